This is an optimization exercise on Yosys and OpenROAD, whose aim is small area, a short achievable clock period and few clock cycles, not a production implementation.
RTL that was checked went through simulation tests only; none was proved equivalent to the original.
The runs stand in the order in which they began. Some may have run side by side, so a run need not build on the results above it, and the first need not be the original design.
The series may have gaps, and a smaller design here may also do less where the tests do not look.
No functional check of the RTL was part of runs 1 to 4.
Power figures rest on the tool's default switching activity, not on a simulated workload.

[flow/run.sh]
#!/bin/bash
# synth_recipe.tcl (not shown) runs the flow's synth.tcl, then flattens the netlist and writes it again
# the make line also repeats each setting of config.mk as NAME=value (left out here)
make -C /OpenROAD-flow-scripts/flow DESIGN_CONFIG=/design/flow/config.mk WORK_HOME=/design/flow/orfs CLKGATE_MAP_FILE= SYNTH_SCRIPT=/design/flow/synth_recipe.tcl finish
[flow/config.mk]
export PLATFORM = sky130hd
export DESIGN_NAME = nibble_packer
export DESIGN_NICKNAME = nibble_packer
export VERILOG_FILES = /design/flow/design.v
export SDC_FILE = /design/flow/constraint.sdc
export NUM_CORES = 4
export LEC_CHECK = 0
export ABC_CLOCK_PERIOD_IN_PS = 4000
export CAP_MARGIN = 20
export CORE_MARGIN = 2
export CORE_UTILIZATION = 35
export SETUP_SLACK_MARGIN = 3.4
export SLEW_MARGIN = 20
export SYNTH_HIERARCHICAL = 1
[flow/constraint.sdc]
create_clock -name core_clock -period 7.5 [get_ports {clk}]
set_input_delay 1.5000 -clock core_clock [delete_from_list [all_inputs] [get_ports {clk}]]
set_output_delay 1.5000 -clock core_clock [all_outputs]
set_load 0.01 [all_outputs]
[flow/design.v]
module nibble_packer #(
    parameter BMAX = 64
) (
    input  wire       clk,
    input  wire       rst,      
    input  wire       sel,
    input  wire       we,
    input  wire [7:0] addr,
    input  wire [7:0] wdata,
    output wire [7:0] rdata,
    output wire       ready
);
    localparam NMAX = 2 * BMAX;
    localparam [1:0] OP_NOP    = 2'd0;
    localparam [1:0] OP_PACK   = 2'd1;
    localparam [1:0] OP_UNPACK = 2'd2;
    localparam [1:0] OP_CLEAR  = 2'd3;
    localparam [1:0] E_NONE        = 2'd0;
    localparam [1:0] E_INVALID_LEN = 2'd1;
    localparam [1:0] E_LEN_RANGE   = 2'd2;
    localparam [1:0] E_ILLEGAL_CMD = 2'd3;
    reg [7:0]          cmd_q;
    reg [7:0]          len_q;
    reg                done_q;
    reg [1:0]          ecode_q;
    reg [7:0]          olen_q;
    reg [8*BMAX-1:0]   byte_q;    
    reg [4*NMAX-1:0]   nib_q;     
    reg [7:0]          pa_q;      
    reg                fm_q;      
    reg [7:0]          rd_q;      
    wire hit    = ~fm_q & (addr == pa_q);
    assign ready = we | hit;
    assign rdata = rd_q;
    wire wr     = sel & we;
    wire rd_hit = sel & ~we & hit;
    wire rd_mis = sel & ~we & ~hit & ~fm_q;
    wire wr_cmd = wr & (addr == 8'h00);
    wire wr_len = wr & (addr == 8'h01);
    wire       c_illegal = (wdata[7:3] != 5'd0);
    wire [1:0] c_op      = wdata[1:0];
    wire       c_zs      = wdata[2];
    wire pack_odd     = len_q[0];
    wire pack_range   = (len_q > NMAX);
    wire unpack_range = (len_q > BMAX);
    wire is_nop    = wr_cmd & ~c_illegal & (c_op == OP_NOP);
    wire is_pack   = wr_cmd & ~c_illegal & (c_op == OP_PACK);
    wire is_unpack = wr_cmd & ~c_illegal & (c_op == OP_UNPACK);
    wire is_clear  = wr_cmd & ~c_illegal & (c_op == OP_CLEAR);
    wire pack_ok   = is_pack & ~pack_odd & ~pack_range;
    wire unpack_ok = is_unpack & ~unpack_range;
    reg [1:0] cmd_ecode;
    always @(*) begin
        if (c_illegal)
            cmd_ecode = E_ILLEGAL_CMD;
        else if (c_op == OP_PACK && pack_odd)
            cmd_ecode = E_INVALID_LEN;
        else if (c_op == OP_PACK && pack_range)
            cmd_ecode = E_LEN_RANGE;
        else if (c_op == OP_UNPACK && unpack_range)
            cmd_ecode = E_LEN_RANGE;
        else
            cmd_ecode = E_NONE;
    end
    always @(posedge clk) begin
        if (rst) begin
            cmd_q   <= 8'h00;
            len_q   <= 8'h00;
            done_q  <= 1'b0;
            ecode_q <= E_NONE;
            olen_q  <= 8'h00;
        end else begin
            if (wr_len)
                len_q <= wdata;
            if (wr_cmd) begin
                cmd_q   <= wdata;
                done_q  <= 1'b1;
                ecode_q <= cmd_ecode;
                if (pack_ok)
                    olen_q <= len_q >> 1;
                else if (unpack_ok)
                    olen_q <= len_q << 1;
                else if (!is_nop)
                    olen_q <= 8'h00;    
                if (is_clear)
                    len_q <= 8'h00;
            end
        end
    end
    wire zero_b = rst | is_clear | (unpack_ok & c_zs);    
    wire zero_n = rst | is_clear | (pack_ok & c_zs);      
    wire [BMAX-1:0] b_pk, b_w, b_h;
    wire [NMAX-1:0] n_uk, n_w, n_h;
    wire [8*BMAX-1:0] byte_d;
    wire [4*NMAX-1:0] nib_d;
    genvar g;
    generate
        for (g = 0; g < BMAX; g = g + 1) begin : bcell
            assign b_pk[g] = pack_ok & (g < (len_q >> 1));
            assign b_w[g]  = wr & (addr == 8'h40 + g);
            assign b_h[g]  = ~(pack_ok | zero_b | b_w[g]);
            np_sel3 #(.W(8)) u_sel (
                .a(b_pk[g]), .x({nib_q[8*g +: 4], nib_q[8*g+4 +: 4]}),
                .b(b_w[g]),  .y(wdata),
                .c(b_h[g]),  .z(byte_q[8*g +: 8]),
                .o(byte_d[8*g +: 8]));
        end
        for (g = 0; g < NMAX; g = g + 1) begin : ncell
            assign n_uk[g] = unpack_ok & ((g >> 1) < len_q);
            assign n_w[g]  = wr & (addr == 8'h80 + g);
            assign n_h[g]  = ~(unpack_ok | zero_n | n_w[g]);
            np_sel3 #(.W(4)) u_sel (
                .a(n_uk[g]), .x((g % 2 == 0) ? byte_q[8*(g/2) + 4 +: 4] : byte_q[8*(g/2) +: 4]),
                .b(n_w[g]),  .y(wdata[3:0]),
                .c(n_h[g]),  .z(nib_q[4*g +: 4]),
                .o(nib_d[4*g +: 4]));
        end
    endgenerate
    always @(posedge clk) begin
        byte_q <= byte_d;
        nib_q  <= nib_d;
    end
    wire [7:0] status_q = {4'b0000, ecode_q, (ecode_q != E_NONE), done_q};
    wire [7:0] fa = fm_q ? pa_q : pa_q + 8'd1;    
    wire [BMAX-1:0] rs_b;
    wire [NMAX-1:0] rs_n;
    wire [7:0] rb;
    wire [3:0] rn;
    generate
        for (g = 0; g < BMAX; g = g + 1) begin : rsb
            assign rs_b[g] = (fa == 8'h40 + g);
        end
        for (g = 0; g < NMAX; g = g + 1) begin : rsn
            assign rs_n[g] = (fa == 8'h80 + g);
        end
    endgenerate
    np_aomux #(.N(BMAX), .W(8)) u_rb (.s(rs_b), .d(byte_q), .o(rb));
    np_aomux #(.N(NMAX), .W(4)) u_rn (.s(rs_n), .d(nib_q), .o(rn));
    reg [7:0] fdata;
    always @(*) begin
        case (fa)
            8'h00: fdata = cmd_q;
            8'h01: fdata = len_q;
            8'h02: fdata = status_q;
            8'h03: fdata = olen_q;
            8'h04: fdata = BMAX[7:0];
            default: fdata = rb | {4'b0000, rn};
        endcase
    end
    always @(posedge clk) begin
        if (rst) begin
            pa_q <= 8'h00;
            fm_q <= 1'b0;
            rd_q <= 8'h00;
        end else if (wr) begin
            pa_q <= 8'h02;
            fm_q <= 1'b0;
            rd_q <= wr_cmd ? {4'b0000, cmd_ecode, (cmd_ecode != E_NONE), 1'b1} : status_q;
        end else if (fm_q | rd_hit) begin
            pa_q <= fa;
            fm_q <= 1'b0;
            rd_q <= fdata;
        end else if (rd_mis) begin
            pa_q <= addr;
            fm_q <= 1'b1;
        end
    end
endmodule
module np_sel3 #(
    parameter W = 8
) (
    input  wire         a,
    input  wire         b,
    input  wire         c,
    input  wire [W-1:0] x,
    input  wire [W-1:0] y,
    input  wire [W-1:0] z,
    output wire [W-1:0] o
);
    assign o = ({W{a}} & x) | ({W{b}} & y) | ({W{c}} & z);
endmodule
module np_aomux #(
    parameter N = 64,
    parameter W = 8
) (
    input  wire [N-1:0]   s,
    input  wire [N*W-1:0] d,
    output reg  [W-1:0]   o
);
    integer i;
    always @(*) begin
        o = {W{1'b0}};
        for (i = 0; i < N; i = i + 1)
            o = o | ({W{s[i]}} & d[W*i +: W]);
    end
endmodule
==> impl_metrics.csv, run 1 <==
group,metric,value,unit
run_status,run_status,"finished clean",
sta,hold_viol,0,
clock_tree,clockBufferDepth,3,
sta,min_period,4.49,ns
worst_setup_path,crit_path_start_kind,"register",
clock_tree,root_buffer,"clkbuf_16",
logic_synthesis,synth_edf_count,0,
grt,grt-ovfl-total,0,
worst_setup_path,crit_end,"rd_q[1]",
sta,period_share,59.8,%
clock_tree,cts_tree,"done",
worst_setup_path,path_depth,16,
power,p_leak,0.0270,uW
clock_tree,cts_buffers,116,
logic_synthesis,yosysMostFrequentCell,"dfxtp_1",
logic_synthesis,syn_nets,5259,
logic_synthesis,syn-instance-count,5238,
grt,antenna_found_initial,15,
clock_tree,cts_sinks,1068,
min_path,worstHoldStart,"cmd_q[6]",
worst_setup_path,cp-startpoint,"pa_q[0]",
min_path,min_path_type,"register to register",
clock_tree,ctsHtreeMaxLevel,3,
logic_synthesis,yosysWarningCount,9,
worst_setup_path,r2r_slack,3.01,ns
sta,fin_setup_tns,0,ns
grt,gr-usage-all-layers,38.7,%
worst_setup_path,r2r_cells,16,
worst_setup_path,reg2reg_from,"pa_q[0]",
worst_setup_path,path_cells,"ha_4 -> nand3b_1 -> buf_4 -> nor2_1 -> a21oi_1 -> o22a_2 -> nand3b_1 -> buf_4 -> clkbuf_16 -> nor2_1 -> a221oi_2 -> nand4_1 -> or4_1 -> or2_2 -> a2111oi_4 -> a2111oi_2",
logic_synthesis,synth_seq_cells,1068,
logic_synthesis,yosysTopAreaCell,"dfxtp_1",
sta,fin_skew,0.0669,ns
worst_setup_path,cp_data_arrival_time,5.15,ns
logic_synthesis,syn_area,47900,um^2
worst_setup_path,worstPathRequired,8.16,ns
route,wirelength,286000,um
sta,setup_viol,0,
logic_synthesis,synth.area.top_cells,"dfxtp_1 (45%), a222oi_1 (21%), inv_1 (8.2%), nor2_1 (5.1%), a22o_1 (4.0%)",
floorplanning,die_w,374,um
cells_and_area,nNetsFinal,5264,
sta,rsz0062_at_grt,"yes",
floorplanning,num_io_pins,29,
route,dr.pass1.iters,17,
route,ant_nets,0,
placement,dp_slack,1.58,ns
floorplanning,rows,135,
floorplanning,die_area,140000,um^2
cells_and_area,syn2layout_area_growth,19.0,%
grt,grt_pass1_vias,45600,
placement,numPortBuffers,28,
logic_synthesis,yosysTopAreaCellShare,44.6,%
worst_setup_path,path_buf_inv,3,
logic_synthesis,synth_ff_type,"dfxtp_1",
route,routedWlPerCell,40.1,um
floorplanning,coreArea,136000,um^2
sta,maxSlewHeadroom,10.8,%
worst_setup_path,worst-path-max-fanout,8,
cells_and_area,post-route-util,42.1,%
cells_and_area,drive_gt1_share,15.4,%
clock_tree,clk_latency,0.81,ns
worst_setup_path,r2r-end,"rd_q[1]",
logic_synthesis,synth_cell_types,80,
sta,fmax,223,MHz
worst_setup_path,cp_top_family,"simple AND/OR/NAND/NOR gates",
floorplanning,dieHeight,374,um
worst_setup_path,cp_slowest_stage_delay,0.52,ns
logic_synthesis,synthArstFlopShare,0,%
worst_setup_path,path_class,"register to register",
power,ir_drop,0.219,mV
grt,grt_first_pass_wirelength,382000,um
route,drt_iter0_markers,15800,
power,power.density,217,nW/um^2
placement,hpwl,203000,um
route,vias,52800,
logic_synthesis,ys_seq_area_share,44.6,%
logic_synthesis,synthTopCellsByCount,"dfxtp_1 (1068), inv_1 (1041), a222oi_1 (1027), nor2_1 (657), a22o_1 (217)",
clock_tree,path_clk_slew,0.07,ns
sta,slew_violations,0,
placement,gp_congestion,1.11,
route,drcViolationCount,0,
route,drt-vias-per-instance,7.40,
sta,fin_ws,3.01,ns
sta,tightest_slew,1.33,ns
worst_setup_path,crit_path_top_delay_cell,"or4_1",
floorplanning,start_util,35.3,%
flow_run,drv_cap,0,
logic_synthesis,syn_avg_cell_area,9.15,um^2
worst_setup_path,endpoint_kind,"register",
grt,grt_max_degree,145,
worst min path at each step:
stage | to | slack [ns] | cells after the start
floorplan | cmd_q[4] | 0.44 | 2
global placement | cmd_q[7] | 0.45 | 2
detailed placement | cmd_q[4] | 0.46 | 2
CTS | cmd_q[4] | 0.46 | 2
global route | cmd_q[6] | 0.49 | 2
finish | cmd_q[6] | 0.46 | 2
stage by stage:
stage                     power (uW)  hold slack, ns  std cells  instance area [um^2]
after floorplan                 6030           0.436       5238                 47900
after CTS                      12300           0.464       7090                 55800
after detailed placement        6330           0.455       6828                 49800
after global placement          6330           0.448       6827                 49800
after global routing           12600           0.491       7120                 57000
final                          12400           0.462       7130                 57000
sequential cells by signal, summed over array words and instances, names as in the netlist:
register / cells
byte_q: 512
nib_q: 512
cmd_q: 8
len_q: 8
olen_q: 8
pa_q: 8
rd_q: 8
ecode_q: 2
done_q: 1
fm_q: 1
worst min-delay path: stages (launching register included):
cell	delay, ns
dfxtp_1	0.31
nand2_1	0.05
a21oi_1	0.05
layer usage:
layer  track usage (%)  share of wire, %  vias up
met3              16.6                16     1275
met5             0.995              0.12        -
met1              48.1                35    25500
met2              52.4                38     5258
li1                  -                 -    20700
met4              28.6               9.8       12
what timing repair did:
item                                   in CTS  in global routing
setup endpoints to repair                1033                693
hold buffers                                0                  0
setup buffers                              48                 28
endpoints found under the hold margin       0                  0
pin swaps                                  33                 47
resized for setup                         354                175
gates cloned                                1                  1
cell families after synthesis:
| family | synth area share, % |
|---|---|
| compound gates | 33.7 |
| mux | 0.522 |
| buf+inv | 11.7 |
| flops | 44.6 |
| xor+xnor | 0.253 |
| simple gates | 9.20 |
| fa+ha+maj | 0.0261 |
final cells by class:
type | instances | area [um^2]
Timing Repair Buffer | 215 | 2020
Sequential cell | 1068 | 21400
Fill cell | 13200 | 78600
Inverter | 1042 | 3910
Antenna cell | 11 | 27.5
Clock inverter | 37 | 528
Tap cell | 1781 | 2230
Clock buffer | 176 | 3470
Multi-Input combinational cell | 2800 | 23500
power breakdown:
part | leakage, uW | switching, uW | total, uW | internal [uW]
Combinational | 0.0165 | 488 | 594 | 106
Sequential | 0.00860 | 21.6 | 5700 | 5680
Clock | 0.00195 | 2570 | 6100 | 3530
placed cells by master, fill, tap and decap left out, drive strengths merged, types with 13 or more instances in the layout:
cell type,n
a21oi,134
a221oi,218
a222oi,1027
a22o,217
a22oi,87
buf,198
clkbuf,181
clkinv,19
dfxtp,1068
inv,1045
mux2i,16
nand2,97
nand3,40
nand4,78
nor2,669
nor2b,15
nor3,18
nor4,16
o21ai,34
or2,13
==> run 2, diff against run 1 <==
--- a/flow/design.v
+++ b/flow/design.v
@@ -28,6 +28,7 @@
     reg [4*NMAX-1:0]   nib_q;     
     reg [7:0]          pa_q;      
     reg                fm_q;      
+    reg [7:0]          fa_q;      
     reg [7:0]          rd_q;      
     wire hit    = ~fm_q & (addr == pa_q);
     assign ready = we | hit;
@@ -121,7 +122,7 @@
         nib_q  <= nib_d;
     end
     wire [7:0] status_q = {4'b0000, ecode_q, (ecode_q != E_NONE), done_q};
-    wire [7:0] fa = fm_q ? pa_q : pa_q + 8'd1;    
+    wire [7:0] fa = fa_q;
     wire [BMAX-1:0] rs_b;
     wire [NMAX-1:0] rs_n;
     wire [7:0] rb;
@@ -150,18 +151,22 @@
     always @(posedge clk) begin
         if (rst) begin
             pa_q <= 8'h00;
+            fa_q <= 8'h01;
             fm_q <= 1'b0;
             rd_q <= 8'h00;
         end else if (wr) begin
             pa_q <= 8'h02;
+            fa_q <= 8'h03;
             fm_q <= 1'b0;
             rd_q <= wr_cmd ? {4'b0000, cmd_ecode, (cmd_ecode != E_NONE), 1'b1} : status_q;
         end else if (fm_q | rd_hit) begin
-            pa_q <= fa;
+            pa_q <= fa_q;
+            fa_q <= fa_q + 8'd1;
             fm_q <= 1'b0;
             rd_q <= fdata;
         end else if (rd_mis) begin
             pa_q <= addr;
+            fa_q <= addr;
             fm_q <= 1'b1;
         end
     end
==> run 2 against run 1 <==
Net effect: final area is 2.7% lower; sequential cell count is 8 higher; non-clock buffer count is 25 lower; first-iteration DRC count is 4.6% higher; combinational power hardly changed; largest cell class unchanged; synthesized cell count is 0.38% lower; hold slack worse by 0.0048 ns; global-route usage is 1.6 points lower; synthesized area is 0.47% lower; sequential power is 0.9% higher; still clean; highest routed layer unchanged.
==> impl_metrics.csv, run 2 <==
group,metric,value,unit
worst_setup_path,worst-path-max-fanout,11,
clock_tree,cts_sinks,1076,
logic_synthesis,synth_simple_gate_area_share,8.79,%
logic_synthesis,yosysMostFrequentCell,"dfxtp_1",
logic_synthesis,synth-xor-area-share,0.147,%
worst_setup_path,worstPathRequired,8.16,ns
logic_synthesis,synthArstFlopShare,0,%
floorplanning,die_w,373,um
worst_setup_path,cp_slowest_stage_delay,0.96,ns
cells_and_area,biggestRegsByFlops,"byte_q x512, nib_q x512",
clock_tree,path_clk_slew,0.06,ns
route,drcViolationCount,0,
route,ant_nets,0,
sta,tightest_slew,1.42,ns
floorplanning,rows,135,
logic_synthesis,yosysTopAreaCellShare,45.1,%
clock_tree,cts_tree,"done",
logic_synthesis,synth-adder-area-share,0.105,%
logic_synthesis,syn-instance-count,5218,
power,p_leak,0.0268,uW
clock_tree,ctsHoldBuffers,0,
cells_and_area,final_common_cell,"dfxtp_1",
sta,hold_viol,0,
logic_synthesis,synth_ff_type,"dfxtp_1",
grt,gr-usage-all-layers,37.0,%
power,ir_drop,0.172,mV
worst_setup_path,crit_path_start_kind,"register",
logic_synthesis,synth_cell_types,72,
logic_synthesis,synth.area.top_cells,"dfxtp_1 (45%), a222oi_1 (22%), inv_1 (8.2%), nor2_1 (5.1%), a22o_1 (4.0%)",
sta,whs,0.457,ns
logic_synthesis,synth_compound_area_share,33.9,%
cells_and_area,post-route-util,41.0,%
sta,slew_violations,0,
logic_synthesis,yosysTopAreaCell,"dfxtp_1",
logic_synthesis,synth_mux_area_share,0.399,%
logic_synthesis,synth_seq_cells,1076,
grt,grt_first_pass_wirelength,368000,um
logic_synthesis,syn_avg_cell_area,9.14,um^2
logic_synthesis,yosysWarningCount,9,
worst_setup_path,crit_path_top_delay_cell,"a221oi_1",
logic_synthesis,ys_seq_area_share,45.1,%
logic_synthesis,synth_comb_area_leader,"compound AO/OA/AOI/OAI gates",
flow_run,drv_cap,0,
clock_tree,root_buffer,"clkbuf_16",
grt,grt-ovfl-total,0,
route,vias,51800,
grt,grt_max_degree,151,
cells_and_area,syn2layout_area_growth,16.3,%
cells_and_area,final_cell_mix,"dfxtp_1 (1070), inv_1 (1043), a222oi_1 (1025)",
worst_setup_path,cp_data_arrival_time,4.99,ns
floorplanning,dieHeight,373,um
min_path,min_path_type,"register to register",
sta,maxSlewHeadroom,5.17,%
sta,fin_skew,0.0296,ns
clock_tree,clockBufferDepth,3,
sta,period_share,57.7,%
cells_and_area,stdcell_area,55500,um^2
clock_tree,cts_buffers,116,
cells_and_area,num-fill-cells,13400,
worst_setup_path,path_class,"register to register",
sta,min_period,4.33,ns
floorplanning,start_util,35.2,%
placement,numPortBuffers,28,
floorplanning,die_area,139000,um^2
logic_synthesis,syn_nets,5242,
floorplanning,num_io_pins,29,
placement,gp_congestion,1.06,
grt,grt_pass1_vias,44700,
floorplanning,coreArea,135000,um^2
logic_synthesis,synthTopCellsByCount,"dfxtp_1 (1076), inv_1 (1043), a222oi_1 (1025), nor2_1 (650), a22o_1 (216)",
worst_setup_path,path_cells,"nor2b_2 -> nand2_4 -> buf_4 -> nor2_1 -> a22o_1 -> a221oi_1 -> nand4_1 -> or4_1 -> nor3_4 -> or4_1 -> o211ai_1",
worst_setup_path,cpMostUsedCell,"or4_1",
sta,setup_viol,0,
sta,fin_setup_tns,0,ns
route,dr.pass1.iters,15,
route,routedWlPerCell,38.8,um
clock_tree,ctsHtreeMaxLevel,3,
run_status,run_status,"finished clean",
logic_synthesis,synth_edf_count,0,
sta,rsz0062_at_grt,"yes",
placement,hpwl,190000,um
sta,fmax,231,MHz
route,drt_iter0_markers,16500,
worst_setup_path,endpoint_kind,"register",
logic_synthesis,syn_area,47700,um^2
route,wirelength,275000,um
cells_and_area,drive_gt1_share,12.7,%
clock_tree,clk_latency,0.79,ns
placement,place_area,49700,um^2
grt,antenna_found_initial,22,
power,power.density,223,nW/um^2
route,drt-vias-per-instance,7.32,
cells_and_area,nNetsFinal,5212,
-- run 2: changes by cell type after synthesis, moves of 7 or more --
cell | before | now
buf_6 | 21 | 12
clkbuf_1 | 104 | 131
nor2_2 | 12 | 0
dfxtp_1 | 1068 | 1076
nor2_1 | 657 | 650
buf_4 | 20 | 6
nand2_1 | 96 | 80
buf_2 | 35 | 44
and2_1 | 7 | 14
a21oi_2 | 9 | 1
-- run 2: cells by family (layout without fill, tap and decap cells) --
kind of cell             after synthesis  after routing
AO/OA/AOI/OAI                       1769           1769
buffers and inverters               1381           1444
flip-flops                          1076           1076
AND/OR/NAND/NOR                      961            961
multiplexers                          19             19
XOR/XNOR                               8              8
adder cells (fa/ha/maj)                4              4
other                                  0             12
-- run 2: cell type report --
type / count / area (um^2) / area share, %
clock buffer: 170 / 3440 / 6.20
sequential: 1076 / 21500 / 38.8
inverter: 1043 / 3920 / 7.05
tap: 1781 / 2230 / 4.01
multi-input combinational: 2761 / 22200 / 39.9
clock inverter: 41 / 475 / 0.856
timing repair buffer: 190 / 1720 / 3.09
antenna: 12 / 30.0 / 0.0541
-- run 2: repair_timing --
action                      CTS  global route
gates resized for setup     191           137
pin swaps                    12            13
gates cloned                  0             2
setup buffers                33            18
setup endpoints to repair  1033           952
-- run 2: metrics by stage --
stage / power [uW] / setup WS, ns / instances
finish: 12400 / 3.17 / 7074
global route: 12600 / 3.10 / 7064
CTS: 12300 / 3.23 / 7040
detailed placement: 6390 / 1.79 / 6796
global placement: 6390 / 1.87 / 6795
floorplan: 6080 / 3.46 / 5218
-- run 2: path summary, 6_finish.rpt --
check	from	to	slack (ns)	depth (start not counted)
worst max-delay path	fa_q[5]	rd_q[1]	3.17	11
worst min register to register	cmd_q[0]	cmd_q[0]	0.46	2
worst max register to register	fa_q[5]	rd_q[1]	3.17	11
worst min-delay path	cmd_q[0]	cmd_q[0]	0.46	2
-- run 2: worst max-delay path, delay by kind of cell (launching register included) --
family,cells,cell delay [ns]
flops,1,0.52
buf+inv,1,0.35
compound gates,3,1.28
simple gates,7,2.03
-- run 2: layer usage --
metal / track usage, % / part of all wire (%) / vias to the layer above
met5: 0.652 / 0.16 / -
met2: 50.3 / 38 / 5164
met4: 26.3 / 9.1 / 32
met3: 14.2 / 17 / 1137
li1: - / - / 20600
met1: 47.5 / 35 / 24900
-- run 2: report_power, final --
| part | internal [uW] | switching, uW |
|---|---|---|
| clock network | 3500 | 2560 |
| logic | 101 | 495 |
| registers | 5730 | 22.7 |
==> run 3, diff against run 2 <==
--- a/flow/design.v
+++ b/flow/design.v
@@ -27,10 +27,12 @@
     reg [8*BMAX-1:0]   byte_q;    
     reg [4*NMAX-1:0]   nib_q;     
     reg [7:0]          pa_q;      
+    reg [7:0]          rd_q;      
     reg                fm_q;      
-    reg [7:0]          fa_q;      
-    reg [7:0]          rd_q;      
-    wire hit    = ~fm_q & (addr == pa_q);
+    reg                wv_q;      
+    reg [7:0]          ba_q;      
+    reg [7:0]          wd_q;      
+    wire hit = ~fm_q & (addr == pa_q);
     assign ready = we | hit;
     assign rdata = rd_q;
     wire wr     = sel & we;
@@ -88,31 +90,50 @@
             end
         end
     end
-    wire zero_b = rst | is_clear | (unpack_ok & c_zs);    
-    wire zero_n = rst | is_clear | (pack_ok & c_zs);      
+    wire [7:0] status_q = {4'b0000, ecode_q, (ecode_q != E_NONE), done_q};
+    reg x_pack_q;      
+    reg x_unpack_q;    
+    reg x_zb_q;        
+    reg x_zn_q;        
+    always @(posedge clk) begin
+        x_pack_q   <= ~rst & pack_ok;
+        x_unpack_q <= ~rst & unpack_ok;
+        x_zb_q     <= rst | is_clear | (unpack_ok & c_zs);
+        x_zn_q     <= rst | is_clear | (pack_ok & c_zs);
+    end
+    wire [BMAX-1:0] dec_b;
+    wire [NMAX-1:0] dec_n;
+    genvar g;
+    generate
+        for (g = 0; g < BMAX; g = g + 1) begin : decb
+            assign dec_b[g] = (ba_q == 8'h40 + g);
+        end
+        for (g = 0; g < NMAX; g = g + 1) begin : decn
+            assign dec_n[g] = (ba_q == 8'h80 + g);
+        end
+    endgenerate
     wire [BMAX-1:0] b_pk, b_w, b_h;
     wire [NMAX-1:0] n_uk, n_w, n_h;
     wire [8*BMAX-1:0] byte_d;
     wire [4*NMAX-1:0] nib_d;
-    genvar g;
     generate
         for (g = 0; g < BMAX; g = g + 1) begin : bcell
-            assign b_pk[g] = pack_ok & (g < (len_q >> 1));
-            assign b_w[g]  = wr & (addr == 8'h40 + g);
-            assign b_h[g]  = ~(pack_ok | zero_b | b_w[g]);
+            assign b_w[g]  = wv_q & dec_b[g];
+            assign b_pk[g] = x_pack_q & (g < (len_q >> 1));
+            assign b_h[g]  = ~(x_pack_q | x_zb_q | b_w[g]);
             np_sel3 #(.W(8)) u_sel (
                 .a(b_pk[g]), .x({nib_q[8*g +: 4], nib_q[8*g+4 +: 4]}),
-                .b(b_w[g]),  .y(wdata),
+                .b(b_w[g]),  .y(wd_q),
                 .c(b_h[g]),  .z(byte_q[8*g +: 8]),
                 .o(byte_d[8*g +: 8]));
         end
         for (g = 0; g < NMAX; g = g + 1) begin : ncell
-            assign n_uk[g] = unpack_ok & ((g >> 1) < len_q);
-            assign n_w[g]  = wr & (addr == 8'h80 + g);
-            assign n_h[g]  = ~(unpack_ok | zero_n | n_w[g]);
+            assign n_w[g]  = wv_q & dec_n[g];
+            assign n_uk[g] = x_unpack_q & ((g >> 1) < len_q);
+            assign n_h[g]  = ~(x_unpack_q | x_zn_q | n_w[g]);
             np_sel3 #(.W(4)) u_sel (
                 .a(n_uk[g]), .x((g % 2 == 0) ? byte_q[8*(g/2) + 4 +: 4] : byte_q[8*(g/2) +: 4]),
-                .b(n_w[g]),  .y(wdata[3:0]),
+                .b(n_w[g]),  .y(wd_q[3:0]),
                 .c(n_h[g]),  .z(nib_q[4*g +: 4]),
                 .o(nib_d[4*g +: 4]));
         end
@@ -121,25 +142,13 @@
         byte_q <= byte_d;
         nib_q  <= nib_d;
     end
-    wire [7:0] status_q = {4'b0000, ecode_q, (ecode_q != E_NONE), done_q};
-    wire [7:0] fa = fa_q;
-    wire [BMAX-1:0] rs_b;
-    wire [NMAX-1:0] rs_n;
     wire [7:0] rb;
     wire [3:0] rn;
-    generate
-        for (g = 0; g < BMAX; g = g + 1) begin : rsb
-            assign rs_b[g] = (fa == 8'h40 + g);
-        end
-        for (g = 0; g < NMAX; g = g + 1) begin : rsn
-            assign rs_n[g] = (fa == 8'h80 + g);
-        end
-    endgenerate
-    np_aomux #(.N(BMAX), .W(8)) u_rb (.s(rs_b), .d(byte_q), .o(rb));
-    np_aomux #(.N(NMAX), .W(4)) u_rn (.s(rs_n), .d(nib_q), .o(rn));
+    np_aomux #(.N(BMAX), .W(8)) u_rb (.s(dec_b), .d(byte_q), .o(rb));
+    np_aomux #(.N(NMAX), .W(4)) u_rn (.s(dec_n), .d(nib_q), .o(rn));
     reg [7:0] fdata;
     always @(*) begin
-        case (fa)
+        case (ba_q)
             8'h00: fdata = cmd_q;
             8'h01: fdata = len_q;
             8'h02: fdata = status_q;
@@ -151,22 +160,38 @@
     always @(posedge clk) begin
         if (rst) begin
             pa_q <= 8'h00;
-            fa_q <= 8'h01;
+            ba_q <= 8'h01;
             fm_q <= 1'b0;
+            wv_q <= 1'b0;
             rd_q <= 8'h00;
         end else if (wr) begin
             pa_q <= 8'h02;
-            fa_q <= 8'h03;
+            ba_q <= addr;
+            wd_q <= wdata;
             fm_q <= 1'b0;
+            wv_q <= 1'b1;
             rd_q <= wr_cmd ? {4'b0000, cmd_ecode, (cmd_ecode != E_NONE), 1'b1} : status_q;
+        end else if (wv_q) begin
+            if (rd_hit) begin
+                pa_q <= 8'h03;
+                ba_q <= 8'h04;
+                rd_q <= olen_q;
+            end else if (rd_mis) begin
+                pa_q <= addr;
+                ba_q <= addr;
+                fm_q <= 1'b1;
+            end else begin
+                ba_q <= 8'h03;
+            end
+            wv_q <= 1'b0;
         end else if (fm_q | rd_hit) begin
-            pa_q <= fa_q;
-            fa_q <= fa_q + 8'd1;
+            pa_q <= ba_q;
+            ba_q <= ba_q + 8'd1;
             fm_q <= 1'b0;
             rd_q <= fdata;
         end else if (rd_mis) begin
             pa_q <= addr;
-            fa_q <= addr;
+            ba_q <= addr;
             fm_q <= 1'b1;
         end
     end
--- a/flow/config.mk
+++ b/flow/config.mk
@@ -7,6 +7,7 @@
 export LEC_CHECK = 0
 export ABC_CLOCK_PERIOD_IN_PS = 4000
 export CAP_MARGIN = 20
+export CELL_PAD_IN_SITES_DETAIL_PLACEMENT = 1
 export CORE_MARGIN = 2
 export CORE_UTILIZATION = 35
 export SETUP_SLACK_MARGIN = 3.4
==> run 3 against run 2 <==
Net effect: clock skew about the same; sequential power is 2% higher; clock power up 6.4%; register-to-register slack improved by 0.02 ns; fmax up 0.38%; largest cell class unchanged.
==> impl_metrics.csv, run 3 <==
group,metric,value,unit
run_status,run_status,"finished clean",
sta,min_period,4.31,ns
power,power,12900,uW
clock_tree,cts_tree,"done",
worst_setup_path,crit_path_top_delay_cell,"a221oi_1",
grt,grt-ovfl-total,0,
power,p_leak,0.0267,uW
clock_tree,root_buffer,"clkbuf_16",
sta,period_share,57.5,%
clock_tree,path_clk_slew,0.06,ns
worst_setup_path,cp_data_arrival_time,4.98,ns
placement,place_area,50000,um^2
sta,rsz0062_at_grt,"yes",
floorplanning,coreArea,137000,um^2
sta,maxSlewHeadroom,15.4,%
cells_and_area,biggestRegsByFlops,"byte_q x512, nib_q x512",
logic_synthesis,synth_comb_area_leader,"compound AO/OA/AOI/OAI gates",
logic_synthesis,yosysMostFrequentCell,"dfxtp_1",
clock_tree,cts_buffers,120,
clock_tree,ctsHtreeMaxLevel,3,
sta,tightest_slew,1.27,ns
worst_setup_path,worst-path-max-fanout,13,
placement,gp_congestion,1.10,
grt,antenna_found_initial,15,
cells_and_area,stdcell_area,55500,um^2
clock_tree,clockBufferDepth,3,
clock_tree,clk_latency,0.79,ns
floorplanning,die_w,375,um
logic_synthesis,syn-instance-count,5271,
worst_setup_path,cp-startpoint,"ba_q[1]",
logic_synthesis,synth_cell_types,66,
floorplanning,rows,136,
route,routedWlPerCell,39.5,um
power,ir_drop,0.192,mV
logic_synthesis,yosysTopAreaCell,"dfxtp_1",
sta,fmax,232,MHz
sta,fin_skew,0.0293,ns
cells_and_area,nNetsFinal,5200,
logic_synthesis,syn_avg_cell_area,9.16,um^2
worst_setup_path,worstPathRequired,8.16,ns
logic_synthesis,syn_nets,5295,
logic_synthesis,syn_area,48300,um^2
worst_setup_path,reg2reg_from,"ba_q[1]",
sta,slew_violations,0,
worst_setup_path,crit_end,"rd_q[1]",
logic_synthesis,synth-adder-area-share,0.104,%
min_path,min_path_type,"register to register",
route,vias,52600,
worst_setup_path,path_cells,"inv_1 -> ha_2 -> nand2_4 -> buf_4 -> nor2_1 -> a22o_1 -> a221oi_1 -> nand4_1 -> nor3_2 -> nand3_1 -> o311ai_1 -> a31oi_1",
placement,numPlacedInstances,6834,
grt,grt_max_degree,157,
worst_setup_path,path_buf_inv,2,
worst_setup_path,endpoint_kind,"register",
worst_setup_path,crit_path_start_kind,"register",
cells_and_area,final_cell_mix,"dfxtp_1 (1073), inv_1 (1049), a222oi_1 (1025)",
floorplanning,start_util,35.2,%
worst_setup_path,cp_slowest_stage_delay,0.63,ns
floorplanning,die_area,141000,um^2
worst_setup_path,path_depth,12,
sta,setup_viol,0,
logic_synthesis,synth_edf_count,8,
cells_and_area,fin_cells,7082,
route,drcViolationCount,0,
logic_synthesis,synth.area.top_cells,"dfxtp_1 (45%), a222oi_1 (21%), inv_1 (8.2%), nor2_1 (5.2%), a22o_1 (4.0%)",
logic_synthesis,synth_mux_area_share,0.290,%
worst_setup_path,r2r_slack,3.19,ns
logic_synthesis,synthArstFlopShare,0,%
grt,grt_pass1_vias,48300,
flow_run,drv_cap,0,
placement,hpwl,194000,um
route,drt_iter0_markers,14600,
sta,fin_setup_tns,0,ns
power,power.density,232,nW/um^2
worst_setup_path,r2r-end,"rd_q[1]",
route,ant_nets,0,
route,wirelength,280000,um
clock_tree,ctsHoldBuffers,0,
cells_and_area,syn2layout_area_growth,15.0,%
grt,grt_first_pass_wirelength,383000,um
logic_synthesis,synth_seq_cells,1089,
floorplanning,dieHeight,375,um
logic_synthesis,yosysWarningCount,9,
route,drt-vias-per-instance,7.43,
cells_and_area,drive_gt1_share,9.33,%
logic_synthesis,synth_compound_area_share,33.7,%
placement,numPortBuffers,28,
logic_synthesis,yosysTopAreaCellShare,44.8,%
worst_setup_path,path_class,"register to register",
logic_synthesis,synth-xor-area-share,0.181,%
logic_synthesis,synth_ff_type,"dfxtp_1",
cells_and_area,final_common_cell,"dfxtp_1",
worst_setup_path,r2r_cells,12,
grt,gr-usage-all-layers,37.9,%
worst_setup_path,cp_top_family,"simple AND/OR/NAND/NOR gates",
clock_tree,cts_sinks,1089,
floorplanning,num_io_pins,29,
logic_synthesis,synthTopCellsByCount,"dfxtp_1 (1081), inv_1 (1049), a222oi_1 (1025), nor2_1 (667), a22o_1 (218)",
logic_synthesis,synth_simple_gate_area_share,9.00,%
logic_synthesis,ys_seq_area_share,45.3,%
sta,hold_viol,0,
route,dr.pass1.iters,17,
## run 3: cell types whose count changed after synthesis, sizes merged, moves of 7 or more
cell / before / now
a21boi: 1 / 14
a21oi: 126 / 90
a22oi: 85 / 104
a31o: 1 / 8
a31oi: 3 / 12
and2: 14 / 22
buf: 76 / 51
clkbuf: 262 / 290
edfxtp: 0 / 8
nand4: 74 / 82
nor2: 650 / 667
o21a: 3 / 12
o21ai: 41 / 29
## run 3: worst reg2reg max path: cells and delay by family (launching register included)
kind | cells | cell delay [ns]
AO/OA/AOI/OAI | 4 | 1.44
adder cells (fa/ha/maj) | 1 | 0.29
buffers and inverters | 2 | 0.44
flip-flops | 1 | 0.39
AND/OR/NAND/NOR | 5 | 1.63
## run 3: kinds of logic after synthesis
family,Yosys count
AO/OA/AOI/OAI,1773
XOR/XNOR,10
adder cells (fa/ha/maj),4
buffers and inverters,1391
flip-flops,1089
multiplexers,14
AND/OR/NAND/NOR,990
## run 3: metal layers
| metal | track usage [%] | part of all wire [%] | vias up |
|---|---|---|---|
| met3 | 15.0 | 16 | 1223 |
| met2 | 52.7 | 39 | 4742 |
| met4 | 28.0 | 9.4 | 12 |
| met5 | 0.515 | 0.061 | - |
| met1 | 46.8 | 35 | 26000 |
| li1 | - | - | 20600 |
## run 3: metrics by stage
step / hold slack, ns / utilization, % / worst slack [ns]
6_report: 0.471 / 40.5 / 3.19
5_1_grt: 0.501 / 40.4 / 3.22
4_1_cts: 0.466 / 40.1 / 3.25
3_5_place_dp: 0.451 / 36.5 / 2.17
3_3_place_gp: 0.453 / 36.5 / 2.22
2_1_floorplan: 0.432 / - / 3.32
## run 3: how the worst min path moves through the flow
stage / startpoint / end / slack (ns) / depth (start not counted)
after floorplan: cmd_q[1] / cmd_q[1] / 0.43 / 2
after detailed placement: cmd_q[2] / cmd_q[2] / 0.45 / 2
after global routing: cmd_q[2] / cmd_q[2] / 0.50 / 2
after CTS: cmd_q[2] / cmd_q[2] / 0.47 / 2
after global placement: cmd_q[2] / cmd_q[2] / 0.45 / 2
final: cmd_q[2] / cmd_q[2] / 0.47 / 2
## run 3: final cells by class
class | instances | area (um^2)
inverters | 1050 | 3940
fillers | 15600 | 81700
clock inverters | 52 | 791
well taps | 1794 | 2240
multi-input cells | 2791 | 21900
diodes | 13 | 32.5
repair buffers | 124 | 1230
flip-flops and latches | 1089 | 21900
clock buffers | 169 | 3420
## run 3: power by group
group	internal (uW)	leakage (uW)	switching, uW	total, uW
clock network	3790	0.00206	2650	6440
registers	5810	0.00878	31.5	5840
logic	111	0.0158	472	583
total	9700	0.0267	3160	12900
## run 3: repair_timing
item                       CTS  global route
hold endpoints to repair     0             0
resized for setup          177            63
pin swaps                   12            12
gates cloned                 1             0
setup endpoints to repair   46            87
setup buffers                8             3
==> run 4, diff against run 3 <==
--- a/flow/config.mk
+++ b/flow/config.mk
@@ -7,9 +7,9 @@
 export LEC_CHECK = 0
 export ABC_CLOCK_PERIOD_IN_PS = 4000
 export CAP_MARGIN = 20
-export CELL_PAD_IN_SITES_DETAIL_PLACEMENT = 1
 export CORE_MARGIN = 2
 export CORE_UTILIZATION = 35
+export PLACE_DENSITY = 0.45
 export SETUP_SLACK_MARGIN = 3.4
 export SLEW_MARGIN = 20
 export SYNTH_HIERARCHICAL = 1
==> run 4 against run 3 <==
Net effect: still clean; clock power about the same; clock skew increased by 0.012 ns; fmax increased by 1.7%; critical path depth decreased by 6; power increased by 0.22%; combinational power about the same; final area about the same; die area unchanged; synthesized area unchanged; non-clock buffer count increased by 19; critical endpoint is now ready.
==> impl_metrics.csv, run 4 <==
group,metric,value,unit
power,ir_drop,0.137,mV
logic_synthesis,syn_area,48300,um^2
sta,min_period,4.24,ns
clock_tree,cts_tree,"done",
sta,slew_violations,0,
power,sw_frac_of_total,24.8,%
power,pwr-share-comb,4.5,%
logic_synthesis,synth_edf_count,8,
flow_run,drv_cap,0,
floorplanning,num_io_pins,29,
route,vias,51000,
logic_synthesis,synth_cell_types,66,
clock_tree,cts_sinks,1089,
grt,grt-ovfl-total,0,
floorplanning,die_area,141000,um^2
route,drcViolationCount,0,
placement,hpwl,200000,um
grt,grt_first_pass_wirelength,381000,um
floorplanning,dieHeight,375,um
logic_synthesis,yosysTopAreaCell,"dfxtp_1",
cells_and_area,fin_cells,7107,
worst_setup_path,worstPathRequired,6.00,ns
floorplanning,coreArea,137000,um^2
power,p_sw,3200,uW
grt,antenna_found_initial,15,
worst_setup_path,cp_data_arrival_time,2.74,ns
placement,numPlacedInstances,6851,
sta,fmax,236,MHz
route,wirelength,285000,um
logic_synthesis,syn_avg_cell_area,9.16,um^2
route,routedWlPerCell,40.0,um
worst_setup_path,crit_path_start_kind,"input port",
grt,grt_pass1_vias,44700,
power,clkPwrFrac,50.2,%
route,drt_iter0_markers,14500,
worst_setup_path,path_class,"input port to primary output",
logic_synthesis,yosysWarningCount,9,
cells_and_area,final_cell_mix,"dfxtp_1 (1073), inv_1 (1049), a222oi_1 (1025)",
route,dr.pass1.iters,15,
sta,rsz0062_at_grt,"yes",
clock_tree,cts_buffers,131,
clock_tree,clk_latency,0.82,ns
floorplanning,rows,136,
logic_synthesis,synth_ff_type,"dfxtp_1",
placement,numPortBuffers,28,
logic_synthesis,synth.area.top_cells,"dfxtp_1 (45%), a222oi_1 (21%), inv_1 (8.2%), nor2_1 (5.2%), a22o_1 (4.0%)",
placement,gp_congestion,1.08,
clock_tree,root_buffer,"clkbuf_16",
logic_synthesis,syn-instance-count,5271,
sta,fin_skew,0.0411,ns
route,drt-vias-per-instance,7.18,
power,p_leak,0.0267,uW
cells_and_area,syn2layout_area_growth,15.0,%
sta,hold_viol,0,
sta,period_share,56.5,%
min_path,min_path_type,"register to register",
floorplanning,start_util,35.2,%
logic_synthesis,ys_seq_area_share,45.3,%
clock_tree,ctsHtreeMaxLevel,4,
route,ant_nets,0,
clock_tree,path_clk_slew,0.05,ns
sta,maxSlewHeadroom,5.98,%
cells_and_area,nNetsFinal,5230,
min_path,worstHoldStart,"cmd_q[5]",
clock_tree,clockBufferDepth,3,
cells_and_area,num-fill-cells,13800,
logic_synthesis,yosysMostFrequentCell,"dfxtp_1",
worst_setup_path,reg2reg_from,"ba_q[0]",
power,power.density,232,nW/um^2
logic_synthesis,synth_seq_cells,1089,
power,p_int,9690,uW
sta,tightest_slew,1.40,ns
run_status,run_status,"finished clean",
floorplanning,die_w,375,um
logic_synthesis,syn_nets,5295,
power,power.share.sequential,45.3,%
grt,grt_max_degree,138,
logic_synthesis,yosysTopAreaCellShare,44.8,%
grt,gr-usage-all-layers,38.6,%
worst_setup_path,endpoint_kind,"primary output",
sta,setup_viol,0,
logic_synthesis,synthTopCellsByCount,"dfxtp_1 (1081), inv_1 (1049), a222oi_1 (1025), nor2_1 (667), a22o_1 (218)",
logic_synthesis,synthArstFlopShare,0,%
cells_and_area,biggestRegsByFlops,"byte_q x512, nib_q x512",
worst_setup_path,cp-startpoint,"addr[3]",
sta,fin_setup_tns,0,ns
cells_and_area,drive_gt1_share,9.24,%
worst_setup_path,worst-path-max-fanout,6,
cells_and_area,final_common_cell,"dfxtp_1",
-- run 4: critical path, cell delays in order --
cell and delay (ns):
clkdlybuf4s15_1 0.29, xnor2_1 0.24, nand4_1 0.21, nor3_4 0.25
or2_4 0.16, buf_6 0.09
-- run 4: power by group through the flow --
stage	logic (uW)	registers, uW	clock network [uW]
after floorplan	239	5990	0
after global placement	527	5960	0
after detailed placement	525	5960	0
after CTS	547	5830	6520
after global routing	584	5840	6750
final	581	5840	6470
-- run 4: metrics by stage --
stage	hold WS [ns]	instance area (um^2)	setup WS (ns)	utilization [%]	power, uW
final	0.476	55500	3.26	40.5	12900
after floorplan	0.432	48300	3.32	-	6230
after detailed placement	0.464	50100	2.19	36.5	6490
after CTS	0.475	55200	3.25	40.2	12900
after global routing	0.506	55500	3.22	40.5	13200
after global placement	0.462	50100	2.21	36.5	6490
-- run 4: cell families after synthesis --
family / Yosys count / synth area share (%)
xor+xnor: 10 / 0.181
fa+ha+maj: 4 / 0.104
buf+inv: 1391 / 11.4
compound gates: 1773 / 33.7
mux: 14 / 0.290
simple gates: 990 / 9.00
flops: 1089 / 45.3
-- run 4: worst paths after layout --
| path | to | slack, ns | cells after the start |
|---|---|---|---|
| setup reg to reg | rd_q[0] | 3.30 | 12 |
| setup / recovery | ready | 3.26 | 6 |
| hold / removal | cmd_q[5] | 0.48 | 2 |
| hold reg to reg | cmd_q[5] | 0.48 | 2 |
-- run 4: what timing repair did --
item / CTS / global route
gates resized for setup: 177 / 46
pin swaps: 14 / 11
setup endpoints to repair: 9 / 18
setup buffers: 7 / 9
hold buffers: 0 / 0
-- run 4: area by class of cell --
class	instances	area, um^2	area share (%)
multi-input cells	2791	21800	39.3
well taps	1794	2240	4.04
flip-flops and latches	1089	21900	39.5
inverters	1050	3940	7.10
clock buffers	201	3920	7.06
repair buffers	143	1330	2.40
clock inverters	29	349	0.629
diodes	10	25.0	0.0451
-- run 4: routing by layer --
metal  routed length [um]  vias to the layer above  global-route usage [%]
met5                   58                        -                       0
met4                22600                        8                    25.5
met3                39000                      880                    12.2
met2               114000                     4374                    54.5
met1               109000                    25100                    50.3
li1                     -                    20700                       -
==> run 5, diff against run 4 <==
--- a/flow/design.v
+++ b/flow/design.v
@@ -32,7 +32,7 @@
     reg                wv_q;      
     reg [7:0]          ba_q;      
     reg [7:0]          wd_q;      
-    wire hit = ~fm_q & (addr == pa_q);
+    wire hit = (addr == pa_q);
     assign ready = we | hit;
     assign rdata = rd_q;
     wire wr     = sel & we;
@@ -177,7 +177,6 @@
                 ba_q <= 8'h04;
                 rd_q <= olen_q;
             end else if (rd_mis) begin
-                pa_q <= addr;
                 ba_q <= addr;
                 fm_q <= 1'b1;
             end else begin
@@ -190,7 +189,6 @@
             fm_q <= 1'b0;
             rd_q <= fdata;
         end else if (rd_mis) begin
-            pa_q <= addr;
             ba_q <= addr;
             fm_q <= 1'b1;
         end
@@ -215,12 +213,45 @@
 ) (
     input  wire [N-1:0]   s,
     input  wire [N*W-1:0] d,
-    output reg  [W-1:0]   o
-);
-    integer i;
-    always @(*) begin
-        o = {W{1'b0}};
-        for (i = 0; i < N; i = i + 1)
-            o = o | ({W{s[i]}} & d[W*i +: W]);
-    end
-endmodule
+    output wire [W-1:0]   o
+);
+    localparam N2 = (N % 3 == 0) ? 0 : (N % 3 == 2) ? 1 : 2;
+    localparam N3 = (N - 2 * N2) / 3;
+    localparam NG = N3 + N2;
+    wire [NG*W-1:0] gn;    
+    genvar i, b;
+    generate
+        for (i = 0; i < N3; i = i + 1) begin : g3
+            np_aoi3 #(.W(W)) u (.s(s[3*i +: 3]), .d(d[3*W*i +: 3*W]), .on(gn[W*i +: W]));
+        end
+        for (i = 0; i < N2; i = i + 1) begin : g2
+            np_aoi2 #(.W(W)) u (.s(s[3*N3 + 2*i +: 2]), .d(d[W*(3*N3 + 2*i) +: 2*W]),
+                                .on(gn[W*(N3 + i) +: W]));
+        end
+        for (b = 0; b < W; b = b + 1) begin : ob
+            wire [NG-1:0] col;
+            for (i = 0; i < NG; i = i + 1) begin : c
+                assign col[i] = gn[W*i + b];
+            end
+            assign o[b] = ~&col;
+        end
+    endgenerate
+endmodule
+module np_aoi3 #(
+    parameter W = 8
+) (
+    input  wire [2:0]     s,
+    input  wire [3*W-1:0] d,
+    output wire [W-1:0]   on
+);
+    assign on = ~(({W{s[0]}} & d[0 +: W]) | ({W{s[1]}} & d[W +: W]) | ({W{s[2]}} & d[2*W +: W]));
+endmodule
+module np_aoi2 #(
+    parameter W = 8
+) (
+    input  wire [1:0]     s,
+    input  wire [2*W-1:0] d,
+    output wire [W-1:0]   on
+);
+    assign on = ~(({W{s[0]}} & d[0 +: W]) | ({W{s[1]}} & d[W +: W]));
+endmodule
==> run 5 against run 4 <==
Net effect: non-clock buffer count up 30; global-route usage decreased by 6.2 points; sequential cell count unchanged; final cell count shrank 2.4%; synthesized cell count is 3.7% lower; count of clock-buffer cells in the layout fell by 2; largest cell class unchanged.
==> impl_metrics.csv, run 5 <==
group,metric,value,unit
cells_and_area,biggestRegsByFlops,"byte_q x512, nib_q x512",
clock_tree,cts_sinks,1089,
worst_setup_path,r2r_cells,14,
floorplanning,num_io_pins,29,
sta,rsz0062_at_grt,"yes",
sta,slew_violations,0,
power,p_sw,3150,uW
sta,period_share,58.0,%
grt,antenna_found_initial,10,
worst_setup_path,worst-path-max-fanout,8,
worst_setup_path,r2r_slack,3.15,ns
logic_synthesis,yosysTopAreaCellShare,45.8,%
min_path,min_to,"olen_q[5]",
grt,grt_max_degree,147,
logic_synthesis,syn_avg_cell_area,9.32,um^2
logic_synthesis,synthArstFlopShare,0,%
route,drt-vias-per-instance,6.96,
sta,min_period,4.35,ns
route,ant_nets,0,
worst_setup_path,cp_top_family,"simple AND/OR/NAND/NOR gates",
placement,gp_congestion,0.966,
sta,fin_skew,0.0230,ns
grt,gr-usage-all-layers,32.4,%
placement,hpwl,158000,um
floorplanning,die_area,138000,um^2
worst_setup_path,crit_path_top_delay_cell,"a222oi_1",
worst_setup_path,cp-startpoint,"ba_q[0]",
logic_synthesis,synth_edf_count,8,
cells_and_area,syn2layout_area_growth,15.3,%
logic_synthesis,synth_compound_area_share,32.1,%
logic_synthesis,ys_seq_area_share,46.3,%
worst_setup_path,endpoint_kind,"register",
power,power.density,237,nW/um^2
power,ir_drop,0.176,mV
floorplanning,coreArea,134000,um^2
placement,numPortBuffers,28,
power,sw_frac_of_total,24.3,%
power,pwr-share-comb,4.6,%
worst_setup_path,crit_path_start_kind,"register",
clock_tree,ctsHtreeMaxLevel,4,
route,drt_iter0_markers,14000,
clock_tree,cts_buffers,131,
cells_and_area,stdcell_area,54500,um^2
logic_synthesis,syn_area,47300,um^2
sta,tightest_slew,1.31,ns
worst_setup_path,path_depth,14,
worst_setup_path,cp_data_arrival_time,4.97,ns
route,wirelength,233000,um
sta,setup_viol,0,
worst_setup_path,path_cells,"clkinvlp_4 -> ha_4 -> nand2_2 -> buf_12 -> nor2_2 -> a222oi_1 -> nand4_1 -> nor4_4 -> nand4_1 -> nor2_4 -> nor3_1 -> a221o_1 -> nand3_1 -> a21oi_1",
worst_setup_path,path_buf_inv,2,
cells_and_area,nNetsFinal,5086,
worst_setup_path,cp_slowest_stage_delay,0.80,ns
power,clkPwrFrac,50.3,%
floorplanning,rows,134,
cells_and_area,final_common_cell,"a222oi_1",
placement,place_area,49200,um^2
logic_synthesis,yosysWarningCount,7,
sta,maxSlewHeadroom,12.9,%
logic_synthesis,synthTopCellsByCount,"a222oi_1 (1353), dfxtp_1 (1081), inv_1 (1042), nor2_1 (654), clkbuf_2 (168)",
logic_synthesis,synth_cell_types,71,
clock_tree,clk_latency,0.78,ns
logic_synthesis,synth.area.top_cells,"dfxtp_1 (46%), a222oi_1 (29%), inv_1 (8.3%), nor2_1 (5.2%), clkbuf_2 (1.8%)",
logic_synthesis,synth_simple_gate_area_share,9.61,%
clock_tree,cts_tree,"done",
grt,grt_first_pass_wirelength,327000,um
min_path,min_path_type,"register to register",
logic_synthesis,synth_mux_area_share,0.339,%
floorplanning,die_w,371,um
flow_run,drv_cap,0,
route,vias,48300,
sta,fin_setup_tns,0,ns
logic_synthesis,synth_comb_area_leader,"compound AO/OA/AOI/OAI gates",
power,p_leak,0.0262,uW
floorplanning,start_util,35.3,%
floorplanning,dieHeight,371,um
placement,numPlacedInstances,6649,
clock_tree,clockBufferDepth,3,
cells_and_area,final_cell_mix,"a222oi_1 (1353), dfxtp_1 (1071), inv_1 (1040)",
grt,grt_pass1_vias,43000,
logic_synthesis,synth_seq_cells,1089,
worst_setup_path,reg2reg_from,"ba_q[0]",
worst_setup_path,worstPathRequired,8.12,ns
clock_tree,root_buffer,"clkbuf_16",
route,dr.pass1.iters,17,
min_path,worstHoldStart,"olen_q[5]",
worst_setup_path,cpMostUsedCell,"nand4_1",
sta,fmax,230,MHz
route,drcViolationCount,0,
power,power.share.sequential,45.1,%
logic_synthesis,synth-xor-area-share,0.185,%
worst_setup_path,path_class,"register to register",
logic_synthesis,synth_ff_type,"dfxtp_1",
logic_synthesis,syn_nets,5098,
cells_and_area,fin_cells,6935,
run_status,run_status,"finished clean",
logic_synthesis,synth-adder-area-share,0.106,%
route,routedWlPerCell,33.6,um
cells_and_area,drive_gt1_share,9.06,%
power,p_int,9790,uW
worst_setup_path,r2r-end,"rd_q[2]",
grt,grt-ovfl-total,0,
clock_tree,path_clk_slew,0.06,ns
min_path,hold_depth,2,
logic_synthesis,yosysMostFrequentCell,"a222oi_1",
logic_synthesis,syn-instance-count,5074,
cells_and_area,num-fill-cells,13300,
logic_synthesis,yosysTopAreaCell,"dfxtp_1",
sta,hold_viol,0,
## run 5: cell count changes in the layout (fill, tap and decap cells not counted), moves of 22 or more
cell      previous run  this run
a22o_1             217         0
a21oi_1             90        66
and2_1              15        37
buf_4               93       126
a22oi_1            102        28
a221oi_2            73         0
a221oi_1           142         1
a222oi_1          1025      1353
## run 5: through the flow
stage	power [uW]	util (%)	worst slack, ns	hold WS, ns
after floorplan	6210	-	3.41	0.441
after global placement	6480	36.8	2.19	0.475
after detailed placement	6480	36.8	2.16	0.480
after CTS	13000	40.4	3.24	0.486
after global routing	13300	40.7	3.27	0.503
final	12900	40.7	3.15	0.496
## run 5: worst max-delay path by stage
stage               to
6_report       rd_q[2]
5_1_grt        rd_q[2]
4_1_cts          ready
3_5_place_dp   rd_q[2]
3_3_place_gp   rd_q[2]
2_1_floorplan    ready
## run 5: cell families after synthesis
logic type	after synthesis
buffers and inverters	1360
adder cells (fa/ha/maj)	4
flip-flops	1089
AND/OR/NAND/NOR	1011
AO/OA/AOI/OAI	1584
multiplexers	16
XOR/XNOR	10
## run 5: timing repair
item                                    4_1_cts  5_1_grt
resized for setup                            99       40
pin swaps                                    33       27
setup buffers                                22       25
endpoints found under the setup margin        9        8
hold buffers                                  0        0
## run 5: worst register-to-register path: stages (launching register included)
cell,delay [ns]
dfxtp_4,0.40
clkinvlp_4,0.18
ha_4,0.23
nand2_2,0.12
buf_12,0.13
nor2_2,0.07
a222oi_1,0.80
nand4_1,0.72
nor4_4,0.57
nand4_1,0.20
nor2_4,0.26
nor3_1,0.07
a221o_1,0.29
nand3_1,0.08
a21oi_1,0.06
## run 5: area by class of cell
cell class / count / area (um^2) / share of cell area [%]
clock inverters: 36 / 427 / 0.783
multi-input cells: 2625 / 20500 / 37.7
repair buffers: 173 / 1550 / 2.84
flip-flops and latches: 1089 / 21900 / 40.2
clock buffers: 199 / 3940 / 7.23
diodes: 3 / 7.51 / 0.0138
inverters: 1042 / 3920 / 7.18
well taps: 1768 / 2210 / 4.06
## run 5: power groups by stage
| stage | clock [uW] | sequential (uW) | combinational [uW] |
|---|---|---|---|
| 3_5_place_dp | 0 | 5960 | 517 |
| 5_1_grt | 6840 | 5830 | 612 |
| 6_report | 6510 | 5840 | 601 |
| 4_1_cts | 6600 | 5830 | 545 |
| 3_3_place_gp | 0 | 5960 | 520 |
| 2_1_floorplan | 0 | 5990 | 227 |
## run 5: routing by layer
metal	up-vias	share of wire, %	track usage (%)
met5	-	0.021	0
met4	8	5.4	15.8
met3	590	12	7.12
met2	3605	42	47.2
met1	23700	40	45.1
li1	20400	-	-
Testbench counts for the RTL of run 5, summed over its fixed seeds: cycles 29,371.
==> run 6, diff against run 5 <==
--- a/flow/design.v
+++ b/flow/design.v
@@ -121,11 +121,16 @@
             assign b_w[g]  = wv_q & dec_b[g];
             assign b_pk[g] = x_pack_q & (g < (len_q >> 1));
             assign b_h[g]  = ~(x_pack_q | x_zb_q | b_w[g]);
-            np_sel3 #(.W(8)) u_sel (
-                .a(b_pk[g]), .x({nib_q[8*g +: 4], nib_q[8*g+4 +: 4]}),
-                .b(b_w[g]),  .y(wd_q),
-                .c(b_h[g]),  .z(byte_q[8*g +: 8]),
-                .o(byte_d[8*g +: 8]));
+            np_sel3 #(.W(4)) u_sel_h (
+                .a(b_pk[g]), .x(nib_q[8*g +: 4]),
+                .b(b_w[g]),  .y(wd_q[7:4]),
+                .c(b_h[g]),  .z(byte_q[8*g+4 +: 4]),
+                .o(byte_d[8*g+4 +: 4]));
+            np_sel3 #(.W(4)) u_sel_l (
+                .a(b_pk[g]), .x(nib_q[8*g+4 +: 4]),
+                .b(b_w[g]),  .y(wd_q[3:0]),
+                .c(b_h[g]),  .z(byte_q[8*g +: 4]),
+                .o(byte_d[8*g +: 4]));
         end
         for (g = 0; g < NMAX; g = g + 1) begin : ncell
             assign n_w[g]  = wv_q & dec_n[g];
@@ -144,7 +149,15 @@
     end
     wire [7:0] rb;
     wire [3:0] rn;
-    np_aomux #(.N(BMAX), .W(8)) u_rb (.s(dec_b), .d(byte_q), .o(rb));
+    wire [4*BMAX-1:0] byte_hi, byte_lo;
+    generate
+        for (g = 0; g < BMAX; g = g + 1) begin : bsplit
+            assign byte_hi[4*g +: 4] = byte_q[8*g+4 +: 4];
+            assign byte_lo[4*g +: 4] = byte_q[8*g +: 4];
+        end
+    endgenerate
+    np_aomux #(.N(BMAX), .W(4)) u_rbh (.s(dec_b), .d(byte_hi), .o(rb[7:4]));
+    np_aomux #(.N(BMAX), .W(4)) u_rbl (.s(dec_b), .d(byte_lo), .o(rb[3:0]));
     np_aomux #(.N(NMAX), .W(4)) u_rn (.s(dec_n), .d(nib_q), .o(rn));
     reg [7:0] fdata;
     always @(*) begin
--- a/flow/config.mk
+++ b/flow/config.mk
@@ -9,6 +9,9 @@
 export CAP_MARGIN = 20
 export CORE_MARGIN = 2
 export CORE_UTILIZATION = 35
+export CTS_BUF_LIST = sky130_fd_sc_hd__clkbuf_8
+export CTS_CLUSTER_DIAMETER = 45
+export CTS_CLUSTER_SIZE = 8
 export PLACE_DENSITY = 0.45
 export SETUP_SLACK_MARGIN = 3.4
 export SLEW_MARGIN = 20
==> run 6 against run 5 <==
Net effect: highest routed layer unchanged; synthesized area shrank 2.0%; sequential cell count is the same; sequential power is essentially flat; clock skew grew 0.014 ns; hold slack lost 0.0042 ns; via count grew 1.5%; combinational power grew 3%; sequential share of layout area grew 0.73 points; critical path depth shrank 3.
==> impl_metrics.csv, run 6 <==
group,metric,value,unit
logic_synthesis,synthTopCellsByCount,"a222oi_1 (1353), dfxtp_1 (1081), inv_1 (1042), nor2_1 (654), clkbuf_1 (136)",
route,drcViolationCount,0,
logic_synthesis,synthArstFlopShare,0,%
cells_and_area,num-fill-cells,13300,
route,drt_iter0_markers,13800,
logic_synthesis,synth.area.top_cells,"dfxtp_1 (47%), a222oi_1 (29%), inv_1 (8.4%), nor2_1 (5.3%), nand4_1 (1.2%)",
floorplanning,start_util,35.2,%
power,power.share.sequential,50.3,%
route,drt-vias-per-instance,7.05,
logic_synthesis,synth_ff_type,"dfxtp_1",
logic_synthesis,yosysTopAreaCellShare,46.7,%
power,ir_drop,0.164,mV
logic_synthesis,syn-instance-count,4902,
logic_synthesis,synth_seq_cells,1089,
worst_setup_path,cpMostUsedCell,"nand4_1",
sta,min_period,4.30,ns
sta,fin_setup_tns,0,ns
power,p_sw,3060,uW
logic_synthesis,yosysWarningCount,7,
logic_synthesis,ys_seq_area_share,47.2,%
logic_synthesis,syn_area,46300,um^2
placement,gp_congestion,0.976,
grt,grt-ovfl-total,0,
cells_and_area,nNetsFinal,5127,
flow_run,drv_cap,0,
worst_setup_path,cp_data_arrival_time,5.08,ns
route,routedWlPerCell,34.4,um
power,clkPwrFrac,44.4,%
worst_setup_path,worst-path-max-fanout,12,
placement,dp_slack,2.19,ns
logic_synthesis,synth_edf_count,8,
worst_setup_path,crit_path_start_kind,"register",
power,sw_frac_of_total,26.4,%
logic_synthesis,syn_nets,4926,
clock_tree,clockBufferDepth,3,
cells_and_area,biggestRegsByFlops,"byte_q x512, nib_q x512",
power,p_leak,0.0258,uW
logic_synthesis,yosysMostFrequentCell,"a222oi_1",
floorplanning,rows,133,
sta,fmax,232,MHz
grt,grt_max_degree,140,
worst_setup_path,path_cells,"clkinvlp_4 -> ha_4 -> nand2_4 -> buf_12 -> nor2_1 -> a222oi_1 -> nand4_1 -> nor4_4 -> nand4_1 -> a311oi_1 -> a211oi_1",
run_status,run_status,"finished clean",
worst_setup_path,worstPathRequired,8.27,ns
floorplanning,die_area,135000,um^2
clock_tree,clk_latency,0.92,ns
min_path,min_path_type,"register to register",
logic_synthesis,syn_avg_cell_area,9.45,um^2
route,dr.pass1.iters,15,
cells_and_area,syn2layout_area_growth,15.5,%
sta,maxSlewHeadroom,20.0,%
worst_setup_path,cp_slowest_stage_delay,0.75,ns
floorplanning,dieHeight,368,um
worst_setup_path,path_class,"register to register",
sta,tightest_slew,1.20,ns
power,power.density,217,nW/um^2
worst_setup_path,crit_path_top_delay_cell,"a222oi_1",
sta,rsz0062_at_grt,"yes",
clock_tree,cts_tree,"done",
sta,fin_ws,3.20,ns
floorplanning,coreArea,131000,um^2
route,ant_nets,0,
sta,hold_viol,0,
logic_synthesis,yosysTopAreaCell,"dfxtp_1",
sta,period_share,57.4,%
floorplanning,die_w,368,um
cells_and_area,final_cell_mix,"a222oi_1 (1353), dfxtp_1 (1072), inv_1 (1068)",
power,p_int,8530,uW
grt,grt_pass1_vias,44000,
placement,hpwl,160000,um
sta,slew_violations,0,
route,vias,49000,
clock_tree,ctsHoldBuffers,0,
grt,grt_first_pass_wirelength,334000,um
power,pwr-share-comb,5.3,%
clock_tree,cts_sinks,1089,
placement,numPortBuffers,28,
sta,setup_viol,0,
clock_tree,cts_buffers,175,
worst_setup_path,endpoint_kind,"register",
route,wirelength,239000,um
logic_synthesis,synth_cell_types,69,
sta,fin_skew,0.0369,ns
cells_and_area,drive_gt1_share,9.76,%
grt,gr-usage-all-layers,33.7,%
clock_tree,root_buffer,"clkbuf_8",
grt,antenna_found_initial,12,
floorplanning,num_io_pins,29,
clock_tree,path_clk_slew,0.07,ns
clock_tree,ctsHtreeMaxLevel,4,
cells_and_area,final_common_cell,"a222oi_1",
sta,whs,0.492,ns
run 6: cell count changes after synthesis:
cell	previous run	this run
buf_6	3	1
a22oi_1	28	40
a22oi_2	15	5
buf_4	3	1
clkbuf_2	168	0
a22oi_4	2	0
run 6: power by group through the flow:
stage               combinational, uW  clock, uW  sequential (uW)
global route                      626       5470             5830
detailed placement                527          0             5950
global placement                  531          0             5950
CTS                               570       5230             5830
finish                            618       5140             5830
floorplan                         211          0             5990
run 6: layer usage:
metal / GRT usage, % / wire (um) / vias up
met3: 9.74 / 30200 / 641
met1: 44.2 / 93200 / 24100
li1: - / - / 20400
met2: 50.1 / 102000 / 3818
met5: 0 / 100 / -
met4: 16.9 / 13300 / 14
run 6: logic make-up after synthesis:
logic type                 Yosys count  share of synthesized area (%)
AOI/OAI and AO/OA                 1584                           32.6
xor gates and xnor gates            10                          0.189
adders and majority gates            4                          0.108
buffers and inverters             1188                           9.66
DFF                               1089                           47.2
muxes                               16                          0.346
and+or+nand+nor                   1011                           9.81
run 6: path summary, 6_finish.rpt:
path | start | to | slack (ns) | depth (start not counted)
worst max register to register | ba_q[0] | rd_q[4] | 3.20 | 11
worst min register to register | olen_q[5] | olen_q[5] | 0.49 | 2
worst max-delay path | ba_q[0] | rd_q[4] | 3.20 | 11
worst min-delay path | olen_q[5] | olen_q[5] | 0.49 | 2
run 6: layout make-up:
type / count / area, um^2 / area share, %
Sequential cell: 1089 / 21900 / 40.9
Multi-Input combinational cell: 2625 / 20600 / 38.6
Inverter: 1042 / 3920 / 7.32
Clock buffer: 202 / 2780 / 5.20
Tap cell: 1755 / 2200 / 4.10
Timing Repair Buffer: 170 / 1580 / 2.95
Clock inverter: 67 / 484 / 0.905
Antenna cell: 4 / 10.0 / 0.0187
run 6: what timing repair did:
action,in CTS,in global routing
setup endpoints to repair,9,9
hold endpoints to repair,0,0
resized for setup,126,47
pin swaps,43,60
setup buffers,31,6
gates cloned,0,1
run 6: metrics by stage:
| step | utilization (%) | power (uW) | area, um^2 | cells |
|---|---|---|---|---|
| after floorplan | - | 6200 | 46300 | 4902 |
| after global placement | 37.3 | 6480 | 49100 | 6636 |
| after detailed placement | 37.4 | 6480 | 49100 | 6641 |
| after CTS | 40.4 | 11600 | 53200 | 6941 |
| after global routing | 40.7 | 11900 | 53500 | 6953 |
| final | 40.7 | 11600 | 53500 | 6954 |
run 6: worst max-delay path, delay by kind of cell (launching register included):
family	cells	cell delay [ns]
buffers and inverters	2	0.42
adder cells (fa/ha/maj)	1	0.28
AO/OA/AOI/OAI	3	1.24
flip-flops	1	0.41
AND/OR/NAND/NOR	5	1.78
Testbench counts for the RTL of run 6, summed over its fixed seeds: cycles 29,371.
==> run 7, diff against run 6 <==
--- a/flow/config.mk
+++ b/flow/config.mk
@@ -10,8 +10,8 @@
 export CORE_MARGIN = 2
 export CORE_UTILIZATION = 35
 export CTS_BUF_LIST = sky130_fd_sc_hd__clkbuf_8
-export CTS_CLUSTER_DIAMETER = 45
-export CTS_CLUSTER_SIZE = 8
+export CTS_CLUSTER_DIAMETER = 60
+export CTS_CLUSTER_SIZE = 12
 export PLACE_DENSITY = 0.45
 export SETUP_SLACK_MARGIN = 3.4
 export SLEW_MARGIN = 20
==> run 7 against run 6 <==
Net effect: non-clock buffer count shrank 2; final cell count shrank 1.0%; synthesized cell count is the same; utilization shrank 0.69 points; die area is the same; sequential cell count is the same; count of clock-buffer cells in the layout shrank 64.
==> impl_metrics.csv, run 7 <==
group,metric,value,unit
run_status,run_status,"finished clean",
worst_setup_path,cp_data_arrival_time,5.04,ns
worst_setup_path,path_cells,"inv_1 -> ha_4 -> nand3_4 -> buf_4 -> nor2_1 -> a222oi_1 -> nand4_1 -> nor3_2 -> nand3_1 -> nor2_2 -> nor3_1 -> a221o_1 -> nand3_1 -> a21oi_1",
worst_setup_path,r2r_slack,3.23,ns
cells_and_area,num-fill-cells,13300,
sta,setup_viol,0,
worst_setup_path,path_class,"register to register",
logic_synthesis,syn_nets,4926,
clock_tree,cts_tree,"done",
grt,grt-ovfl-total,0,
worst_setup_path,r2r-end,"rd_q[2]",
sta,fin_setup_tns,0,ns
worst_setup_path,cp-startpoint,"ba_q[1]",
worst_setup_path,reg2reg_from,"ba_q[1]",
sta,hold_viol,0,
flow_run,drv_cap,0,
placement,hpwl,160000,um
route,dr.pass1.iters,17,
floorplanning,num_io_pins,29,
placement,numPortBuffers,28,
placement,gp_congestion,0.976,
sta,rsz0062_at_grt,"yes",
worst_setup_path,r2r_cells,14,
logic_synthesis,syn-instance-count,4902,
logic_synthesis,synthArstFlopShare,0,%
logic_synthesis,synth_cell_types,69,
floorplanning,coreArea,131000,um^2
cells_and_area,post-route-util,40.0,%
route,drcViolationCount,0,
logic_synthesis,syn_avg_cell_area,9.45,um^2
logic_synthesis,ys_seq_area_share,47.2,%
sta,slew_violations,0,
clock_tree,cts_buffers,119,
power,p_leak,0.0253,uW
logic_synthesis,yosysWarningCount,7,
clock_tree,clockBufferDepth,3,
logic_synthesis,yosysTopAreaCell,"dfxtp_1",
clock_tree,root_buffer,"clkbuf_8",
grt,grt_max_degree,140,
logic_synthesis,synth_edf_count,8,
sta,maxSlewHeadroom,15.2,%
worst_setup_path,endpoint_kind,"register",
grt,grt_first_pass_wirelength,333000,um
logic_synthesis,synth.area.top_cells,"dfxtp_1 (47%), a222oi_1 (29%), inv_1 (8.4%), nor2_1 (5.3%), nand4_1 (1.2%)",
worst_setup_path,crit_path_top_delay_cell,"a222oi_1",
cells_and_area,biggestRegsByFlops,"byte_q x512, nib_q x512",
floorplanning,die_area,135000,um^2
route,drt-vias-per-instance,7.05,
cells_and_area,syn2layout_area_growth,13.6,%
grt,grt_pass1_vias,43300,
clock_tree,ctsHtreeMaxLevel,3,
cells_and_area,nNetsFinal,5069,
floorplanning,die_w,368,um
logic_synthesis,synth_ff_type,"dfxtp_1",
grt,antenna_found_initial,17,
route,drt_iter0_markers,13900,
sta,fmax,234,MHz
worst_setup_path,crit_path_start_kind,"register",
clock_tree,clk_latency,0.91,ns
logic_synthesis,synth_seq_cells,1089,
route,wirelength,238000,um
worst_setup_path,crit_end,"rd_q[2]",
logic_synthesis,synthTopCellsByCount,"a222oi_1 (1353), dfxtp_1 (1081), inv_1 (1042), nor2_1 (654), clkbuf_1 (136)",
floorplanning,dieHeight,368,um
worst_setup_path,worst-path-max-fanout,11,
route,ant_nets,0,
cells_and_area,final_common_cell,"a222oi_1",
floorplanning,rows,133,
power,power.density,205,nW/um^2
cells_and_area,drive_gt1_share,8.58,%
logic_synthesis,syn_area,46300,um^2
cells_and_area,final_cell_mix,"a222oi_1 (1353), dfxtp_1 (1072), inv_1 (1057)",
worst_setup_path,worstPathRequired,8.27,ns
sta,min_period,4.27,ns
worst_setup_path,cpMostUsedCell,"nand3_1",
grt,gr-usage-all-layers,33.4,%
sta,period_share,57.0,%
clock_tree,ctsHoldBuffers,0,
clock_tree,cts_sinks,1089,
min_path,min_path_type,"register to register",
logic_synthesis,yosysTopAreaCellShare,46.7,%
route,vias,48500,
route,routedWlPerCell,34.6,um
logic_synthesis,yosysMostFrequentCell,"a222oi_1",
floorplanning,start_util,35.2,%
clock_tree,path_clk_slew,0.09,ns
sta,fin_skew,0.0720,ns
power,ir_drop,0.129,mV
sta,tightest_slew,1.27,ns
worst_setup_path,cp_slowest_stage_delay,0.86,ns
[run 7: worst min path at each step]
| stage | from | end | slack [ns] | cells past startpoint |
|---|---|---|---|---|
| final | olen_q[5] | olen_q[5] | 0.49 | 2 |
| after floorplan | olen_q[4] | olen_q[4] | 0.44 | 2 |
| after CTS | olen_q[5] | olen_q[5] | 0.49 | 2 |
| after detailed placement | olen_q[5] | olen_q[5] | 0.47 | 2 |
| after global placement | olen_q[5] | olen_q[5] | 0.47 | 2 |
| after global routing | olen_q[5] | olen_q[5] | 0.51 | 2 |
[run 7: final cells by class]
cell class | instances | area, um^2 | share of cell area (%)
clock inverters | 57 | 538 | 1.02
well taps | 1755 | 2200 | 4.17
inverters | 1042 | 3910 | 7.44
flip-flops and latches | 1089 | 21900 | 41.6
repair buffers | 168 | 1530 | 2.92
diodes | 7 | 17.5 | 0.0333
multi-input cells | 2625 | 20600 | 39.2
clock buffers | 138 | 1900 | 3.61
[run 7: per-stage QoR]
| step | cell area [um^2] | worst slack [ns] | hold slack [ns] | std cells | power, uW |
|---|---|---|---|---|---|
| 6_report | 52600 | 3.23 | 0.486 | 6881 | 10800 |
| 5_1_grt | 52600 | 3.27 | 0.511 | 6875 | 11100 |
| 4_1_cts | 52300 | 3.27 | 0.488 | 6865 | 10800 |
| 3_5_place_dp | 49100 | 2.19 | 0.473 | 6641 | 6480 |
| 3_3_place_gp | 49100 | 2.19 | 0.469 | 6636 | 6480 |
| 2_1_floorplan | 46300 | 3.41 | 0.441 | 4902 | 6200 |
[run 7: critical path: cells and delay by family (launching register included)]
| kind | cells | cell delay (ns) |
|---|---|---|
| AO/OA/AOI/OAI | 3 | 1.20 |
| flip-flops | 1 | 0.40 |
| buffers and inverters | 2 | 0.34 |
| adder cells (fa/ha/maj) | 1 | 0.27 |
| AND/OR/NAND/NOR | 8 | 1.89 |
[run 7: power by group]
group	internal, uW	switching (uW)
Sequential	5800	25.9
Combinational	118	487
Clock	1970	2390
Total	7880	2910
[run 7: logic make-up after synthesis]
logic type      after synthesis  share of synthesized area (%)
compound gates             1584                           32.6
buf+inv                    1188                           9.66
flops                      1089                           47.2
simple gates               1011                           9.81
mux                          16                          0.346
xor+xnor                     10                          0.189
fa+ha+maj                     4                          0.108
[run 7: timing repair]
item                                    in CTS  in global routing
pin swaps                                   40                 52
endpoints found under the setup margin       9                  9
setup buffers                               29                  8
gates resized for setup                    125                 43
[run 7: metal layers]
| layer | global-route usage [%] | routed length, um | part of all wire [%] |
|---|---|---|---|
| met1 | 45.0 | 93600 | 39 |
| met2 | 50.4 | 103000 | 43 |
| met3 | 7.95 | 29200 | 12 |
| met4 | 15.8 | 11800 | 4.9 |
| met5 | 0 | 139 | 0.058 |
==> run 8, diff against run 7 <==
--- a/flow/design.v
+++ b/flow/design.v
@@ -32,7 +32,10 @@
     reg                wv_q;      
     reg [7:0]          ba_q;      
     reg [7:0]          wd_q;      
-    wire hit = (addr == pa_q);
+    wire [1:0] ne;
+    np_ne4 u_ne0 (.a(addr[3:0]), .b(pa_q[3:0]), .ne(ne[0]));
+    np_ne4 u_ne1 (.a(addr[7:4]), .b(pa_q[7:4]), .ne(ne[1]));
+    wire hit = ~(ne[0] | ne[1]);    
     assign ready = we | hit;
     assign rdata = rd_q;
     wire wr     = sel & we;
@@ -103,15 +106,8 @@
     end
     wire [BMAX-1:0] dec_b;
     wire [NMAX-1:0] dec_n;
+    np_decode #(.BMAX(BMAX)) u_dec (.a(ba_q), .dec_b(dec_b), .dec_n(dec_n));
     genvar g;
-    generate
-        for (g = 0; g < BMAX; g = g + 1) begin : decb
-            assign dec_b[g] = (ba_q == 8'h40 + g);
-        end
-        for (g = 0; g < NMAX; g = g + 1) begin : decn
-            assign dec_n[g] = (ba_q == 8'h80 + g);
-        end
-    endgenerate
     wire [BMAX-1:0] b_pk, b_w, b_h;
     wire [NMAX-1:0] n_uk, n_w, n_h;
     wire [8*BMAX-1:0] byte_d;
@@ -159,36 +155,52 @@
     np_aomux #(.N(BMAX), .W(4)) u_rbh (.s(dec_b), .d(byte_hi), .o(rb[7:4]));
     np_aomux #(.N(BMAX), .W(4)) u_rbl (.s(dec_b), .d(byte_lo), .o(rb[3:0]));
     np_aomux #(.N(NMAX), .W(4)) u_rn (.s(dec_n), .d(nib_q), .o(rn));
-    reg [7:0] fdata;
+    reg [7:0] cdata;
     always @(*) begin
         case (ba_q)
-            8'h00: fdata = cmd_q;
-            8'h01: fdata = len_q;
-            8'h02: fdata = status_q;
-            8'h03: fdata = olen_q;
-            8'h04: fdata = BMAX[7:0];
-            default: fdata = rb | {4'b0000, rn};
+            8'h00: cdata = cmd_q;
+            8'h01: cdata = len_q;
+            8'h02: cdata = status_q;
+            8'h03: cdata = olen_q;
+            8'h04: cdata = BMAX[7:0];
+            default: cdata = 8'h00;
         endcase
     end
+    wire advance = ~rst & ~wr & ~wv_q & (fm_q | rd_hit);
+    wire ld_buf  = advance & (ba_q[7:6] != 2'b00);
+    reg [7:0] rd_other;
+    always @(*) begin
+        if (rst)
+            rd_other = 8'h00;
+        else if (wr)
+            rd_other = wr_cmd ? {4'b0000, cmd_ecode, (cmd_ecode != E_NONE), 1'b1} : status_q;
+        else if (wv_q)
+            rd_other = rd_hit ? olen_q : rd_q;
+        else if (fm_q | rd_hit)
+            rd_other = (ba_q[7:6] == 2'b00) ? cdata : 8'h00;
+        else
+            rd_other = rd_q;
+    end
+    wire [7:0] rd_d;
+    np_ao21 #(.W(8)) u_rdd (.a(ld_buf), .x(rb | {4'b0000, rn}), .y(rd_other), .o(rd_d));
+    always @(posedge clk)
+        rd_q <= rd_d;
     always @(posedge clk) begin
         if (rst) begin
             pa_q <= 8'h00;
             ba_q <= 8'h01;
             fm_q <= 1'b0;
             wv_q <= 1'b0;
-            rd_q <= 8'h00;
         end else if (wr) begin
             pa_q <= 8'h02;
             ba_q <= addr;
             wd_q <= wdata;
             fm_q <= 1'b0;
             wv_q <= 1'b1;
-            rd_q <= wr_cmd ? {4'b0000, cmd_ecode, (cmd_ecode != E_NONE), 1'b1} : status_q;
         end else if (wv_q) begin
             if (rd_hit) begin
                 pa_q <= 8'h03;
                 ba_q <= 8'h04;
-                rd_q <= olen_q;
             end else if (rd_mis) begin
                 ba_q <= addr;
                 fm_q <= 1'b1;
@@ -200,12 +212,45 @@
             pa_q <= ba_q;
             ba_q <= ba_q + 8'd1;
             fm_q <= 1'b0;
-            rd_q <= fdata;
         end else if (rd_mis) begin
             ba_q <= addr;
             fm_q <= 1'b1;
         end
     end
+endmodule
+module np_ne4 (
+    input  wire [3:0] a,
+    input  wire [3:0] b,
+    output wire       ne
+);
+    assign ne = ~&(a ~^ b);
+endmodule
+module np_ao21 #(
+    parameter W = 8
+) (
+    input  wire         a,
+    input  wire [W-1:0] x,
+    input  wire [W-1:0] y,
+    output wire [W-1:0] o
+);
+    assign o = ({W{a}} & x) | y;
+endmodule
+module np_decode #(
+    parameter BMAX = 64
+) (
+    input  wire [7:0]        a,
+    output wire [BMAX-1:0]   dec_b,
+    output wire [2*BMAX-1:0] dec_n
+);
+    genvar g;
+    generate
+        for (g = 0; g < BMAX; g = g + 1) begin : decb
+            assign dec_b[g] = (a == 8'h40 + g);
+        end
+        for (g = 0; g < 2*BMAX; g = g + 1) begin : decn
+            assign dec_n[g] = (a == 8'h80 + g);
+        end
+    endgenerate
 endmodule
 module np_sel3 #(
     parameter W = 8
--- a/flow/config.mk
+++ b/flow/config.mk
@@ -13,6 +13,6 @@
 export CTS_CLUSTER_DIAMETER = 60
 export CTS_CLUSTER_SIZE = 12
 export PLACE_DENSITY = 0.45
-export SETUP_SLACK_MARGIN = 3.4
+export SETUP_SLACK_MARGIN = 3.6
 export SLEW_MARGIN = 20
 export SYNTH_HIERARCHICAL = 1
==> run 8 against run 7 <==
Net effect: sequential share of layout area is 0.44 points lower; power is 4.3% higher; largest cell class unchanged; sequential cell count did not move; still clean on timing, DRC and antenna; clock skew shrank 0.024 ns; critical endpoint is now ba_q[1]; sequential power is essentially flat; worst setup slack better by 0.23 ns; hold slack worse by 0.028 ns; count of clock-buffer cells in the layout up 17; critical path depth increased by 13.
==> impl_metrics.csv, run 8 <==
group,metric,value,unit
run_status,run_status,"finished clean",
sta,fmax,247,MHz
sta,tightest_slew,1.26,ns
power,ir_drop,0.151,mV
clock_tree,cts_sinks,1089,
cells_and_area,nNetsFinal,5057,
route,dr.pass1.iters,13,
grt,grt_first_pass_wirelength,326000,um
sta,min_period,4.05,ns
grt,grt_pass1_vias,43000,
sta,whs,0.458,ns
worst_setup_path,r2r_slack,3.46,ns
power,power.density,212,nW/um^2
power,clkPwrFrac,43.7,%
route,drcViolationCount,0,
cells_and_area,num-fill-cells,13500,
route,drt-vias-per-instance,6.97,
grt,grt-ovfl-total,0,
placement,gp_congestion,0.947,
clock_tree,ctsHtreeMaxLevel,4,
worst_setup_path,worstPathRequired,8.28,ns
clock_tree,ctsHoldBuffers,0,
placement,hpwl,156000,um
power,p_sw,2920,uW
sta,slew_violations,0,
floorplanning,die_w,370,um
placement,place_area,49500,um^2
cells_and_area,syn2layout_area_growth,13.6,%
logic_synthesis,synth_cell_types,64,
logic_synthesis,yosysTopAreaCellShare,46.2,%
power,power.share.sequential,51.8,%
worst_setup_path,path_class,"input port to register",
logic_synthesis,synth_seq_cells,1089,
worst_setup_path,worst-path-max-fanout,4,
worst_setup_path,endpoint_kind,"register",
cells_and_area,multiInputGateArea,20700,um^2
grt,gr-usage-all-layers,32.4,%
floorplanning,num_io_pins,29,
logic_synthesis,synthArstFlopShare,0,%
route,routedWlPerCell,33.5,um
clock_tree,clockBufferDepth,3,
placement,dp_slack,2.42,ns
flow_run,drv_cap,0,
logic_synthesis,synth_ff_type,"dfxtp_1",
logic_synthesis,synth_edf_count,8,
power,p_leak,0.0259,uW
cells_and_area,drive_gt1_share,8.60,%
clock_tree,cts_tree,"done",
sta,fin_setup_tns,0,ns
logic_synthesis,syn_area,46800,um^2
power,sw_frac_of_total,25.9,%
logic_synthesis,syn_avg_cell_area,9.62,um^2
sta,maxSlewHeadroom,15.9,%
sta,fin_skew,0.0480,ns
worst_setup_path,crit_path_start_kind,"input port",
sta,hold_viol,0,
logic_synthesis,yosysWarningCount,7,
cells_and_area,stdcell_area,53200,um^2
cells_and_area,fin_cells,6901,
sta,period_share,54.0,%
route,ant_nets,0,
clock_tree,cts_buffers,131,
floorplanning,coreArea,133000,um^2
floorplanning,rows,134,
logic_synthesis,synthTopCellsByCount,"a222oi_1 (1356), dfxtp_1 (1081), inv_1 (1042), nor2_1 (457), and2_1 (219)",
floorplanning,start_util,35.2,%
worst_setup_path,reg2reg_from,"ba_q[7]",
placement,numPortBuffers,28,
clock_tree,root_buffer,"clkbuf_8",
sta,rsz0062_at_grt,"yes",
logic_synthesis,ys_seq_area_share,46.7,%
power,pwr-share-comb,4.5,%
cells_and_area,final_common_cell,"a222oi_1",
cells_and_area,final_cell_mix,"a222oi_1 (1356), dfxtp_1 (1074), inv_1 (1058)",
route,wirelength,231000,um
logic_synthesis,syn_nets,4889,
cells_and_area,register_area,21900,um^2
logic_synthesis,synth.area.top_cells,"dfxtp_1 (46%), a222oi_1 (29%), inv_1 (8.4%), nor2_1 (3.7%), and2_1 (2.9%)",
floorplanning,dieHeight,370,um
logic_synthesis,syn-instance-count,4865,
cells_and_area,biggestRegsByFlops,"byte_q x512, nib_q x512",
sta,setup_viol,0,
route,vias,48100,
sta,fin_ws,3.45,ns
floorplanning,die_area,137000,um^2
placement,numPlacedInstances,6618,
route,drt_iter0_markers,13600,
min_path,worstHoldStart,"cmd_q[3]",
worst_setup_path,cp-startpoint,"addr[0]",
logic_synthesis,yosysMostFrequentCell,"a222oi_1",
power,p_int,8330,uW
min_path,min_path_type,"register to register",
grt,antenna_found_initial,12,
worst_setup_path,cp_data_arrival_time,4.83,ns
logic_synthesis,yosysTopAreaCell,"dfxtp_1",
grt,grt_max_degree,133,
clock_tree,clk_latency,0.89,ns
clock_tree,path_clk_slew,0.09,ns
-- run 8: cell types whose count changed after synthesis, sizes merged, moves of 9 or more --
| cell | before | now |
|---|---|---|
| or4b | 0 | 9 |
| and2 | 38 | 219 |
| clkbuf | 136 | 108 |
| nand3 | 39 | 20 |
| a21boi | 19 | 29 |
| a22oi | 45 | 30 |
| nor4 | 27 | 17 |
| nand4bb | 0 | 11 |
| nor2 | 654 | 457 |
| buf | 10 | 32 |
| nand2 | 73 | 54 |
-- run 8: path summary, 6_finish.rpt --
| path | endpoint | depth (start not counted) |
|---|---|---|
| max reg2reg | rd_q[7] | 9 |
| max | ba_q[1] | 27 |
| min | cmd_q[3] | 2 |
| min reg2reg | cmd_q[3] | 2 |
-- run 8: worst max-delay path: stages --
cell	delay, ns
buf_4	0.13
xnor2_2	0.13
nand4_1	0.17
nor2_4	0.06
nor2_2	0.11
inv_1	0.07
buf_4	0.13
buf_4	0.12
buf_4	0.12
buf_4	0.12
buf_4	0.12
buf_4	0.12
buf_4	0.12
buf_4	0.12
buf_4	0.12
buf_4	0.12
buf_4	0.12
buf_4	0.12
buf_4	0.12
buf_4	0.12
buf_4	0.12
buf_4	0.12
buf_4	0.13
a21oi_2	0.10
a211o_1	0.14
nand2_1	0.11
a221oi_2	0.25
-- run 8: what timing repair did --
action / CTS / global route
setup buffers: 29 / 19
setup endpoints to repair: 42 / 14
pin swaps: 29 / 20
resized for setup: 82 / 25
gates cloned: 0 / 0
-- run 8: through the flow --
stage | util [%] | power [uW]
global placement | 37.2 | 6420
floorplan | - | 6170
global route | 39.9 | 11600
finish | 39.9 | 11200
detailed placement | 37.2 | 6420
CTS | 39.7 | 11300
-- run 8: layer usage --
| layer | share of wire (%) | wire length (um) | vias up | GRT usage, % |
|---|---|---|---|---|
| met4 | 4.8 | 11100 | 8 | 14.9 |
| met2 | 42 | 97200 | 3430 | 46.9 |
| li1 | - | - | 20200 | - |
| met3 | 12 | 27600 | 501 | 6.92 |
| met1 | 41 | 95300 | 24000 | 45.7 |
| met5 | 0.025 | 58 | - | 0 |
-- run 8: Yosys stat by module, one instance, submodules excluded, a selection --
module	flops+latches	cells
np_ne4	0	5
nibble_packer	1089	2071
-- run 8: power groups by stage --
stage                     combinational, uW  sequential [uW]  clock (uW)
after floorplan                         184             5990           0
after global placement                  458             5960           0
after detailed placement                456             5960           0
after CTS                               470             5820        5010
after global routing                    519             5820        5220
final                                   510             5820        4910
-- run 8: cell families after synthesis --
kind of cell,count (synthesis),share of synthesized area [%]
XOR/XNOR,13,0.243
AND/OR/NAND/NOR,960,10.4
adder cells (fa/ha/maj),4,0.107
multiplexers,11,0.243
flip-flops,1089,46.7
AO/OA/AOI/OAI,1605,32.6
buffers and inverters,1183,9.64
-- run 8: cell type report --
class | count | share of cell area (%)
Inverter | 1043 | 7.37
Multi-Input combinational cell | 2593 | 38.9
Sequential cell | 1089 | 41.2
Timing Repair Buffer | 175 | 2.83
Tap cell | 1768 | 4.16
Clock inverter | 72 | 1.52
Clock buffer | 155 | 4.01
Antenna cell | 6 | 0.0282
Testbench counts for the RTL of run 8, summed over its fixed seeds: cycles 29,371.
==> run 9, diff against run 8 <==
--- a/flow/config.mk
+++ b/flow/config.mk
@@ -13,6 +13,6 @@
 export CTS_CLUSTER_DIAMETER = 60
 export CTS_CLUSTER_SIZE = 12
 export PLACE_DENSITY = 0.45
-export SETUP_SLACK_MARGIN = 3.6
+export SETUP_SLACK_MARGIN = 3.4
 export SLEW_MARGIN = 20
 export SYNTH_HIERARCHICAL = 1
==> run 9 against run 8 <==
Net effect: still clean; hold slack hardly changed; die area stayed put; clock power hardly changed; register-to-register slack worse by 0.23 ns; count of clock-buffer cells in the layout stayed put; largest cell class unchanged; largest power group unchanged; highest routed layer unchanged.
==> impl_metrics.csv, run 9 <==
group,metric,value,unit
logic_synthesis,syn_avg_cell_area,9.62,um^2
logic_synthesis,yosysTopAreaCellShare,46.2,%
grt,gr-usage-all-layers,32.4,%
logic_synthesis,syn_area,46800,um^2
clock_tree,cts_tree,"done",
route,ant_nets,0,
route,drcViolationCount,0,
floorplanning,die_w,370,um
clock_tree,clockBufferDepth,3,
worst_setup_path,endpoint_kind,"register",
sta,fin_skew,0.0560,ns
logic_synthesis,synth.area.top_cells,"dfxtp_1 (46%), a222oi_1 (29%), inv_1 (8.4%), nor2_1 (3.7%), and2_1 (2.9%)",
worst_setup_path,crit_path_start_kind,"register",
floorplanning,start_util,35.2,%
run_status,run_status,"finished clean",
worst_setup_path,cp_data_arrival_time,5.07,ns
logic_synthesis,synthTopCellsByCount,"a222oi_1 (1356), dfxtp_1 (1081), inv_1 (1042), nor2_1 (457), and2_1 (219)",
logic_synthesis,syn-instance-count,4865,
sta,period_share,56.9,%
placement,numPortBuffers,28,
clock_tree,path_clk_slew,0.09,ns
route,wirelength,231000,um
grt,grt-ovfl-total,0,
route,drt_iter0_markers,14000,
logic_synthesis,yosysMostFrequentCell,"a222oi_1",
sta,fmax,234,MHz
sta,tightest_slew,1.24,ns
cells_and_area,syn2layout_area_growth,12.9,%
sta,hold_viol,0,
cells_and_area,post-route-util,39.7,%
logic_synthesis,synth_mux_area_share,0.243,%
sta,rsz0062_at_grt,"yes",
logic_synthesis,yosysWarningCount,7,
floorplanning,rows,134,
clock_tree,cts_buffers,131,
worst_setup_path,worst-path-max-fanout,24,
logic_synthesis,synth_seq_cells,1089,
cells_and_area,final_common_cell,"a222oi_1",
route,vias,48200,
floorplanning,die_area,137000,um^2
clock_tree,ctsHoldBuffers,0,
logic_synthesis,synth_comb_area_leader,"compound AO/OA/AOI/OAI gates",
cells_and_area,final_cell_mix,"a222oi_1 (1356), dfxtp_1 (1074), inv_1 (1058)",
sta,maxSlewHeadroom,16.7,%
route,drt-vias-per-instance,7.00,
worst_setup_path,path_class,"register to register",
route,dr.pass1.iters,15,
cells_and_area,num-fill-cells,13500,
flow_run,drv_cap,0,
power,p_leak,0.0258,uW
logic_synthesis,synthArstFlopShare,0,%
logic_synthesis,synth_simple_gate_area_share,10.4,%
route,routedWlPerCell,33.5,um
floorplanning,num_io_pins,29,
logic_synthesis,ys_seq_area_share,46.7,%
clock_tree,ctsHtreeMaxLevel,4,
power,power.density,213,nW/um^2
logic_synthesis,synth_compound_area_share,32.6,%
cells_and_area,nNetsFinal,5038,
clock_tree,cts_sinks,1089,
power,ir_drop,0.151,mV
floorplanning,dieHeight,370,um
floorplanning,coreArea,133000,um^2
logic_synthesis,synth_cell_types,64,
grt,grt_max_degree,133,
cells_and_area,biggestRegsByFlops,"byte_q x512, nib_q x512",
clock_tree,clk_latency,0.91,ns
clock_tree,root_buffer,"clkbuf_8",
cells_and_area,drive_gt1_share,8.07,%
logic_synthesis,syn_nets,4889,
sta,fin_ws,3.23,ns
logic_synthesis,synth_ff_type,"dfxtp_1",
logic_synthesis,synth_edf_count,8,
sta,setup_viol,0,
placement,gp_congestion,0.947,
sta,min_period,4.27,ns
placement,hpwl,156000,um
sta,fin_setup_tns,0,ns
logic_synthesis,yosysTopAreaCell,"dfxtp_1",
placement,dp_slack,2.42,ns
logic_synthesis,synth-xor-area-share,0.243,%
grt,antenna_found_initial,10,
grt,grt_pass1_vias,43000,
logic_synthesis,synth-adder-area-share,0.107,%
grt,grt_first_pass_wirelength,326000,um
min_path,min_path_type,"register to register",
sta,slew_violations,0,
worst_setup_path,worstPathRequired,8.30,ns
-- run 9: area by class of cell --
cell class / instances / area (um^2) / share of cell area [%]
Multi-Input combinational cell: 2593 / 20600 / 39.0
Timing Repair Buffer: 156 / 1270 / 2.41
Clock inverter: 72 / 807 / 1.53
Inverter: 1043 / 3920 / 7.41
Antenna cell: 7 / 17.5 / 0.0331
Sequential cell: 1089 / 21900 / 41.4
Tap cell: 1768 / 2210 / 4.19
Clock buffer: 155 / 2130 / 4.04
-- run 9: report_power, final --
group	switching [uW]	leakage, uW	internal [uW]
Sequential	31.6	0.00878	5790
Combinational	405	0.0154	83.5
Clock	2480	0.00154	2440
-- run 9: what timing repair did --
action,in CTS,in global routing
setup buffers,23,6
endpoints found under the setup margin,12,9
resized for setup,44,14
pin swaps,22,14
gates cloned,0,0
-- run 9: worst paths after layout --
kind              cells past startpoint        to      from  slack, ns
setup / recovery                      9   rd_q[2]   ba_q[3]       3.23
hold / removal                        2  cmd_q[3]  cmd_q[3]       0.46
setup reg to reg                      9   rd_q[2]   ba_q[3]       3.23
hold reg to reg                       2  cmd_q[3]  cmd_q[3]       0.46
-- run 9: kinds of logic (layout without fill, tap and decap cells) --
| logic type | count (synthesis) | count (layout) |
|---|---|---|
| buffers and inverters | 1183 | 1426 |
| flip-flops | 1089 | 1089 |
| other | 0 | 7 |
| multiplexers | 11 | 11 |
| AND/OR/NAND/NOR | 960 | 960 |
| XOR/XNOR | 13 | 13 |
| AO/OA/AOI/OAI | 1605 | 1605 |
| adder cells (fa/ha/maj) | 4 | 4 |
-- run 9: per-layer routing --
metal	up-vias	track usage [%]	part of all wire, %	wire (um)
met2	3525	46.9	42	96800
li1	20200	-	-	-
met3	532	6.71	12	27500
met4	8	14.9	5.0	11500
met5	-	0	0.025	57
met1	23900	45.8	41	95100
-- run 9: metrics by stage --
step           power, uW  cells  area [um^2]  hold slack, ns
3_5_place_dp        6420   6618        49500           0.448
4_1_cts            11300   6868        52700           0.460
2_1_floorplan       6170   4865        46800           0.433
3_3_place_gp        6420   6614        49500           0.443
5_1_grt            11600   6882        52900           0.478
6_report           11200   6883        52900           0.458
-- run 9: critical path, stage by stage, from the launching register on --
cell and delay, ns:
dfxtp_2 0.62, or4b_1 0.19, buf_4 0.39, nor2_1 0.17, a222oi_1 0.96, nand4_1 0.29, nor4_1 0.74, nand3_1 0.21
or2_2 0.40, a21o_1 0.18
-- run 9: per-module statistics from Yosys (local to each module, per instance), excerpt --
module,copies in the design,cell area (um^2),flops+latches
nibble_packer,1,27100,1089
np_ne4,2,41.3,0
==> run 10, diff against run 9 <==
--- a/flow/config.mk
+++ b/flow/config.mk
@@ -8,11 +8,11 @@
 export ABC_CLOCK_PERIOD_IN_PS = 4000
 export CAP_MARGIN = 20
 export CORE_MARGIN = 2
-export CORE_UTILIZATION = 35
+export CORE_UTILIZATION = 50
 export CTS_BUF_LIST = sky130_fd_sc_hd__clkbuf_8
 export CTS_CLUSTER_DIAMETER = 60
 export CTS_CLUSTER_SIZE = 12
-export PLACE_DENSITY = 0.45
+export PLACE_DENSITY = 0.6
 export SETUP_SLACK_MARGIN = 3.4
 export SLEW_MARGIN = 20
 export SYNTH_HIERARCHICAL = 1
==> run 10 against run 9 <==
Net effect: still clean; die area shrank 30%; final area shrank 3.8%; synthesized area unchanged; combinational power decreased by 4.3%; critical endpoint unchanged; highest routed layer unchanged.
==> impl_metrics.csv, run 10 <==
group,metric,value,unit
run_status,run_status,"finished clean",
floorplanning,die_area,96100,um^2
grt,grtUsageMet3,13.1,%
clock_tree,cts_buffers,105,
floorplanning,dieHeight,310,um
floorplanning,num_io_pins,29,
placement,gp_congestion,1.02,
route,ant_nets,0,
placement,dp_slack,2.40,ns
logic_synthesis,ys_seq_area_share,46.7,%
cells_and_area,final_cell_mix,"a222oi_1 (1356), dfxtp_1 (1070), inv_1 (1057)",
clock_tree,cts_sinks,1089,
worst_setup_path,cp_data_arrival_time,4.99,ns
flow_run,drv_cap,0,
placement,hpwl,141000,um
grt,grt_max_degree,163,
cells_and_area,final_common_cell,"a222oi_1",
worst_setup_path,worst-path-max-fanout,23,
placement,numPortBuffers,28,
grt,grt_first_pass_wirelength,297000,um
grt,busiest_layer,"met2",
clock_tree,path_clk_slew,0.09,ns
clock_tree,cts_tree,"done",
sta,maxSlewHeadroom,14.1,%
clock_tree,root_buffer,"clkbuf_8",
sta,setup_viol,0,
floorplanning,die_w,310,um
sta,period_share,57.1,%
logic_synthesis,yosysTopAreaCellShare,46.2,%
sta,min_period,4.28,ns
logic_synthesis,synthArstFlopShare,0,%
route,routedWlPerCell,33.6,um
logic_synthesis,syn_nets,4889,
logic_synthesis,syn_avg_cell_area,9.62,um^2
sta,slew_violations,0,
floorplanning,start_util,50.3,%
cells_and_area,biggestRegsByFlops,"byte_q x512, nib_q x512",
cells_and_area,nNetsFinal,4985,
sta,rsz0062_at_grt,"yes",
worst_setup_path,worstPathRequired,8.20,ns
logic_synthesis,synth_seq_cells,1089,
worst_setup_path,endpoint_kind,"register",
logic_synthesis,synth.area.top_cells,"dfxtp_1 (46%), a222oi_1 (29%), inv_1 (8.4%), nor2_1 (3.7%), and2_1 (2.9%)",
power,power,9920,uW
power,power.density,195,nW/um^2
grt,gr-usage-all-layers,41.7,%
clock_tree,clockBufferDepth,3,
route,dr.pass1.iters,22,
power,ir_drop,0.151,mV
sta,tightest_slew,1.29,ns
grt,met2_usage,58.3,%
sta,hold_viol,0,
route,drt_iter0_markers,15400,
sta,fmax,233,MHz
logic_synthesis,yosysTopAreaCell,"dfxtp_1",
min_path,min_path_type,"register to register",
route,wirelength,210000,um
logic_synthesis,synthTopCellsByCount,"a222oi_1 (1356), dfxtp_1 (1081), inv_1 (1042), nor2_1 (457), and2_1 (219)",
worst_setup_path,crit_path_start_kind,"register",
power,p_leak,0.0251,uW
cells_and_area,num-fill-cells,8697,
logic_synthesis,synth_cell_types,64,
grt,grt_pass1_vias,41600,
grt,grt-ovfl-total,0,
logic_synthesis,syn_area,46800,um^2
clock_tree,ctsHtreeMaxLevel,3,
sta,fin_skew,0.0475,ns
logic_synthesis,syn-instance-count,4865,
clock_tree,ctsHoldBuffers,0,
logic_synthesis,synth_edf_count,8,
floorplanning,rows,112,
cells_and_area,drive_gt1_share,6.04,%
cells_and_area,syn2layout_area_growth,8.65,%
route,drcViolationCount,0,
worst_setup_path,path_class,"register to register",
logic_synthesis,yosysMostFrequentCell,"a222oi_1",
floorplanning,coreArea,93000,um^2
route,drt-vias-per-instance,7.70,
logic_synthesis,yosysWarningCount,7,
sta,fin_ws,3.22,ns
grt,antenna_found_initial,18,
worst_setup_path,r2r_cells,9,
logic_synthesis,synth_ff_type,"dfxtp_1",
clock_tree,clk_latency,0.82,ns
sta,fin_setup_tns,0,ns
grt,use_met1,56.7,%
min_path,hold_depth,2,
route,vias,48200,
## run 10: cell types whose count changed in the layout (fill, tap and decap cells not counted), moves of 4 or more
cell        delta
clkinvlp_4    -10
bufinv_16     -12
dfxtp_1        -4
nor4_2         -4
a21boi_1       -6
clkbuf_8      -36
buf_4         -25
diode_2        -4
clkinv_2      -13
a21boi_0       +5
inv_6          -8
nor4_1         +7
## run 10: report_power, final
group,switching (uW),total [uW],internal (uW)
sequential,33.4,5830,5790
clock,2110,3630,1520
combinational,383,467,83.1
total,2520,9920,7400
## run 10: cells by family (layout without fill, tap and decap cells)
logic type | Yosys count | after routing | share of synthesized area, %
fa+ha+maj | 4 | 4 | 0.107
simple gates | 960 | 960 | 10.4
other cells | 0 | 3 | 0
compound gates | 1605 | 1605 | 32.6
buf+inv | 1183 | 1315 | 9.64
xor+xnor | 13 | 13 | 0.243
flops | 1089 | 1089 | 46.7
mux | 11 | 11 | 0.243
## run 10: path summary, 6_finish.rpt
path,slack [ns],endpoint,startpoint
hold / removal,0.46,cmd_q[5],cmd_q[5]
setup reg to reg,3.22,rd_q[2],ba_q[1]
setup / recovery,3.22,rd_q[2],ba_q[1]
hold reg to reg,0.46,cmd_q[5],cmd_q[5]
## run 10: repair_timing
action	in CTS	in global routing
pin swaps	11	12
endpoints found under the setup margin	9	7
gates resized for setup	39	27
setup buffers	23	6
## run 10: metal layers
layer,routed length (um),vias up
li1,-,20000
met1,78300,23200
met3,34000,699
met4,13400,20
met2,84300,4227
met5,133,-
## run 10: worst max-delay path, cell delays in order (launching register included)
cell and delay, ns:
dfxtp_4 0.49, nand4bb_4 0.31, buf_4 0.36, nor2_1 0.16, a222oi_1 0.96, nand4_1 0.40, nor4_4 0.57, nand3_1 0.30
or2_2 0.42, a21o_1 0.19
## run 10: layout make-up
class / instances / area [um^2] / share of cell area [%]
well taps: 1254 / 1570 / 3.09
diodes: 3 / 7.51 / 0.0148
inverters: 1043 / 3920 / 7.70
clock buffers: 119 / 1640 / 3.22
flip-flops and latches: 1089 / 21900 / 43.1
multi-input cells: 2593 / 20500 / 40.4
clock inverters: 24 / 190 / 0.374
repair buffers: 129 / 1080 / 2.12
## run 10: per-module statistics from Yosys (local to each module, per instance), excerpt
module	area, um^2	times used	cells
nibble_packer	27100	1	2071
np_ne4	41.3	2	5
## run 10: through the flow
step	util (%)	hold slack, ns	std cells	cell area [um^2]
5_1_grt	54.6	0.485	6253	50800
4_1_cts	54.5	0.463	6243	50700
2_1_floorplan	-	0.433	4865	46800
6_report	54.6	0.462	6254	50900
3_3_place_gp	52.3	0.445	6076	48700
3_5_place_dp	52.3	0.451	6077	48700
==> run 11, diff against run 10 <==
--- a/flow/config.mk
+++ b/flow/config.mk
@@ -8,11 +8,11 @@
 export ABC_CLOCK_PERIOD_IN_PS = 4000
 export CAP_MARGIN = 20
 export CORE_MARGIN = 2
-export CORE_UTILIZATION = 50
+export CORE_UTILIZATION = 35
 export CTS_BUF_LIST = sky130_fd_sc_hd__clkbuf_8
 export CTS_CLUSTER_DIAMETER = 60
 export CTS_CLUSTER_SIZE = 12
-export PLACE_DENSITY = 0.6
-export SETUP_SLACK_MARGIN = 3.4
+export PLACE_DENSITY = 0.45
+export SETUP_SLACK_MARGIN = 3.8
 export SLEW_MARGIN = 20
 export SYNTH_HIERARCHICAL = 1
==> run 11 against run 10 <==
Net effect: via count is 0.25% lower; synthesized cell count stayed put; die area grew 42%; wire length increased by 9.3%; clock power grew 26%; final area is 4.5% higher; register-to-register slack better by 0.48 ns; hold slack improved by 0.00078 ns; combinational power increased by 11%; critical path depth shrank 2; largest power group unchanged; highest routed layer unchanged.
==> impl_metrics.csv, run 11 <==
group,metric,value,unit
grt,gr-usage-all-layers,32.0,%
sta,fin_setup_tns,0,ns
clock_tree,ctsHtreeMaxLevel,4,
placement,hpwl,155000,um
cells_and_area,final_cell_mix,"a222oi_1 (1356), dfxtp_1 (1070), inv_1 (1061)",
route,vias,48000,
sta,maxSlewHeadroom,16.1,%
sta,setup_viol,0,
cells_and_area,biggestRegsByFlops,"byte_q x512, nib_q x512",
route,routedWlPerCell,33.3,um
clock_tree,ctsHoldBuffers,0,
worst_setup_path,path_class,"input port to primary output",
sta,fmax,259,MHz
cells_and_area,drive_gt1_share,8.64,%
logic_synthesis,syn-instance-count,4865,
power,ir_drop,0.155,mV
placement,gp_congestion,0.963,
sta,tightest_slew,1.26,ns
placement,numPortBuffers,28,
logic_synthesis,yosysWarningCount,7,
cells_and_area,nNetsFinal,5050,
route,wirelength,230000,um
logic_synthesis,syn_avg_cell_area,9.62,um^2
clock_tree,cts_tree,"done",
grt,grt_max_degree,152,
placement,dp_slack,2.44,ns
clock_tree,root_buffer,"clkbuf_8",
logic_synthesis,syn_area,46800,um^2
floorplanning,die_w,370,um
worst_setup_path,endpoint_kind,"primary output",
sta,hold_viol,0,
floorplanning,die_area,137000,um^2
logic_synthesis,synth_cell_types,64,
floorplanning,dieHeight,370,um
sta,fin_ws,3.63,ns
logic_synthesis,synth_seq_cells,1089,
clock_tree,path_clk_slew,0.07,ns
power,power.density,205,nW/um^2
logic_synthesis,yosysMostFrequentCell,"a222oi_1",
floorplanning,rows,134,
route,drt-vias-per-instance,6.97,
power,p_leak,0.0259,uW
sta,rsz0062_at_grt,"yes",
logic_synthesis,yosysTopAreaCellShare,46.2,%
floorplanning,num_io_pins,29,
grt,antenna_found_initial,14,
worst_setup_path,crit_path_start_kind,"input port",
logic_synthesis,synthArstFlopShare,0,%
flow_run,drv_cap,0,
grt,grt_first_pass_wirelength,322000,um
cells_and_area,syn2layout_area_growth,13.5,%
worst_setup_path,cp_data_arrival_time,2.37,ns
cells_and_area,final_common_cell,"a222oi_1",
logic_synthesis,synth_ff_type,"dfxtp_1",
clock_tree,cts_buffers,130,
route,dr.pass1.iters,17,
clock_tree,cts_sinks,1089,
route,drcViolationCount,0,
clock_tree,clockBufferDepth,3,
floorplanning,start_util,35.2,%
logic_synthesis,synth_edf_count,8,
logic_synthesis,synth.area.top_cells,"dfxtp_1 (46%), a222oi_1 (29%), inv_1 (8.4%), nor2_1 (3.7%), and2_1 (2.9%)",
sta,min_period,3.87,ns
route,ant_nets,0,
min_path,min_path_type,"register to register",
grt,grt_pass1_vias,42500,
logic_synthesis,yosysTopAreaCell,"dfxtp_1",
run_status,run_status,"finished clean",
worst_setup_path,worst-path-max-fanout,6,
clock_tree,clk_latency,0.90,ns
logic_synthesis,synthTopCellsByCount,"a222oi_1 (1356), dfxtp_1 (1081), inv_1 (1042), nor2_1 (457), and2_1 (219)",
floorplanning,coreArea,133000,um^2
worst_setup_path,worstPathRequired,6.00,ns
logic_synthesis,ys_seq_area_share,46.7,%
sta,fin_skew,0.0505,ns
sta,period_share,51.6,%
grt,grt-ovfl-total,0,
sta,slew_violations,0,
route,drt_iter0_markers,14400,
worst_setup_path,r2r_slack,3.70,ns
logic_synthesis,syn_nets,4889,
## run 11: cell counts after synthesis
Identical to the previous run, type by type.
## run 11: timing repair
action	in CTS	in global routing
resized for setup	106	53
setup buffers	34	29
pin swaps	41	42
cloned	0	1
setup endpoints to repair	88	20
## run 11: final cells by class
class                      instances  area, um^2
fill                           13500       80000
sequential                      1089       21900
multi-input combinational       2593       20800
inverter                        1043        3920
tap                             1768        2210
clock buffer                     152        2090
timing repair buffer             169        1610
clock inverter                    69         598
antenna                            8        20.0
## run 11: layer usage
layer	wire, um	share of wire, %	track usage, %	vias up
met5	74	0.032	0	-
met3	28100	12	7.04	442
met1	96100	42	45.8	23800
li1	-	-	-	20200
met2	96300	42	46.4	3541
met4	9160	4.0	12.6	10
## run 11: metrics by stage
step / cell area [um^2] / power [uW] / std cells / utilization (%) / hold WS [ns]
finish: 53100 / 10900 / 6891 / 39.9 / 0.463
global placement: 49400 / 6410 / 6594 / 37.1 / 0.451
global route: 53100 / 11200 / 6885 / 39.9 / 0.489
detailed placement: 49400 / 6410 / 6597 / 37.1 / 0.456
floorplan: 46800 / 6170 / 4865 / - / 0.433
CTS: 52600 / 11000 / 6852 / 39.5 / 0.466
## run 11: cells by family after synthesis
| kind of cell | share of synthesized area (%) |
|---|---|
| compound gates | 32.6 |
| fa+ha+maj | 0.107 |
| mux | 0.243 |
| flops | 46.7 |
| buf+inv | 9.64 |
| xor+xnor | 0.243 |
| simple gates | 10.4 |
## run 11: path summary, 6_finish.rpt
kind,startpoint,to,cells after the start
setup / recovery,addr[2],ready,7
setup reg to reg,ba_q[3],rd_q[1],9
hold / removal,cmd_q[2],cmd_q[2],2
hold reg to reg,cmd_q[2],cmd_q[2],2
## run 11: critical path: stages
cell     delay, ns
buf_4         0.15
xnor2_2       0.13
nand4_1       0.17
nor2_4        0.19
nor2_4        0.06
inv_2         0.08
buf_6         0.10
## run 11: modules after synthesis (local to each module, per instance), a selection
module,area [um^2],cells,flip-flops and latches
nibble_packer,27100,2071,1089
np_ne4,41.3,5,0
## run 11: report_power, final
part / internal, uW / switching, uW
Clock: 2160 / 2420
Sequential: 5790 / 33.0
Combinational: 107 / 410
==> run 12, diff against run 11 <==
--- a/flow/config.mk
+++ b/flow/config.mk
@@ -8,11 +8,11 @@
 export ABC_CLOCK_PERIOD_IN_PS = 4000
 export CAP_MARGIN = 20
 export CORE_MARGIN = 2
-export CORE_UTILIZATION = 35
+export CORE_UTILIZATION = 50
 export CTS_BUF_LIST = sky130_fd_sc_hd__clkbuf_8
 export CTS_CLUSTER_DIAMETER = 60
 export CTS_CLUSTER_SIZE = 12
-export PLACE_DENSITY = 0.45
-export SETUP_SLACK_MARGIN = 3.8
+export PLACE_DENSITY = 0.6
+export SETUP_SLACK_MARGIN = 3.6
 export SLEW_MARGIN = 20
 export SYNTH_HIERARCHICAL = 1
==> run 12 against run 11 <==
Net effect: via count up 0.10%; sequential power hardly changed; global-route usage grew 9.7 points; count of clock-buffer cells in the layout shrank 33; largest power group unchanged; power shrank 9.0%; critical path depth increased by 2; synthesized cell count did not move; fmax is 6.7% lower; final cell count shrank 9.1%.
==> impl_metrics.csv, run 12 <==
group,metric,value,unit
min_path,hold_depth,2,
worst_setup_path,r2r_cells,9,
placement,place_area,48700,um^2
clock_tree,root_buffer,"clkbuf_8",
power,pwr-share-comb,4.8,%
grt,antenna_found_initial,18,
clock_tree,clk_latency,0.83,ns
logic_synthesis,yosysWarningCount,7,
floorplanning,dieHeight,310,um
power,p_sw,2530,uW
sta,fin_skew,0.0408,ns
logic_synthesis,synthTopCellsByCount,"a222oi_1 (1356), dfxtp_1 (1081), inv_1 (1042), nor2_1 (457), and2_1 (219)",
placement,dp_slack,2.40,ns
run_status,run_status,"finished clean",
worst_setup_path,cp_data_arrival_time,4.87,ns
clock_tree,ctsHoldBuffers,0,
logic_synthesis,syn_area,46800,um^2
sta,fin_setup_tns,0,ns
grt,grt_max_degree,163,
route,drt_iter0_markers,15100,
route,drt-vias-per-instance,7.67,
sta,fin_ws,3.35,ns
floorplanning,rows,112,
power,clkPwrFrac,36.5,%
cells_and_area,drive_gt1_share,6.46,%
cells_and_area,post-route-util,55.0,%
route,drcViolationCount,0,
logic_synthesis,yosysTopAreaCell,"dfxtp_1",
worst_setup_path,crit_path_start_kind,"register",
worst_setup_path,worst-path-max-fanout,23,
power,power.density,194,nW/um^2
floorplanning,die_area,96100,um^2
logic_synthesis,syn-instance-count,4865,
sta,min_period,4.15,ns
power,p_int,7410,uW
cells_and_area,stdcell_area,51100,um^2
cells_and_area,nNetsFinal,4991,
logic_synthesis,syn_avg_cell_area,9.62,um^2
clock_tree,clockBufferDepth,3,
logic_synthesis,synth_seq_cells,1089,
clock_tree,cts_sinks,1089,
power,ir_drop,0.153,mV
power,p_leak,0.0252,uW
sta,maxSlewHeadroom,10.6,%
placement,numPortBuffers,28,
cells_and_area,num-fill-cells,8658,
clock_tree,cts_buffers,105,
sta,period_share,55.3,%
logic_synthesis,yosysMostFrequentCell,"a222oi_1",
clock_tree,ctsHtreeMaxLevel,3,
route,dr.pass1.iters,17,
worst_setup_path,worstPathRequired,8.23,ns
floorplanning,start_util,50.3,%
logic_synthesis,synth_edf_count,8,
clock_tree,path_clk_slew,0.09,ns
floorplanning,coreArea,93000,um^2
logic_synthesis,synth_ff_type,"dfxtp_1",
logic_synthesis,syn_nets,4889,
logic_synthesis,yosysTopAreaCellShare,46.2,%
power,power.share.sequential,58.7,%
sta,fmax,241,MHz
flow_run,drv_cap,0,
clock_tree,cts_tree,"done",
logic_synthesis,synth.area.top_cells,"dfxtp_1 (46%), a222oi_1 (29%), inv_1 (8.4%), nor2_1 (3.7%), and2_1 (2.9%)",
sta,hold_viol,0,
sta,rsz0062_at_grt,"yes",
grt,grt_first_pass_wirelength,297000,um
route,routedWlPerCell,33.5,um
placement,hpwl,141000,um
logic_synthesis,synth_cell_types,64,
floorplanning,num_io_pins,29,
min_path,min_path_type,"register to register",
grt,grt_pass1_vias,41600,
worst_setup_path,endpoint_kind,"register",
cells_and_area,biggestRegsByFlops,"byte_q x512, nib_q x512",
floorplanning,die_w,310,um
grt,grt-ovfl-total,0,
sta,tightest_slew,1.34,ns
power,sw_frac_of_total,25.5,%
grt,gr-usage-all-layers,41.7,%
sta,slew_violations,0,
route,wirelength,210000,um
cells_and_area,final_cell_mix,"a222oi_1 (1356), dfxtp_1 (1070), inv_1 (1056)",
sta,whs,0.466,ns
route,ant_nets,0,
worst_setup_path,path_class,"register to register",
logic_synthesis,ys_seq_area_share,46.7,%
route,vias,48100,
placement,gp_congestion,1.02,
sta,setup_viol,0,
logic_synthesis,synthArstFlopShare,0,%
cells_and_area,final_common_cell,"a222oi_1",
cells_and_area,syn2layout_area_growth,9.28,%
==> run 12: cell counts after synthesis <==
Identical to the previous run, type by type.
==> run 12: layer usage <==
layer	track usage (%)	vias up	wire length, um
li1	-	20000	-
met1	56.5	23200	78300
met2	58.3	4175	84200
met3	13.6	690	33800
met4	22.9	16	13500
met5	0	-	105
==> run 12: through the flow <==
step | total power (uW) | instances
after floorplan | 6170 | 4865
after global placement | 6380 | 6076
after detailed placement | 6380 | 6077
after CTS | 9900 | 6249
after global routing | 10200 | 6258
final | 9940 | 6265
==> run 12: path summary, 6_finish.rpt <==
path	slack [ns]	endpoint	startpoint
setup / recovery	3.35	rd_q[0]	ba_q[1]
hold / removal	0.47	cmd_q[5]	cmd_q[5]
hold reg to reg	0.47	cmd_q[5]	cmd_q[5]
setup reg to reg	3.35	rd_q[0]	ba_q[1]
==> run 12: critical path, cell delays in order, from the launching register on <==
cell,delay (ns)
dfxtp_4,0.50
nand4bb_2,0.35
buf_4,0.32
nor2_1,0.23
a222oi_1,0.88
nand4_1,0.43
nor4_2,0.46
nand4_1,0.25
or2_2,0.44
a21o_1,0.19
==> run 12: kinds of logic (layout without fill, tap and decap cells) <==
group	Yosys count	count (layout)	synth area share (%)
buffers and inverters	1183	1321	9.64
DFF	1089	1089	46.7
and+or+nand+nor	960	960	10.4
muxes	11	11	0.243
other	0	8	0
AOI/OAI and AO/OA	1605	1605	32.6
adders and majority gates	4	4	0.107
xor gates and xnor gates	13	13	0.243
==> run 12: area by class of cell <==
class                   instances  area (um^2)  area share, %
inverters                    1043         3920           7.65
well taps                    1254         1570           3.07
clock inverters                24          190          0.372
repair buffers                135         1250           2.44
diodes                          8         20.0         0.0391
clock buffers                 119         1640           3.20
multi-input cells            2593        20700           40.4
flip-flops and latches       1089        21900           42.8
==> run 12: Yosys stat by module (local to each module, per instance), a selection <==
module	cells	copies in the design	area, um^2	flops+latches
nibble_packer	2071	1	27100	1089
np_ne4	5	2	41.3	0
==> run 12: power by group through the flow <==
stage | Clock, uW | Combinational [uW] | Sequential, uW
after CTS | 3640 | 436 | 5830
final | 3630 | 479 | 5830
after detailed placement | 0 | 419 | 5960
after global routing | 3850 | 482 | 5830
after floorplan | 0 | 184 | 5990
after global placement | 0 | 418 | 5960
==> run 12: timing repair <==
item	4_1_cts	5_1_grt
pin swaps	25	24
setup endpoints to repair	9	14
resized for setup	77	50
setup buffers	29	6
hold endpoints to repair	0	0

## what the ideal ports hide
In the flow no input, the clock included, has a driving cell. The finished layouts below were timed again as built, in two steps. Step 1 sets driving cells, clkbuf_16 on the clock port and buf_2 on the other inputs (assumed; they add their load-dependent delay and slew). Step 2 moves the port delays by t, midway between the first and last clock arrival at a register: inputs arrive t later, outputs are due t later. That takes back most of the time a late clock gives input paths. Slacks: ideal / step 1 / step 2; pairs: ideal / step 1.
run | shift t [ns] | setup WS [ns] | worst slew at a driven data input, ns | cell pins on the clock port's net
run 1 | 0.864 | 3.014 / 3.014 / 2.466 | 0.05 | 1
run 2 | 0.858 | 3.170 / 3.170 / 2.405 | 0.06 | 1
run 3 | 0.865 | 3.186 / 3.186 / 2.966 | 0.07 | 1
run 4 | 0.871 | 3.260 / 3.235 / 2.859 | 0.05 | 1
run 5 | 0.855 | 3.151 / 3.151 / 3.151 | 0.05 | 1
run 6 | 0.974 | 3.196 / 3.196 / 3.028 | 0.10 | 1
run 7 | 0.945 | 3.225 / 3.225 / 3.060 | 0.10 | 1
run 8 | 0.955 | 3.452 / 3.457 / 2.549 | 0.18 | 1
run 9 | 0.961 | 3.230 / 3.230 / 2.431 | 0.19 | 1
run 10 | 0.863 | 3.216 / 3.216 / 2.682 | 0.19 | 1
run 11 | 0.946 | 3.632 / 3.608 / 3.025 | 0.05 | 1
run 12 | 0.873 | 3.355 / 3.355 / 2.780 | 0.21 | 1
After both steps setup and hold are still met in every run listed. For run 8, which loses most, drivers alone change the setup slack by +0.005 ns; drivers and shift together by -0.903 ns.
